This is an optimization exercise on Yosys and OpenROAD, whose aim is small area and a short achievable clock period, not a production implementation.
Where RTL was checked, it was by simulation tests only, not by an equivalence proof against the original.
Runs are listed by start time; runs that overlapped did not see each other's results, and the first one shown may already differ from the original design.
Some runs may be left out. An edit can pass the tests and still lose a function that they never use.
For run 2, only the layout was checked, not whether the RTL still works.

## design/flow/run.sh

```bash
#!/bin/bash
# synth_recipe.tcl (not shown) runs the flow's synth.tcl, then flattens the netlist and writes it again
# the make line also repeats each setting of config.mk as NAME=value (left out here)
make -C /OpenROAD-flow-scripts/flow DESIGN_CONFIG=/design/flow/config.mk WORK_HOME=/design/flow/orfs CLKGATE_MAP_FILE= SYNTH_SCRIPT=/design/flow/synth_recipe.tcl finish
```

## design/flow/config.mk

```make
export PLATFORM = sky130hd
export DESIGN_NAME = pipe5_cpu
export DESIGN_NICKNAME = pipe5_cpu
export VERILOG_FILES = /design/flow/design.v
export SDC_FILE = /design/flow/constraint.sdc
export NUM_CORES = 4
export LEC_CHECK = 0
export CAP_MARGIN = 20
export CORE_MARGIN = 2
export CORE_UTILIZATION = 40
export SLEW_MARGIN = 20
```

## design/flow/constraint.sdc

```tcl
create_clock -name core_clock -period 11.0 [get_ports {clk}]
set_input_delay 2.2000 -clock core_clock [delete_from_list [all_inputs] [get_ports {clk}]]
set_output_delay 2.2000 -clock core_clock [all_outputs]
set_load 0.01 [all_outputs]
```

## design/flow/design.v

```verilog
module pipe5_cpu (
    input  wire        clk,
    input  wire        reset,         
    output wire [31:0] imem_addr,
    input  wire        imem_mapped,
    input  wire [23:0] imem_word,
    output wire [31:0] dmem_addr,
    output wire        dmem_re,
    output wire        dmem_we,
    output wire [31:0] dmem_wdata,
    input  wire [31:0] dmem_rdata,
    output wire        wb_we,
    output wire [3:0]  wb_addr,
    output wire [31:0] wb_data,
    output wire        done
);
    localparam [4:0] OP_R    = 5'd0;
    localparam [4:0] OP_ADDI = 5'd1;
    localparam [4:0] OP_ORI  = 5'd2;
    localparam [4:0] OP_SLTI = 5'd3;
    localparam [4:0] OP_LW   = 5'd4;
    localparam [4:0] OP_SW   = 5'd5;
    localparam [4:0] OP_BEQ  = 5'd6;
    localparam [4:0] OP_BGTZ = 5'd7;
    localparam [4:0] OP_J    = 5'd8;
    localparam [6:0] F_ADD = 7'd0;
    localparam [6:0] F_SUB = 7'd1;
    localparam [6:0] F_MUL = 7'd2;
    localparam [6:0] F_XOR = 7'd3;
    localparam [6:0] F_SRL = 7'd4;
    localparam [6:0] F_SLL = 7'd5;
    localparam [6:0] F_AND = 7'd6;
    localparam [6:0] F_OR  = 7'd7;
    localparam [6:0] F_NOR = 7'd8;
    reg  [31:0] pc;
    reg         ifid_valid;
    reg  [23:0] ifid_instr;
    reg  [31:0] ifid_pc;
    reg         idex_valid;
    reg  [4:0]  idex_op;
    reg  [3:0]  idex_rt;
    reg  [3:0]  idex_rd;
    reg  [31:0] idex_imm;
    reg  [31:0] idex_rs_val;
    reg  [31:0] idex_rt_val;
    reg  [31:0] idex_pc;
    reg         exmem_valid;
    reg  [4:0]  exmem_op;
    reg  [31:0] exmem_result;
    reg  [31:0] exmem_rt_val;
    reg  [3:0]  exmem_dest;
    reg         memwb_valid;
    reg  [4:0]  memwb_op;
    reg  [31:0] memwb_result;
    reg  [31:0] memwb_mem_data;
    reg  [3:0]  memwb_dest;
    reg  [31:0] regs [1:15];
    assign wb_we   = memwb_valid && (memwb_op <= OP_LW);
    assign wb_addr = memwb_dest;
    assign wb_data = (memwb_op == OP_LW) ? memwb_mem_data : memwb_result;
    integer i;
    always @(posedge clk) begin
        if (reset) begin
            for (i = 1; i < 16; i = i + 1)
                regs[i] <= 32'd0;
        end else if (wb_we && wb_addr != 4'd0) begin
            regs[wb_addr] <= wb_data;
        end
    end
    assign dmem_addr  = exmem_result;
    assign dmem_re    = exmem_valid && (exmem_op == OP_LW);
    assign dmem_we    = exmem_valid && (exmem_op == OP_SW);
    assign dmem_wdata = exmem_rt_val;
    always @(posedge clk) begin
        if (reset) begin
            memwb_valid <= 1'b0;
        end else begin
            memwb_valid <= exmem_valid;
        end
        memwb_op       <= exmem_op;
        memwb_result   <= exmem_result;
        memwb_mem_data <= dmem_rdata;
        memwb_dest     <= exmem_dest;
    end
    wire [31:0] a     = idex_rs_val;
    wire [31:0] b     = idex_rt_val;
    wire [31:0] imm   = idex_imm;
    wire [6:0]  funct = idex_imm[6:0];
    reg  [31:0] ex_result;
    reg         ex_taken;
    always @(*) begin
        ex_result = 32'd0;
        ex_taken  = 1'b0;
        case (idex_op)
            OP_R: begin
                case (funct)
                    F_ADD:   ex_result = a + b;
                    F_SUB:   ex_result = a - b;
                    F_MUL:   ex_result = a * b;
                    F_XOR:   ex_result = a ^ b;
                    F_SRL:   ex_result = {1'b0, a[31:1]};
                    F_SLL:   ex_result = {a[30:0], 1'b0};
                    F_AND:   ex_result = a & b;
                    F_OR:    ex_result = a | b;
                    F_NOR:   ex_result = ~(a | b);
                    default: ex_result = 32'd0;
                endcase
            end
            OP_ADDI: ex_result = a + imm;
            OP_ORI:  ex_result = a | imm;
            OP_SLTI: ex_result = ($signed(a) < $signed(imm)) ? 32'd1 : 32'd0;
            OP_LW:   ex_result = a + imm;
            OP_SW:   ex_result = a + imm;
            OP_BEQ:  ex_taken  = (a == b);
            OP_BGTZ: ex_taken  = ($signed(a) > 0);
            default: ;
        endcase
    end
    wire [3:0]  ex_dest       = (idex_op == OP_R) ? idex_rd : idex_rt;
    wire [31:0] ex_jump_addr  = idex_pc + {21'd0, imm[10:0]};
    wire [31:0] ex_br_target  = idex_pc + imm * 32'd3;
    wire        ex_jump       = idex_valid && (idex_op == OP_J);
    wire        ex_branch     = idex_valid && ((idex_op == OP_BEQ) || (idex_op == OP_BGTZ)) && ex_taken;
    always @(posedge clk) begin
        if (reset) begin
            exmem_valid <= 1'b0;
        end else begin
            exmem_valid <= idex_valid;
        end
        exmem_op     <= idex_op;
        exmem_result <= ex_result;
        exmem_rt_val <= b;
        exmem_dest   <= ex_dest;
    end
    wire [4:0]  id_op = ifid_instr[23:19];
    wire [3:0]  id_rs = ifid_instr[18:15];
    wire [3:0]  id_rt = ifid_instr[14:11];
    wire [3:0]  id_rd = ifid_instr[10:7];
    wire [31:0] id_imm = {{21{ifid_instr[10]}}, ifid_instr[10:0]};
    wire [31:0] id_rs_val = (id_rs == 4'd0)                  ? 32'd0   :
                            (wb_we && wb_addr == id_rs)       ? wb_data :
                                                                regs[id_rs];
    wire [31:0] id_rt_val = (id_rt == 4'd0)                  ? 32'd0   :
                            (wb_we && wb_addr == id_rt)       ? wb_data :
                                                                regs[id_rt];
    always @(posedge clk) begin
        if (reset) begin
            idex_valid <= 1'b0;
        end else begin
            idex_valid <= ifid_valid;
        end
        idex_op     <= id_op;
        idex_rt     <= id_rt;
        idex_rd     <= id_rd;
        idex_imm    <= id_imm;
        idex_rs_val <= id_rs_val;
        idex_rt_val <= id_rt_val;
        idex_pc     <= ifid_pc;
    end
    assign imem_addr = pc;
    always @(posedge clk) begin
        if (reset) begin
            pc         <= 32'd0;
            ifid_valid <= 1'b0;
        end else if (ex_jump) begin
            pc         <= ex_jump_addr;
            ifid_valid <= 1'b0;
        end else if (ex_branch) begin
            pc         <= ex_br_target;
            ifid_valid <= 1'b0;
        end else if (!imem_mapped) begin
            ifid_valid <= 1'b0;
        end else begin
            pc         <= pc + 32'd3;
            ifid_valid <= 1'b1;
        end
        ifid_instr <= imem_word;
        ifid_pc    <= pc;
    end
    assign done = !imem_mapped && !ifid_valid && !idex_valid && !exmem_valid && !memwb_valid;
endmodule
```

==> impl_metrics.toml, run 1 <==
[die]
num_rows = 143
dieArea_um2 = 156500
pin_count = 195
coreArea_um2 = 152100
fp.dieH_um = 395.6
die_w_um = 395.6
start_util_pct = 40.33

[finish]
n_fill_cell = 14272
fin_nets = 6641
syn2layout_area_growth_pct = 12.54
final_area_um2 = 69040
layout_common_cells = "1015 x nor2_1, 539 x inv_1, 512 x edfxtp_1"
multiInputGateArea_um2 = 35730
seq_area_um2 = 22490
layout_commonest_cell = "nor2_1"
drive_above_1_share_pct = 11.95

[setup_path]
startpoint = "idex_rs_val[16]$_SDFF_PN0_"
slowest_stage = "dfxtp_1"
cp_slowest_stage_delay_ps = 880
cp_cell_sequence = "clkinv_1 -> nor2_1 -> fa_1 -> inv_1 -> fa_1 -> fa_1 -> fa_1 -> inv_1 -> fa_1 -> inv_1 -> fa_1 -> inv_1 -> fa_1 -> fa_1 -> ha_1 -> and3_1 -> o211ai_1 -> a31oi_1 -> a211oi_1 -> o21ai_0 -> xor2_1 -> a31oi_1 -> o21ai_0 -> a211o_1"
r2r_cells = 24
r2r-start = "idex_rs_val[16]$_SDFF_PN0_"
critical-path-top-delay-family = "adder cells"
crit_fanout = 16
crit_buf_inv = 5
r2r_slack_ps = 2200
crit_top_cell = "fa_1"
crit_cells = 24
start_kind = "flip-flop"
worstPathArrival_ps = 9390
timing.rr.end = "exmem_result[27]$_DFF_P_"
cp_data_required_time_ps = 11590
worst_setup_path_end_kind = "flip-flop"
cp-endpoint = "exmem_result[27]$_DFF_P_"
critical_path_class = "reg2reg"

[clock_tree]
clock-sinks = 866
post_cts_buffers = 0
cts_buffers = 91
clock_latency_ps = 720
post_cts_resized = 0
h-tree-depth = 3
cts_max_path_buffers = 3
clk_pin_slew_ps = 70
cts_root_buffer = "clkbuf_16"
cts_tree = "built"
postCtsHoldBufs = 0

[synth]
async_reset_ff_share_pct = 0
syn_area_um2 = 61340
synth_top_cell_by_area = "edfxtp_1"
synth_comb_area_leader = "adder cells"
synthTopCellsByArea = "edfxtp_1 25%, fa_1 14%, mux4_2 12%, dfxtp_1 12%, ha_1 7.4%"
synth_cell_types = 84
synth-xor-area-share_pct = 2.898
synth_simple_gate_area_share_pct = 11.79
synth_seq_cells = 866
synthMuxAreaShare_pct = 13.46
ys_seq_area_share_pct = 36.62
synthAdderAreaFrac_pct = 21.21
synthFlopType = "edfxtp_1"
yosysWarnings = 1
syn_avg_cell_area_um2 = 10.82
synth-compound-area-share_pct = 8.440
synth_top_area_share_pct = 25.06
syn_inst = 5668
synth_edf_count = 512

[drt]
via_per_inst = 5.985
vias = 47308
routedWlPerCell_um = 29.22
routed_wirelength_mm = 231.0
drc = 0
drtPass1Iterations = 8
drt_iter0_drc = 5487
ant_nets = 0

[global_routing]
top_usage_layer = "met2"
grt_pass1_wl_mm = 333.0
grt_util_met1_pct = 36.29
grt_max_degree = 97
use_met2_pct = 46.66
grt_pass1_vias = 47890
grtUsageTotal_pct = 29.21
grt_overflow = 0
met3_usage_pct = 6.732
antenna_found_initial = 9

[min_path]
hold_path_class = "reg2reg"

[timing]
period_share_pct = 80.01
rsz0062_at_grt = "no"
fmax_mhz = 113.6
finalClockSkew_ps = 43.40
slew_viol_final = 0
fin_tns_setup_ps = 0
worstMarginPinSlew_ps = 1177
hold_viol_final = 0
finalSetupViolCount = 0
relSlewSlack_pct = 21.50
finalCriticalPeriod_ps = 8801

[placed_design]
portBuffers = 194
dpl_cell_area_um2 = 65960
routabilityCongestion = 1.001
dpl.hpwl_mm = 157.7

[job]
maxCapViolations = 0

[run_status]
outcome = "complete, no violations"
[Yosys cell counts, types with 75 or more instances]
cell type and n:
edfxtp_1 512, nand2_1 379, xnor2_1 143, o21ai_0 118
mux2i_1 105, fa_1 423, nor2_1 1017, clkbuf_1 286
dfxtp_1 354, a21oi_1 178, mux4_2 320, nand3_1 75
ha_1 363, inv_1 539
[state kept, by name, summed over array words and instances, names as in the netlist, 5 cells and up]
register / count
idex_op: 5
idex_rs_val: 32
exmem_result: 32
pc: 32
idex_rt_val: 32
regs: 512
idex_imm: 10
ifid_instr: 24
exmem_rt_val: 32
exmem_op: 5
memwb_op: 5
memwb_mem_data: 32
memwb_result: 32
idex_pc: 32
ifid_pc: 32
[final cells by class]
type	instances	area share, %
inverters	557	3.029
clock buffers	125	3.723
flip-flops and latches	866	32.57
repair buffers	351	4.560
diodes	1	0.003625
multi-input cells	3929	51.75
well taps	2030	3.679
clock inverters	46	0.6833
[kinds of logic after synthesis]
logic type / count (synthesis)
AO/OA/AOI/OAI: 757
XOR/XNOR: 203
adder cells (fa/ha/maj): 786
buffers and inverters: 904
flip-flops: 866
multiplexers: 425
other: 1
AND/OR/NAND/NOR: 1726
[worst min path at each step]
stage,startpoint,to,slack [ps],cells past startpoint
after global routing,ifid_instr[10]$_DFF_P_,idex_rd[3]$_DFF_P_,330,0
after floorplan,ifid_instr[0]$_DFF_P_,idex_imm[0]$_DFF_P_,310,0
after CTS,ifid_pc[0]$_DFF_P_,idex_pc[0]$_DFF_P_,330,0
after global placement,ifid_pc[4]$_DFF_P_,idex_pc[4]$_DFF_P_,310,0
final,ifid_pc[14]$_DFF_P_,idex_pc[14]$_DFF_P_,320,0
after detailed placement,ifid_instr[3]$_DFF_P_,idex_imm[3]$_DFF_P_,310,0
[routing by layer]
metal  share of wire (%)  routed length, um  vias up
li1                    -                  -    19918
met1                  37              84900    23940
met2                  46             106200     2744
met3                  10              23850      696
met4                 6.9              15900       10
met5               0.029                 67        -
[per-stage QoR]
stage	std cells	worst slack, ps	hold slack (ps)	utilization [%]
after CTS	7903	2355	325.6	45.37
after global placement	7731	2427	310.6	43.36
after global routing	7904	1937	329.7	45.39
final	7905	2199	320.9	45.39
after detailed placement	7732	2361	312.1	43.37
after floorplan	5699	3496	309.6	-
Power of run 1 is not shown: the default activity estimate is doubtful for this run.
==> run 2, diff against run 1 <==
==> design/flow/design.v (replaced) <==
module pipe5_cpu (
    input  wire        clk,
    input  wire        reset,         
    output wire [31:0] imem_addr,
    input  wire        imem_mapped,
    input  wire [23:0] imem_word,
    output wire [31:0] dmem_addr,
    output wire        dmem_re,
    output wire        dmem_we,
    output wire [31:0] dmem_wdata,
    input  wire [31:0] dmem_rdata,
    output wire        wb_we,
    output wire [3:0]  wb_addr,
    output wire [31:0] wb_data,
    output wire        done
);
    reg  [31:0] pc;
    reg         ifid_valid;
    reg  [23:0] ifid_instr;
    reg         idex_valid;
    reg  [4:0]  idex_op;
    reg  [10:0] idex_imm;         
    reg  [3:0]  idex_dest;
    reg  [31:0] idex_a;
    reg  [31:0] idex_b;
    reg  [31:0] idex_target;      
    reg         exmem_valid;
    reg         exmem_wr;         
    reg         exmem_lw;
    reg         exmem_sw;
    reg         exmem_mul;
    reg  [3:0]  exmem_dest;
    reg  [31:0] exmem_result;     
    reg  [31:0] exmem_rt_val;     
    reg         memwb_we;
    reg  [3:0]  memwb_dest;
    reg  [31:0] memwb_data;
    reg         empty;            
    reg  [31:0] regs [1:15];
    reg  [15:1] rvalid;
    assign wb_we   = memwb_we;
    assign wb_addr = memwb_dest;
    assign wb_data = memwb_data;
    assign dmem_addr  = exmem_result;
    assign dmem_re    = exmem_lw;
    assign dmem_we    = exmem_sw;
    assign dmem_wdata = exmem_rt_val;
    wire [31:0] mem_sum  = exmem_result + (exmem_rt_val & {32{exmem_mul}});
    wire [31:0] mem_val  = exmem_lw ? dmem_rdata : mem_sum;
    wire        mem_wr   = exmem_wr && exmem_dest != 4'd0;
    always @(posedge clk) begin
        if (reset) begin
            memwb_we <= 1'b0;
            rvalid   <= 15'd0;
        end else begin
            memwb_we <= exmem_wr;
            if (mem_wr)
                rvalid[exmem_dest] <= 1'b1;
        end
        memwb_dest <= exmem_dest;
        memwb_data <= mem_val;
    end
    integer i;
    always @(posedge clk) begin
        for (i = 1; i < 16; i = i + 1)
            if (mem_wr && exmem_dest == i)
                regs[i] <= mem_val;
    end
    wire [31:0] a     = idex_a;
    wire [31:0] b     = idex_b;
    wire [6:0]  funct = idex_imm[6:0];
    wire [31:0] simm  = {{21{idex_imm[10]}}, idex_imm};
    wire op_r    = idex_op == 5'd0;
    wire op_addi = idex_op == 5'd1;
    wire op_ori  = idex_op == 5'd2;
    wire op_slti = idex_op == 5'd3;
    wire op_lw   = idex_op == 5'd4;
    wire op_sw   = idex_op == 5'd5;
    wire op_beq  = idex_op == 5'd6;
    wire op_bgtz = idex_op == 5'd7;
    wire op_j    = idex_op == 5'd8;
    wire is_sub  = (op_r && funct == 7'd1) || op_slti;
    wire [31:0] opb  = op_r ? b : simm;
    wire [31:0] sum  = a + (opb ^ {32{is_sub}}) + {31'd0, is_sub};
    wire        lt   = (a[31] != opb[31]) ? a[31] : sum[31];
    wire [31:0] mul_s, mul_c;
    mul_csa u_mul (.a(a), .b(b), .s(mul_s), .c(mul_c));
    reg  [31:0] ex_result;
    always @(*) begin
        ex_result = 32'd0;
        if (op_r) begin
            case (funct)
                7'd0, 7'd1: ex_result = sum;
                7'd2:       ex_result = mul_s;
                7'd3:       ex_result = a ^ b;
                7'd4:       ex_result = {1'b0, a[31:1]};
                7'd5:       ex_result = {a[30:0], 1'b0};
                7'd6:       ex_result = a & b;
                7'd7:       ex_result = a | b;
                7'd8:       ex_result = ~(a | b);
                default:    ex_result = 32'd0;
            endcase
        end else if (op_addi || op_lw || op_sw) begin
            ex_result = sum;
        end else if (op_ori) begin
            ex_result = a | simm;
        end else if (op_slti) begin
            ex_result = {31'd0, lt};
        end
    end
    wire ex_mul   = op_r && funct == 7'd2;
    wire ex_taken = idex_valid && (op_j || (op_beq && a == b) ||
                                   (op_bgtz && !a[31] && a != 32'd0));
    always @(posedge clk) begin
        if (reset) begin
            exmem_valid <= 1'b0;
            exmem_wr    <= 1'b0;
            exmem_lw    <= 1'b0;
            exmem_sw    <= 1'b0;
        end else begin
            exmem_valid <= idex_valid;
            exmem_wr    <= idex_valid && idex_op <= 5'd4;
            exmem_lw    <= idex_valid && op_lw;
            exmem_sw    <= idex_valid && op_sw;
        end
        exmem_mul    <= ex_mul;
        exmem_dest   <= idex_dest;
        exmem_result <= ex_result;
        exmem_rt_val <= ex_mul ? mul_c : b;
    end
    wire [4:0]  id_op = ifid_instr[23:19];
    wire [3:0]  id_rs = ifid_instr[18:15];
    wire [3:0]  id_rt = ifid_instr[14:11];
    wire [3:0]  id_rd = ifid_instr[10:7];
    wire [10:0] id_imm = ifid_instr[10:0];
    reg  [31:0] id_a, id_b;
    integer k;
    always @(*) begin
        id_a = 32'd0;
        id_b = 32'd0;
        for (k = 1; k < 16; k = k + 1) begin
            id_a = id_a | (regs[k] & {32{rvalid[k] && id_rs == k}});
            id_b = id_b | (regs[k] & {32{rvalid[k] && id_rt == k}});
        end
    end
    wire [12:0] id_simm = {{2{id_imm[10]}}, id_imm};
    wire [12:0] id_off  = (id_op == 5'd8) ? ({2'b00, id_imm} - 13'd3)
                                          : ({id_simm[11:0], 1'b0} + id_simm - 13'd3);
    wire [31:0] id_target = pc + {{19{id_off[12]}}, id_off};
    always @(posedge clk) begin
        if (reset) begin
            idex_valid <= 1'b0;
        end else begin
            idex_valid <= ifid_valid;
        end
        idex_op     <= id_op;
        idex_imm    <= id_imm;
        idex_dest   <= (id_op == 5'd0) ? id_rd : id_rt;
        idex_a      <= id_a;
        idex_b      <= id_b;
        idex_target <= id_target;
    end
    assign imem_addr = pc;
    wire fetch = !ex_taken && imem_mapped;
    always @(posedge clk) begin
        if (reset) begin
            pc         <= 32'd0;
            ifid_valid <= 1'b0;
            empty      <= 1'b1;
        end else begin
            if (ex_taken)
                pc <= idex_target;
            else if (imem_mapped)
                pc <= pc + 32'd3;
            ifid_valid <= fetch;
            empty      <= !fetch && !ifid_valid && !idex_valid && !exmem_valid;
        end
        ifid_instr <= imem_word;
    end
    assign done = !imem_mapped && empty;
endmodule
module mul_csa (input wire [31:0] a, input wire [31:0] b, output wire [31:0] s, output wire [31:0] c);
  wire one0 = b[0] ^ 1'b0;
  wire two0 = (b[1] & ~b[0] & ~1'b0) | (~b[1] & b[0] & 1'b0);
  wire neg0 = b[1];
  wire pp0_0 = (one0 & a[0]) ^ neg0;
  wire pp0_1 = ((one0 & a[1]) | (two0 & a[0])) ^ neg0;
  wire pp0_2 = ((one0 & a[2]) | (two0 & a[1])) ^ neg0;
  wire pp0_3 = ((one0 & a[3]) | (two0 & a[2])) ^ neg0;
  wire pp0_4 = ((one0 & a[4]) | (two0 & a[3])) ^ neg0;
  wire pp0_5 = ((one0 & a[5]) | (two0 & a[4])) ^ neg0;
  wire pp0_6 = ((one0 & a[6]) | (two0 & a[5])) ^ neg0;
  wire pp0_7 = ((one0 & a[7]) | (two0 & a[6])) ^ neg0;
  wire pp0_8 = ((one0 & a[8]) | (two0 & a[7])) ^ neg0;
  wire pp0_9 = ((one0 & a[9]) | (two0 & a[8])) ^ neg0;
  wire pp0_10 = ((one0 & a[10]) | (two0 & a[9])) ^ neg0;
  wire pp0_11 = ((one0 & a[11]) | (two0 & a[10])) ^ neg0;
  wire pp0_12 = ((one0 & a[12]) | (two0 & a[11])) ^ neg0;
  wire pp0_13 = ((one0 & a[13]) | (two0 & a[12])) ^ neg0;
  wire pp0_14 = ((one0 & a[14]) | (two0 & a[13])) ^ neg0;
  wire pp0_15 = ((one0 & a[15]) | (two0 & a[14])) ^ neg0;
  wire pp0_16 = ((one0 & a[16]) | (two0 & a[15])) ^ neg0;
  wire pp0_17 = ((one0 & a[17]) | (two0 & a[16])) ^ neg0;
  wire pp0_18 = ((one0 & a[18]) | (two0 & a[17])) ^ neg0;
  wire pp0_19 = ((one0 & a[19]) | (two0 & a[18])) ^ neg0;
  wire pp0_20 = ((one0 & a[20]) | (two0 & a[19])) ^ neg0;
  wire pp0_21 = ((one0 & a[21]) | (two0 & a[20])) ^ neg0;
  wire pp0_22 = ((one0 & a[22]) | (two0 & a[21])) ^ neg0;
  wire pp0_23 = ((one0 & a[23]) | (two0 & a[22])) ^ neg0;
  wire pp0_24 = ((one0 & a[24]) | (two0 & a[23])) ^ neg0;
  wire pp0_25 = ((one0 & a[25]) | (two0 & a[24])) ^ neg0;
  wire pp0_26 = ((one0 & a[26]) | (two0 & a[25])) ^ neg0;
  wire pp0_27 = ((one0 & a[27]) | (two0 & a[26])) ^ neg0;
  wire pp0_28 = ((one0 & a[28]) | (two0 & a[27])) ^ neg0;
  wire pp0_29 = ((one0 & a[29]) | (two0 & a[28])) ^ neg0;
  wire pp0_30 = ((one0 & a[30]) | (two0 & a[29])) ^ neg0;
  wire pp0_31 = ((one0 & a[31]) | (two0 & a[30])) ^ neg0;
  wire one1 = b[2] ^ b[1];
  wire two1 = (b[3] & ~b[2] & ~b[1]) | (~b[3] & b[2] & b[1]);
  wire neg1 = b[3];
  wire pp1_0 = (one1 & a[0]) ^ neg1;
  wire pp1_1 = ((one1 & a[1]) | (two1 & a[0])) ^ neg1;
  wire pp1_2 = ((one1 & a[2]) | (two1 & a[1])) ^ neg1;
  wire pp1_3 = ((one1 & a[3]) | (two1 & a[2])) ^ neg1;
  wire pp1_4 = ((one1 & a[4]) | (two1 & a[3])) ^ neg1;
  wire pp1_5 = ((one1 & a[5]) | (two1 & a[4])) ^ neg1;
  wire pp1_6 = ((one1 & a[6]) | (two1 & a[5])) ^ neg1;
  wire pp1_7 = ((one1 & a[7]) | (two1 & a[6])) ^ neg1;
  wire pp1_8 = ((one1 & a[8]) | (two1 & a[7])) ^ neg1;
  wire pp1_9 = ((one1 & a[9]) | (two1 & a[8])) ^ neg1;
  wire pp1_10 = ((one1 & a[10]) | (two1 & a[9])) ^ neg1;
  wire pp1_11 = ((one1 & a[11]) | (two1 & a[10])) ^ neg1;
  wire pp1_12 = ((one1 & a[12]) | (two1 & a[11])) ^ neg1;
  wire pp1_13 = ((one1 & a[13]) | (two1 & a[12])) ^ neg1;
  wire pp1_14 = ((one1 & a[14]) | (two1 & a[13])) ^ neg1;
  wire pp1_15 = ((one1 & a[15]) | (two1 & a[14])) ^ neg1;
  wire pp1_16 = ((one1 & a[16]) | (two1 & a[15])) ^ neg1;
  wire pp1_17 = ((one1 & a[17]) | (two1 & a[16])) ^ neg1;
  wire pp1_18 = ((one1 & a[18]) | (two1 & a[17])) ^ neg1;
  wire pp1_19 = ((one1 & a[19]) | (two1 & a[18])) ^ neg1;
  wire pp1_20 = ((one1 & a[20]) | (two1 & a[19])) ^ neg1;
  wire pp1_21 = ((one1 & a[21]) | (two1 & a[20])) ^ neg1;
  wire pp1_22 = ((one1 & a[22]) | (two1 & a[21])) ^ neg1;
  wire pp1_23 = ((one1 & a[23]) | (two1 & a[22])) ^ neg1;
  wire pp1_24 = ((one1 & a[24]) | (two1 & a[23])) ^ neg1;
  wire pp1_25 = ((one1 & a[25]) | (two1 & a[24])) ^ neg1;
  wire pp1_26 = ((one1 & a[26]) | (two1 & a[25])) ^ neg1;
  wire pp1_27 = ((one1 & a[27]) | (two1 & a[26])) ^ neg1;
  wire pp1_28 = ((one1 & a[28]) | (two1 & a[27])) ^ neg1;
  wire pp1_29 = ((one1 & a[29]) | (two1 & a[28])) ^ neg1;
  wire one2 = b[4] ^ b[3];
  wire two2 = (b[5] & ~b[4] & ~b[3]) | (~b[5] & b[4] & b[3]);
  wire neg2 = b[5];
  wire pp2_0 = (one2 & a[0]) ^ neg2;
  wire pp2_1 = ((one2 & a[1]) | (two2 & a[0])) ^ neg2;
  wire pp2_2 = ((one2 & a[2]) | (two2 & a[1])) ^ neg2;
  wire pp2_3 = ((one2 & a[3]) | (two2 & a[2])) ^ neg2;
  wire pp2_4 = ((one2 & a[4]) | (two2 & a[3])) ^ neg2;
  wire pp2_5 = ((one2 & a[5]) | (two2 & a[4])) ^ neg2;
  wire pp2_6 = ((one2 & a[6]) | (two2 & a[5])) ^ neg2;
  wire pp2_7 = ((one2 & a[7]) | (two2 & a[6])) ^ neg2;
  wire pp2_8 = ((one2 & a[8]) | (two2 & a[7])) ^ neg2;
  wire pp2_9 = ((one2 & a[9]) | (two2 & a[8])) ^ neg2;
  wire pp2_10 = ((one2 & a[10]) | (two2 & a[9])) ^ neg2;
  wire pp2_11 = ((one2 & a[11]) | (two2 & a[10])) ^ neg2;
  wire pp2_12 = ((one2 & a[12]) | (two2 & a[11])) ^ neg2;
  wire pp2_13 = ((one2 & a[13]) | (two2 & a[12])) ^ neg2;
  wire pp2_14 = ((one2 & a[14]) | (two2 & a[13])) ^ neg2;
  wire pp2_15 = ((one2 & a[15]) | (two2 & a[14])) ^ neg2;
  wire pp2_16 = ((one2 & a[16]) | (two2 & a[15])) ^ neg2;
  wire pp2_17 = ((one2 & a[17]) | (two2 & a[16])) ^ neg2;
  wire pp2_18 = ((one2 & a[18]) | (two2 & a[17])) ^ neg2;
  wire pp2_19 = ((one2 & a[19]) | (two2 & a[18])) ^ neg2;
  wire pp2_20 = ((one2 & a[20]) | (two2 & a[19])) ^ neg2;
  wire pp2_21 = ((one2 & a[21]) | (two2 & a[20])) ^ neg2;
  wire pp2_22 = ((one2 & a[22]) | (two2 & a[21])) ^ neg2;
  wire pp2_23 = ((one2 & a[23]) | (two2 & a[22])) ^ neg2;
  wire pp2_24 = ((one2 & a[24]) | (two2 & a[23])) ^ neg2;
  wire pp2_25 = ((one2 & a[25]) | (two2 & a[24])) ^ neg2;
  wire pp2_26 = ((one2 & a[26]) | (two2 & a[25])) ^ neg2;
  wire pp2_27 = ((one2 & a[27]) | (two2 & a[26])) ^ neg2;
  wire one3 = b[6] ^ b[5];
  wire two3 = (b[7] & ~b[6] & ~b[5]) | (~b[7] & b[6] & b[5]);
  wire neg3 = b[7];
  wire pp3_0 = (one3 & a[0]) ^ neg3;
  wire pp3_1 = ((one3 & a[1]) | (two3 & a[0])) ^ neg3;
  wire pp3_2 = ((one3 & a[2]) | (two3 & a[1])) ^ neg3;
  wire pp3_3 = ((one3 & a[3]) | (two3 & a[2])) ^ neg3;
  wire pp3_4 = ((one3 & a[4]) | (two3 & a[3])) ^ neg3;
  wire pp3_5 = ((one3 & a[5]) | (two3 & a[4])) ^ neg3;
  wire pp3_6 = ((one3 & a[6]) | (two3 & a[5])) ^ neg3;
  wire pp3_7 = ((one3 & a[7]) | (two3 & a[6])) ^ neg3;
  wire pp3_8 = ((one3 & a[8]) | (two3 & a[7])) ^ neg3;
  wire pp3_9 = ((one3 & a[9]) | (two3 & a[8])) ^ neg3;
  wire pp3_10 = ((one3 & a[10]) | (two3 & a[9])) ^ neg3;
  wire pp3_11 = ((one3 & a[11]) | (two3 & a[10])) ^ neg3;
  wire pp3_12 = ((one3 & a[12]) | (two3 & a[11])) ^ neg3;
  wire pp3_13 = ((one3 & a[13]) | (two3 & a[12])) ^ neg3;
  wire pp3_14 = ((one3 & a[14]) | (two3 & a[13])) ^ neg3;
  wire pp3_15 = ((one3 & a[15]) | (two3 & a[14])) ^ neg3;
  wire pp3_16 = ((one3 & a[16]) | (two3 & a[15])) ^ neg3;
  wire pp3_17 = ((one3 & a[17]) | (two3 & a[16])) ^ neg3;
  wire pp3_18 = ((one3 & a[18]) | (two3 & a[17])) ^ neg3;
  wire pp3_19 = ((one3 & a[19]) | (two3 & a[18])) ^ neg3;
  wire pp3_20 = ((one3 & a[20]) | (two3 & a[19])) ^ neg3;
  wire pp3_21 = ((one3 & a[21]) | (two3 & a[20])) ^ neg3;
  wire pp3_22 = ((one3 & a[22]) | (two3 & a[21])) ^ neg3;
  wire pp3_23 = ((one3 & a[23]) | (two3 & a[22])) ^ neg3;
  wire pp3_24 = ((one3 & a[24]) | (two3 & a[23])) ^ neg3;
  wire pp3_25 = ((one3 & a[25]) | (two3 & a[24])) ^ neg3;
  wire one4 = b[8] ^ b[7];
  wire two4 = (b[9] & ~b[8] & ~b[7]) | (~b[9] & b[8] & b[7]);
  wire neg4 = b[9];
  wire pp4_0 = (one4 & a[0]) ^ neg4;
  wire pp4_1 = ((one4 & a[1]) | (two4 & a[0])) ^ neg4;
  wire pp4_2 = ((one4 & a[2]) | (two4 & a[1])) ^ neg4;
  wire pp4_3 = ((one4 & a[3]) | (two4 & a[2])) ^ neg4;
  wire pp4_4 = ((one4 & a[4]) | (two4 & a[3])) ^ neg4;
  wire pp4_5 = ((one4 & a[5]) | (two4 & a[4])) ^ neg4;
  wire pp4_6 = ((one4 & a[6]) | (two4 & a[5])) ^ neg4;
  wire pp4_7 = ((one4 & a[7]) | (two4 & a[6])) ^ neg4;
  wire pp4_8 = ((one4 & a[8]) | (two4 & a[7])) ^ neg4;
  wire pp4_9 = ((one4 & a[9]) | (two4 & a[8])) ^ neg4;
  wire pp4_10 = ((one4 & a[10]) | (two4 & a[9])) ^ neg4;
  wire pp4_11 = ((one4 & a[11]) | (two4 & a[10])) ^ neg4;
  wire pp4_12 = ((one4 & a[12]) | (two4 & a[11])) ^ neg4;
  wire pp4_13 = ((one4 & a[13]) | (two4 & a[12])) ^ neg4;
  wire pp4_14 = ((one4 & a[14]) | (two4 & a[13])) ^ neg4;
  wire pp4_15 = ((one4 & a[15]) | (two4 & a[14])) ^ neg4;
  wire pp4_16 = ((one4 & a[16]) | (two4 & a[15])) ^ neg4;
  wire pp4_17 = ((one4 & a[17]) | (two4 & a[16])) ^ neg4;
  wire pp4_18 = ((one4 & a[18]) | (two4 & a[17])) ^ neg4;
  wire pp4_19 = ((one4 & a[19]) | (two4 & a[18])) ^ neg4;
  wire pp4_20 = ((one4 & a[20]) | (two4 & a[19])) ^ neg4;
  wire pp4_21 = ((one4 & a[21]) | (two4 & a[20])) ^ neg4;
  wire pp4_22 = ((one4 & a[22]) | (two4 & a[21])) ^ neg4;
  wire pp4_23 = ((one4 & a[23]) | (two4 & a[22])) ^ neg4;
  wire one5 = b[10] ^ b[9];
  wire two5 = (b[11] & ~b[10] & ~b[9]) | (~b[11] & b[10] & b[9]);
  wire neg5 = b[11];
  wire pp5_0 = (one5 & a[0]) ^ neg5;
  wire pp5_1 = ((one5 & a[1]) | (two5 & a[0])) ^ neg5;
  wire pp5_2 = ((one5 & a[2]) | (two5 & a[1])) ^ neg5;
  wire pp5_3 = ((one5 & a[3]) | (two5 & a[2])) ^ neg5;
  wire pp5_4 = ((one5 & a[4]) | (two5 & a[3])) ^ neg5;
  wire pp5_5 = ((one5 & a[5]) | (two5 & a[4])) ^ neg5;
  wire pp5_6 = ((one5 & a[6]) | (two5 & a[5])) ^ neg5;
  wire pp5_7 = ((one5 & a[7]) | (two5 & a[6])) ^ neg5;
  wire pp5_8 = ((one5 & a[8]) | (two5 & a[7])) ^ neg5;
  wire pp5_9 = ((one5 & a[9]) | (two5 & a[8])) ^ neg5;
  wire pp5_10 = ((one5 & a[10]) | (two5 & a[9])) ^ neg5;
  wire pp5_11 = ((one5 & a[11]) | (two5 & a[10])) ^ neg5;
  wire pp5_12 = ((one5 & a[12]) | (two5 & a[11])) ^ neg5;
  wire pp5_13 = ((one5 & a[13]) | (two5 & a[12])) ^ neg5;
  wire pp5_14 = ((one5 & a[14]) | (two5 & a[13])) ^ neg5;
  wire pp5_15 = ((one5 & a[15]) | (two5 & a[14])) ^ neg5;
  wire pp5_16 = ((one5 & a[16]) | (two5 & a[15])) ^ neg5;
  wire pp5_17 = ((one5 & a[17]) | (two5 & a[16])) ^ neg5;
  wire pp5_18 = ((one5 & a[18]) | (two5 & a[17])) ^ neg5;
  wire pp5_19 = ((one5 & a[19]) | (two5 & a[18])) ^ neg5;
  wire pp5_20 = ((one5 & a[20]) | (two5 & a[19])) ^ neg5;
  wire pp5_21 = ((one5 & a[21]) | (two5 & a[20])) ^ neg5;
  wire one6 = b[12] ^ b[11];
  wire two6 = (b[13] & ~b[12] & ~b[11]) | (~b[13] & b[12] & b[11]);
  wire neg6 = b[13];
  wire pp6_0 = (one6 & a[0]) ^ neg6;
  wire pp6_1 = ((one6 & a[1]) | (two6 & a[0])) ^ neg6;
  wire pp6_2 = ((one6 & a[2]) | (two6 & a[1])) ^ neg6;
  wire pp6_3 = ((one6 & a[3]) | (two6 & a[2])) ^ neg6;
  wire pp6_4 = ((one6 & a[4]) | (two6 & a[3])) ^ neg6;
  wire pp6_5 = ((one6 & a[5]) | (two6 & a[4])) ^ neg6;
  wire pp6_6 = ((one6 & a[6]) | (two6 & a[5])) ^ neg6;
  wire pp6_7 = ((one6 & a[7]) | (two6 & a[6])) ^ neg6;
  wire pp6_8 = ((one6 & a[8]) | (two6 & a[7])) ^ neg6;
  wire pp6_9 = ((one6 & a[9]) | (two6 & a[8])) ^ neg6;
  wire pp6_10 = ((one6 & a[10]) | (two6 & a[9])) ^ neg6;
  wire pp6_11 = ((one6 & a[11]) | (two6 & a[10])) ^ neg6;
  wire pp6_12 = ((one6 & a[12]) | (two6 & a[11])) ^ neg6;
  wire pp6_13 = ((one6 & a[13]) | (two6 & a[12])) ^ neg6;
  wire pp6_14 = ((one6 & a[14]) | (two6 & a[13])) ^ neg6;
  wire pp6_15 = ((one6 & a[15]) | (two6 & a[14])) ^ neg6;
  wire pp6_16 = ((one6 & a[16]) | (two6 & a[15])) ^ neg6;
  wire pp6_17 = ((one6 & a[17]) | (two6 & a[16])) ^ neg6;
  wire pp6_18 = ((one6 & a[18]) | (two6 & a[17])) ^ neg6;
  wire pp6_19 = ((one6 & a[19]) | (two6 & a[18])) ^ neg6;
  wire one7 = b[14] ^ b[13];
  wire two7 = (b[15] & ~b[14] & ~b[13]) | (~b[15] & b[14] & b[13]);
  wire neg7 = b[15];
  wire pp7_0 = (one7 & a[0]) ^ neg7;
  wire pp7_1 = ((one7 & a[1]) | (two7 & a[0])) ^ neg7;
  wire pp7_2 = ((one7 & a[2]) | (two7 & a[1])) ^ neg7;
  wire pp7_3 = ((one7 & a[3]) | (two7 & a[2])) ^ neg7;
  wire pp7_4 = ((one7 & a[4]) | (two7 & a[3])) ^ neg7;
  wire pp7_5 = ((one7 & a[5]) | (two7 & a[4])) ^ neg7;
  wire pp7_6 = ((one7 & a[6]) | (two7 & a[5])) ^ neg7;
  wire pp7_7 = ((one7 & a[7]) | (two7 & a[6])) ^ neg7;
  wire pp7_8 = ((one7 & a[8]) | (two7 & a[7])) ^ neg7;
  wire pp7_9 = ((one7 & a[9]) | (two7 & a[8])) ^ neg7;
  wire pp7_10 = ((one7 & a[10]) | (two7 & a[9])) ^ neg7;
  wire pp7_11 = ((one7 & a[11]) | (two7 & a[10])) ^ neg7;
  wire pp7_12 = ((one7 & a[12]) | (two7 & a[11])) ^ neg7;
  wire pp7_13 = ((one7 & a[13]) | (two7 & a[12])) ^ neg7;
  wire pp7_14 = ((one7 & a[14]) | (two7 & a[13])) ^ neg7;
  wire pp7_15 = ((one7 & a[15]) | (two7 & a[14])) ^ neg7;
  wire pp7_16 = ((one7 & a[16]) | (two7 & a[15])) ^ neg7;
  wire pp7_17 = ((one7 & a[17]) | (two7 & a[16])) ^ neg7;
  wire one8 = b[16] ^ b[15];
  wire two8 = (b[17] & ~b[16] & ~b[15]) | (~b[17] & b[16] & b[15]);
  wire neg8 = b[17];
  wire pp8_0 = (one8 & a[0]) ^ neg8;
  wire pp8_1 = ((one8 & a[1]) | (two8 & a[0])) ^ neg8;
  wire pp8_2 = ((one8 & a[2]) | (two8 & a[1])) ^ neg8;
  wire pp8_3 = ((one8 & a[3]) | (two8 & a[2])) ^ neg8;
  wire pp8_4 = ((one8 & a[4]) | (two8 & a[3])) ^ neg8;
  wire pp8_5 = ((one8 & a[5]) | (two8 & a[4])) ^ neg8;
  wire pp8_6 = ((one8 & a[6]) | (two8 & a[5])) ^ neg8;
  wire pp8_7 = ((one8 & a[7]) | (two8 & a[6])) ^ neg8;
  wire pp8_8 = ((one8 & a[8]) | (two8 & a[7])) ^ neg8;
  wire pp8_9 = ((one8 & a[9]) | (two8 & a[8])) ^ neg8;
  wire pp8_10 = ((one8 & a[10]) | (two8 & a[9])) ^ neg8;
  wire pp8_11 = ((one8 & a[11]) | (two8 & a[10])) ^ neg8;
  wire pp8_12 = ((one8 & a[12]) | (two8 & a[11])) ^ neg8;
  wire pp8_13 = ((one8 & a[13]) | (two8 & a[12])) ^ neg8;
  wire pp8_14 = ((one8 & a[14]) | (two8 & a[13])) ^ neg8;
  wire pp8_15 = ((one8 & a[15]) | (two8 & a[14])) ^ neg8;
  wire one9 = b[18] ^ b[17];
  wire two9 = (b[19] & ~b[18] & ~b[17]) | (~b[19] & b[18] & b[17]);
  wire neg9 = b[19];
  wire pp9_0 = (one9 & a[0]) ^ neg9;
  wire pp9_1 = ((one9 & a[1]) | (two9 & a[0])) ^ neg9;
  wire pp9_2 = ((one9 & a[2]) | (two9 & a[1])) ^ neg9;
  wire pp9_3 = ((one9 & a[3]) | (two9 & a[2])) ^ neg9;
  wire pp9_4 = ((one9 & a[4]) | (two9 & a[3])) ^ neg9;
  wire pp9_5 = ((one9 & a[5]) | (two9 & a[4])) ^ neg9;
  wire pp9_6 = ((one9 & a[6]) | (two9 & a[5])) ^ neg9;
  wire pp9_7 = ((one9 & a[7]) | (two9 & a[6])) ^ neg9;
  wire pp9_8 = ((one9 & a[8]) | (two9 & a[7])) ^ neg9;
  wire pp9_9 = ((one9 & a[9]) | (two9 & a[8])) ^ neg9;
  wire pp9_10 = ((one9 & a[10]) | (two9 & a[9])) ^ neg9;
  wire pp9_11 = ((one9 & a[11]) | (two9 & a[10])) ^ neg9;
  wire pp9_12 = ((one9 & a[12]) | (two9 & a[11])) ^ neg9;
  wire pp9_13 = ((one9 & a[13]) | (two9 & a[12])) ^ neg9;
  wire one10 = b[20] ^ b[19];
  wire two10 = (b[21] & ~b[20] & ~b[19]) | (~b[21] & b[20] & b[19]);
  wire neg10 = b[21];
  wire pp10_0 = (one10 & a[0]) ^ neg10;
  wire pp10_1 = ((one10 & a[1]) | (two10 & a[0])) ^ neg10;
  wire pp10_2 = ((one10 & a[2]) | (two10 & a[1])) ^ neg10;
  wire pp10_3 = ((one10 & a[3]) | (two10 & a[2])) ^ neg10;
  wire pp10_4 = ((one10 & a[4]) | (two10 & a[3])) ^ neg10;
  wire pp10_5 = ((one10 & a[5]) | (two10 & a[4])) ^ neg10;
  wire pp10_6 = ((one10 & a[6]) | (two10 & a[5])) ^ neg10;
  wire pp10_7 = ((one10 & a[7]) | (two10 & a[6])) ^ neg10;
  wire pp10_8 = ((one10 & a[8]) | (two10 & a[7])) ^ neg10;
  wire pp10_9 = ((one10 & a[9]) | (two10 & a[8])) ^ neg10;
  wire pp10_10 = ((one10 & a[10]) | (two10 & a[9])) ^ neg10;
  wire pp10_11 = ((one10 & a[11]) | (two10 & a[10])) ^ neg10;
  wire one11 = b[22] ^ b[21];
  wire two11 = (b[23] & ~b[22] & ~b[21]) | (~b[23] & b[22] & b[21]);
  wire neg11 = b[23];
  wire pp11_0 = (one11 & a[0]) ^ neg11;
  wire pp11_1 = ((one11 & a[1]) | (two11 & a[0])) ^ neg11;
  wire pp11_2 = ((one11 & a[2]) | (two11 & a[1])) ^ neg11;
  wire pp11_3 = ((one11 & a[3]) | (two11 & a[2])) ^ neg11;
  wire pp11_4 = ((one11 & a[4]) | (two11 & a[3])) ^ neg11;
  wire pp11_5 = ((one11 & a[5]) | (two11 & a[4])) ^ neg11;
  wire pp11_6 = ((one11 & a[6]) | (two11 & a[5])) ^ neg11;
  wire pp11_7 = ((one11 & a[7]) | (two11 & a[6])) ^ neg11;
  wire pp11_8 = ((one11 & a[8]) | (two11 & a[7])) ^ neg11;
  wire pp11_9 = ((one11 & a[9]) | (two11 & a[8])) ^ neg11;
  wire one12 = b[24] ^ b[23];
  wire two12 = (b[25] & ~b[24] & ~b[23]) | (~b[25] & b[24] & b[23]);
  wire neg12 = b[25];
  wire pp12_0 = (one12 & a[0]) ^ neg12;
  wire pp12_1 = ((one12 & a[1]) | (two12 & a[0])) ^ neg12;
  wire pp12_2 = ((one12 & a[2]) | (two12 & a[1])) ^ neg12;
  wire pp12_3 = ((one12 & a[3]) | (two12 & a[2])) ^ neg12;
  wire pp12_4 = ((one12 & a[4]) | (two12 & a[3])) ^ neg12;
  wire pp12_5 = ((one12 & a[5]) | (two12 & a[4])) ^ neg12;
  wire pp12_6 = ((one12 & a[6]) | (two12 & a[5])) ^ neg12;
  wire pp12_7 = ((one12 & a[7]) | (two12 & a[6])) ^ neg12;
  wire one13 = b[26] ^ b[25];
  wire two13 = (b[27] & ~b[26] & ~b[25]) | (~b[27] & b[26] & b[25]);
  wire neg13 = b[27];
  wire pp13_0 = (one13 & a[0]) ^ neg13;
  wire pp13_1 = ((one13 & a[1]) | (two13 & a[0])) ^ neg13;
  wire pp13_2 = ((one13 & a[2]) | (two13 & a[1])) ^ neg13;
  wire pp13_3 = ((one13 & a[3]) | (two13 & a[2])) ^ neg13;
  wire pp13_4 = ((one13 & a[4]) | (two13 & a[3])) ^ neg13;
  wire pp13_5 = ((one13 & a[5]) | (two13 & a[4])) ^ neg13;
  wire one14 = b[28] ^ b[27];
  wire two14 = (b[29] & ~b[28] & ~b[27]) | (~b[29] & b[28] & b[27]);
  wire neg14 = b[29];
  wire pp14_0 = (one14 & a[0]) ^ neg14;
  wire pp14_1 = ((one14 & a[1]) | (two14 & a[0])) ^ neg14;
  wire pp14_2 = ((one14 & a[2]) | (two14 & a[1])) ^ neg14;
  wire pp14_3 = ((one14 & a[3]) | (two14 & a[2])) ^ neg14;
  wire one15 = b[30] ^ b[29];
  wire two15 = (b[31] & ~b[30] & ~b[29]) | (~b[31] & b[30] & b[29]);
  wire neg15 = b[31];
  wire pp15_0 = (one15 & a[0]) ^ neg15;
  wire pp15_1 = ((one15 & a[1]) | (two15 & a[0])) ^ neg15;
  wire hs1 = pp0_24 ^ pp1_22;
  wire hc2 = pp0_24 & pp1_22;
  wire hs3 = pp0_25 ^ pp1_23;
  wire hc4 = pp0_25 & pp1_23;
  wire fs5 = pp0_26 ^ pp1_24 ^ pp2_22;
  wire fc6 = (pp0_26 & pp1_24) | (pp0_26 & pp2_22) | (pp1_24 & pp2_22);
  wire hs7 = pp3_20 ^ pp4_18;
  wire hc8 = pp3_20 & pp4_18;
  wire fs9 = pp0_27 ^ pp1_25 ^ pp2_23;
  wire fc10 = (pp0_27 & pp1_25) | (pp0_27 & pp2_23) | (pp1_25 & pp2_23);
  wire hs11 = pp3_21 ^ pp4_19;
  wire hc12 = pp3_21 & pp4_19;
  wire fs13 = pp0_28 ^ pp1_26 ^ pp2_24;
  wire fc14 = (pp0_28 & pp1_26) | (pp0_28 & pp2_24) | (pp1_26 & pp2_24);
  wire fs15 = pp3_22 ^ pp4_20 ^ pp5_18;
  wire fc16 = (pp3_22 & pp4_20) | (pp3_22 & pp5_18) | (pp4_20 & pp5_18);
  wire hs17 = pp6_16 ^ pp7_14;
  wire hc18 = pp6_16 & pp7_14;
  wire fs19 = pp0_29 ^ pp1_27 ^ pp2_25;
  wire fc20 = (pp0_29 & pp1_27) | (pp0_29 & pp2_25) | (pp1_27 & pp2_25);
  wire fs21 = pp3_23 ^ pp4_21 ^ pp5_19;
  wire fc22 = (pp3_23 & pp4_21) | (pp3_23 & pp5_19) | (pp4_21 & pp5_19);
  wire hs23 = pp6_17 ^ pp7_15;
  wire hc24 = pp6_17 & pp7_15;
  wire fs25 = pp0_30 ^ pp1_28 ^ pp2_26;
  wire fc26 = (pp0_30 & pp1_28) | (pp0_30 & pp2_26) | (pp1_28 & pp2_26);
  wire fs27 = pp3_24 ^ pp4_22 ^ pp5_20;
  wire fc28 = (pp3_24 & pp4_22) | (pp3_24 & pp5_20) | (pp4_22 & pp5_20);
  wire fs29 = pp6_18 ^ pp7_16 ^ pp8_14;
  wire fc30 = (pp6_18 & pp7_16) | (pp6_18 & pp8_14) | (pp7_16 & pp8_14);
  wire hs31 = pp9_12 ^ pp10_10;
  wire hc32 = pp9_12 & pp10_10;
  wire fs33 = pp0_31 ^ pp1_29 ^ pp2_27;
  wire fs35 = pp3_25 ^ pp4_23 ^ pp5_21;
  wire fs37 = pp6_19 ^ pp7_17 ^ pp8_15;
  wire hs39 = pp9_13 ^ pp10_11;
  wire hs41 = pp0_16 ^ pp1_14;
  wire hc42 = pp0_16 & pp1_14;
  wire hs43 = pp0_17 ^ pp1_15;
  wire hc44 = pp0_17 & pp1_15;
  wire fs45 = pp0_18 ^ pp1_16 ^ pp2_14;
  wire fc46 = (pp0_18 & pp1_16) | (pp0_18 & pp2_14) | (pp1_16 & pp2_14);
  wire hs47 = pp3_12 ^ pp4_10;
  wire hc48 = pp3_12 & pp4_10;
  wire fs49 = pp0_19 ^ pp1_17 ^ pp2_15;
  wire fc50 = (pp0_19 & pp1_17) | (pp0_19 & pp2_15) | (pp1_17 & pp2_15);
  wire hs51 = pp3_13 ^ pp4_11;
  wire hc52 = pp3_13 & pp4_11;
  wire fs53 = pp0_20 ^ pp1_18 ^ pp2_16;
  wire fc54 = (pp0_20 & pp1_18) | (pp0_20 & pp2_16) | (pp1_18 & pp2_16);
  wire fs55 = pp3_14 ^ pp4_12 ^ pp5_10;
  wire fc56 = (pp3_14 & pp4_12) | (pp3_14 & pp5_10) | (pp4_12 & pp5_10);
  wire hs57 = pp6_8 ^ pp7_6;
  wire hc58 = pp6_8 & pp7_6;
  wire fs59 = pp0_21 ^ pp1_19 ^ pp2_17;
  wire fc60 = (pp0_21 & pp1_19) | (pp0_21 & pp2_17) | (pp1_19 & pp2_17);
  wire fs61 = pp3_15 ^ pp4_13 ^ pp5_11;
  wire fc62 = (pp3_15 & pp4_13) | (pp3_15 & pp5_11) | (pp4_13 & pp5_11);
  wire hs63 = pp6_9 ^ pp7_7;
  wire hc64 = pp6_9 & pp7_7;
  wire fs65 = pp0_22 ^ pp1_20 ^ pp2_18;
  wire fc66 = (pp0_22 & pp1_20) | (pp0_22 & pp2_18) | (pp1_20 & pp2_18);
  wire fs67 = pp3_16 ^ pp4_14 ^ pp5_12;
  wire fc68 = (pp3_16 & pp4_14) | (pp3_16 & pp5_12) | (pp4_14 & pp5_12);
  wire fs69 = pp6_10 ^ pp7_8 ^ pp8_6;
  wire fc70 = (pp6_10 & pp7_8) | (pp6_10 & pp8_6) | (pp7_8 & pp8_6);
  wire hs71 = pp9_4 ^ pp10_2;
  wire hc72 = pp9_4 & pp10_2;
  wire fs73 = pp0_23 ^ pp1_21 ^ pp2_19;
  wire fc74 = (pp0_23 & pp1_21) | (pp0_23 & pp2_19) | (pp1_21 & pp2_19);
  wire fs75 = pp3_17 ^ pp4_15 ^ pp5_13;
  wire fc76 = (pp3_17 & pp4_15) | (pp3_17 & pp5_13) | (pp4_15 & pp5_13);
  wire fs77 = pp6_11 ^ pp7_9 ^ pp8_7;
  wire fc78 = (pp6_11 & pp7_9) | (pp6_11 & pp8_7) | (pp7_9 & pp8_7);
  wire hs79 = pp9_5 ^ pp10_3;
  wire hc80 = pp9_5 & pp10_3;
  wire fs81 = hs1 ^ pp2_20 ^ pp3_18;
  wire fc82 = (hs1 & pp2_20) | (hs1 & pp3_18) | (pp2_20 & pp3_18);
  wire fs83 = pp4_16 ^ pp5_14 ^ pp6_12;
  wire fc84 = (pp4_16 & pp5_14) | (pp4_16 & pp6_12) | (pp5_14 & pp6_12);
  wire fs85 = pp7_10 ^ pp8_8 ^ pp9_6;
  wire fc86 = (pp7_10 & pp8_8) | (pp7_10 & pp9_6) | (pp8_8 & pp9_6);
  wire fs87 = pp10_4 ^ pp11_2 ^ pp12_0;
  wire fc88 = (pp10_4 & pp11_2) | (pp10_4 & pp12_0) | (pp11_2 & pp12_0);
  wire fs89 = hc2 ^ hs3 ^ pp2_21;
  wire fc90 = (hc2 & hs3) | (hc2 & pp2_21) | (hs3 & pp2_21);
  wire fs91 = pp3_19 ^ pp4_17 ^ pp5_15;
  wire fc92 = (pp3_19 & pp4_17) | (pp3_19 & pp5_15) | (pp4_17 & pp5_15);
  wire fs93 = pp6_13 ^ pp7_11 ^ pp8_9;
  wire fc94 = (pp6_13 & pp7_11) | (pp6_13 & pp8_9) | (pp7_11 & pp8_9);
  wire fs95 = pp9_7 ^ pp10_5 ^ pp11_3;
  wire fc96 = (pp9_7 & pp10_5) | (pp9_7 & pp11_3) | (pp10_5 & pp11_3);
  wire fs97 = hc4 ^ fs5 ^ hs7;
  wire fc98 = (hc4 & fs5) | (hc4 & hs7) | (fs5 & hs7);
  wire fs99 = pp5_16 ^ pp6_14 ^ pp7_12;
  wire fc100 = (pp5_16 & pp6_14) | (pp5_16 & pp7_12) | (pp6_14 & pp7_12);
  wire fs101 = pp8_10 ^ pp9_8 ^ pp10_6;
  wire fc102 = (pp8_10 & pp9_8) | (pp8_10 & pp10_6) | (pp9_8 & pp10_6);
  wire fs103 = pp11_4 ^ pp12_2 ^ pp13_0;
  wire fc104 = (pp11_4 & pp12_2) | (pp11_4 & pp13_0) | (pp12_2 & pp13_0);
  wire fs105 = fc6 ^ hc8 ^ fs9;
  wire fc106 = (fc6 & hc8) | (fc6 & fs9) | (hc8 & fs9);
  wire fs107 = hs11 ^ pp5_17 ^ pp6_15;
  wire fc108 = (hs11 & pp5_17) | (hs11 & pp6_15) | (pp5_17 & pp6_15);
  wire fs109 = pp7_13 ^ pp8_11 ^ pp9_9;
  wire fc110 = (pp7_13 & pp8_11) | (pp7_13 & pp9_9) | (pp8_11 & pp9_9);
  wire fs111 = pp10_7 ^ pp11_5 ^ pp12_3;
  wire fc112 = (pp10_7 & pp11_5) | (pp10_7 & pp12_3) | (pp11_5 & pp12_3);
  wire fs113 = fc10 ^ hc12 ^ fs13;
  wire fc114 = (fc10 & hc12) | (fc10 & fs13) | (hc12 & fs13);
  wire fs115 = fs15 ^ hs17 ^ pp8_12;
  wire fc116 = (fs15 & hs17) | (fs15 & pp8_12) | (hs17 & pp8_12);
  wire fs117 = pp9_10 ^ pp10_8 ^ pp11_6;
  wire fc118 = (pp9_10 & pp10_8) | (pp9_10 & pp11_6) | (pp10_8 & pp11_6);
  wire fs119 = pp12_4 ^ pp13_2 ^ pp14_0;
  wire fc120 = (pp12_4 & pp13_2) | (pp12_4 & pp14_0) | (pp13_2 & pp14_0);
  wire fs121 = fc14 ^ fc16 ^ hc18;
  wire fc122 = (fc14 & fc16) | (fc14 & hc18) | (fc16 & hc18);
  wire fs123 = fs19 ^ fs21 ^ hs23;
  wire fc124 = (fs19 & fs21) | (fs19 & hs23) | (fs21 & hs23);
  wire fs125 = pp8_13 ^ pp9_11 ^ pp10_9;
  wire fc126 = (pp8_13 & pp9_11) | (pp8_13 & pp10_9) | (pp9_11 & pp10_9);
  wire fs127 = pp11_7 ^ pp12_5 ^ pp13_3;
  wire fc128 = (pp11_7 & pp12_5) | (pp11_7 & pp13_3) | (pp12_5 & pp13_3);
  wire fs129 = fc20 ^ fc22 ^ hc24;
  wire fc130 = (fc20 & fc22) | (fc20 & hc24) | (fc22 & hc24);
  wire fs131 = fs25 ^ fs27 ^ fs29;
  wire fc132 = (fs25 & fs27) | (fs25 & fs29) | (fs27 & fs29);
  wire fs133 = hs31 ^ pp11_8 ^ pp12_6;
  wire fc134 = (hs31 & pp11_8) | (hs31 & pp12_6) | (pp11_8 & pp12_6);
  wire fs135 = pp13_4 ^ pp14_2 ^ pp15_0;
  wire fc136 = (pp13_4 & pp14_2) | (pp13_4 & pp15_0) | (pp14_2 & pp15_0);
  wire fs137 = fc26 ^ fc28 ^ fc30;
  wire fs139 = hc32 ^ fs33 ^ fs35;
  wire fs141 = fs37 ^ hs39 ^ pp11_9;
  wire fs143 = pp12_7 ^ pp13_5 ^ pp14_3;
  wire hs145 = pp0_10 ^ pp1_8;
  wire hc146 = pp0_10 & pp1_8;
  wire hs147 = pp0_11 ^ pp1_9;
  wire hc148 = pp0_11 & pp1_9;
  wire fs149 = pp0_12 ^ pp1_10 ^ pp2_8;
  wire fc150 = (pp0_12 & pp1_10) | (pp0_12 & pp2_8) | (pp1_10 & pp2_8);
  wire hs151 = pp3_6 ^ pp4_4;
  wire hc152 = pp3_6 & pp4_4;
  wire fs153 = pp0_13 ^ pp1_11 ^ pp2_9;
  wire fc154 = (pp0_13 & pp1_11) | (pp0_13 & pp2_9) | (pp1_11 & pp2_9);
  wire hs155 = pp3_7 ^ pp4_5;
  wire hc156 = pp3_7 & pp4_5;
  wire fs157 = pp0_14 ^ pp1_12 ^ pp2_10;
  wire fc158 = (pp0_14 & pp1_12) | (pp0_14 & pp2_10) | (pp1_12 & pp2_10);
  wire fs159 = pp3_8 ^ pp4_6 ^ pp5_4;
  wire fc160 = (pp3_8 & pp4_6) | (pp3_8 & pp5_4) | (pp4_6 & pp5_4);
  wire hs161 = pp6_2 ^ pp7_0;
  wire hc162 = pp6_2 & pp7_0;
  wire fs163 = pp0_15 ^ pp1_13 ^ pp2_11;
  wire fc164 = (pp0_15 & pp1_13) | (pp0_15 & pp2_11) | (pp1_13 & pp2_11);
  wire fs165 = pp3_9 ^ pp4_7 ^ pp5_5;
  wire fc166 = (pp3_9 & pp4_7) | (pp3_9 & pp5_5) | (pp4_7 & pp5_5);
  wire hs167 = pp6_3 ^ pp7_1;
  wire hc168 = pp6_3 & pp7_1;
  wire fs169 = hs41 ^ pp2_12 ^ pp3_10;
  wire fc170 = (hs41 & pp2_12) | (hs41 & pp3_10) | (pp2_12 & pp3_10);
  wire fs171 = pp4_8 ^ pp5_6 ^ pp6_4;
  wire fc172 = (pp4_8 & pp5_6) | (pp4_8 & pp6_4) | (pp5_6 & pp6_4);
  wire fs173 = pp7_2 ^ pp8_0 ^ neg8;
  wire fc174 = (pp7_2 & pp8_0) | (pp7_2 & neg8) | (pp8_0 & neg8);
  wire fs175 = hc42 ^ hs43 ^ pp2_13;
  wire fc176 = (hc42 & hs43) | (hc42 & pp2_13) | (hs43 & pp2_13);
  wire fs177 = pp3_11 ^ pp4_9 ^ pp5_7;
  wire fc178 = (pp3_11 & pp4_9) | (pp3_11 & pp5_7) | (pp4_9 & pp5_7);
  wire fs179 = pp6_5 ^ pp7_3 ^ pp8_1;
  wire fc180 = (pp6_5 & pp7_3) | (pp6_5 & pp8_1) | (pp7_3 & pp8_1);
  wire fs181 = hc44 ^ fs45 ^ hs47;
  wire fc182 = (hc44 & fs45) | (hc44 & hs47) | (fs45 & hs47);
  wire fs183 = pp5_8 ^ pp6_6 ^ pp7_4;
  wire fc184 = (pp5_8 & pp6_6) | (pp5_8 & pp7_4) | (pp6_6 & pp7_4);
  wire fs185 = pp8_2 ^ pp9_0 ^ neg9;
  wire fc186 = (pp8_2 & pp9_0) | (pp8_2 & neg9) | (pp9_0 & neg9);
  wire fs187 = fc46 ^ hc48 ^ fs49;
  wire fc188 = (fc46 & hc48) | (fc46 & fs49) | (hc48 & fs49);
  wire fs189 = hs51 ^ pp5_9 ^ pp6_7;
  wire fc190 = (hs51 & pp5_9) | (hs51 & pp6_7) | (pp5_9 & pp6_7);
  wire fs191 = pp7_5 ^ pp8_3 ^ pp9_1;
  wire fc192 = (pp7_5 & pp8_3) | (pp7_5 & pp9_1) | (pp8_3 & pp9_1);
  wire fs193 = fc50 ^ hc52 ^ fs53;
  wire fc194 = (fc50 & hc52) | (fc50 & fs53) | (hc52 & fs53);
  wire fs195 = fs55 ^ hs57 ^ pp8_4;
  wire fc196 = (fs55 & hs57) | (fs55 & pp8_4) | (hs57 & pp8_4);
  wire fs197 = pp9_2 ^ pp10_0 ^ neg10;
  wire fc198 = (pp9_2 & pp10_0) | (pp9_2 & neg10) | (pp10_0 & neg10);
  wire fs199 = fc54 ^ fc56 ^ hc58;
  wire fc200 = (fc54 & fc56) | (fc54 & hc58) | (fc56 & hc58);
  wire fs201 = fs59 ^ fs61 ^ hs63;
  wire fc202 = (fs59 & fs61) | (fs59 & hs63) | (fs61 & hs63);
  wire fs203 = pp8_5 ^ pp9_3 ^ pp10_1;
  wire fc204 = (pp8_5 & pp9_3) | (pp8_5 & pp10_1) | (pp9_3 & pp10_1);
  wire fs205 = fc60 ^ fc62 ^ hc64;
  wire fc206 = (fc60 & fc62) | (fc60 & hc64) | (fc62 & hc64);
  wire fs207 = fs65 ^ fs67 ^ fs69;
  wire fc208 = (fs65 & fs67) | (fs65 & fs69) | (fs67 & fs69);
  wire fs209 = hs71 ^ pp11_0 ^ neg11;
  wire fc210 = (hs71 & pp11_0) | (hs71 & neg11) | (pp11_0 & neg11);
  wire fs211 = fc66 ^ fc68 ^ fc70;
  wire fc212 = (fc66 & fc68) | (fc66 & fc70) | (fc68 & fc70);
  wire fs213 = hc72 ^ fs73 ^ fs75;
  wire fc214 = (hc72 & fs73) | (hc72 & fs75) | (fs73 & fs75);
  wire fs215 = fs77 ^ hs79 ^ pp11_1;
  wire fc216 = (fs77 & hs79) | (fs77 & pp11_1) | (hs79 & pp11_1);
  wire fs217 = fc74 ^ fc76 ^ fc78;
  wire fc218 = (fc74 & fc76) | (fc74 & fc78) | (fc76 & fc78);
  wire fs219 = hc80 ^ fs81 ^ fs83;
  wire fc220 = (hc80 & fs81) | (hc80 & fs83) | (fs81 & fs83);
  wire fs221 = fs85 ^ fs87 ^ neg12;
  wire fc222 = (fs85 & fs87) | (fs85 & neg12) | (fs87 & neg12);
  wire fs223 = fc82 ^ fc84 ^ fc86;
  wire fc224 = (fc82 & fc84) | (fc82 & fc86) | (fc84 & fc86);
  wire fs225 = fc88 ^ fs89 ^ fs91;
  wire fc226 = (fc88 & fs89) | (fc88 & fs91) | (fs89 & fs91);
  wire fs227 = fs93 ^ fs95 ^ pp12_1;
  wire fc228 = (fs93 & fs95) | (fs93 & pp12_1) | (fs95 & pp12_1);
  wire fs229 = fc90 ^ fc92 ^ fc94;
  wire fc230 = (fc90 & fc92) | (fc90 & fc94) | (fc92 & fc94);
  wire fs231 = fc96 ^ fs97 ^ fs99;
  wire fc232 = (fc96 & fs97) | (fc96 & fs99) | (fs97 & fs99);
  wire fs233 = fs101 ^ fs103 ^ neg13;
  wire fc234 = (fs101 & fs103) | (fs101 & neg13) | (fs103 & neg13);
  wire fs235 = fc98 ^ fc100 ^ fc102;
  wire fc236 = (fc98 & fc100) | (fc98 & fc102) | (fc100 & fc102);
  wire fs237 = fc104 ^ fs105 ^ fs107;
  wire fc238 = (fc104 & fs105) | (fc104 & fs107) | (fs105 & fs107);
  wire fs239 = fs109 ^ fs111 ^ pp13_1;
  wire fc240 = (fs109 & fs111) | (fs109 & pp13_1) | (fs111 & pp13_1);
  wire fs241 = fc106 ^ fc108 ^ fc110;
  wire fc242 = (fc106 & fc108) | (fc106 & fc110) | (fc108 & fc110);
  wire fs243 = fc112 ^ fs113 ^ fs115;
  wire fc244 = (fc112 & fs113) | (fc112 & fs115) | (fs113 & fs115);
  wire fs245 = fs117 ^ fs119 ^ neg14;
  wire fc246 = (fs117 & fs119) | (fs117 & neg14) | (fs119 & neg14);
  wire fs247 = fc114 ^ fc116 ^ fc118;
  wire fc248 = (fc114 & fc116) | (fc114 & fc118) | (fc116 & fc118);
  wire fs249 = fc120 ^ fs121 ^ fs123;
  wire fc250 = (fc120 & fs121) | (fc120 & fs123) | (fs121 & fs123);
  wire fs251 = fs125 ^ fs127 ^ pp14_1;
  wire fc252 = (fs125 & fs127) | (fs125 & pp14_1) | (fs127 & pp14_1);
  wire fs253 = fc122 ^ fc124 ^ fc126;
  wire fc254 = (fc122 & fc124) | (fc122 & fc126) | (fc124 & fc126);
  wire fs255 = fc128 ^ fs129 ^ fs131;
  wire fc256 = (fc128 & fs129) | (fc128 & fs131) | (fs129 & fs131);
  wire fs257 = fs133 ^ fs135 ^ neg15;
  wire fc258 = (fs133 & fs135) | (fs133 & neg15) | (fs135 & neg15);
  wire fs259 = fc130 ^ fc132 ^ fc134;
  wire fs261 = fc136 ^ fs137 ^ fs139;
  wire fs263 = fs141 ^ fs143 ^ pp15_1;
  wire hs265 = pp0_6 ^ pp1_4;
  wire hc266 = pp0_6 & pp1_4;
  wire hs267 = pp0_7 ^ pp1_5;
  wire hc268 = pp0_7 & pp1_5;
  wire fs269 = pp0_8 ^ pp1_6 ^ pp2_4;
  wire fc270 = (pp0_8 & pp1_6) | (pp0_8 & pp2_4) | (pp1_6 & pp2_4);
  wire hs271 = pp3_2 ^ pp4_0;
  wire hc272 = pp3_2 & pp4_0;
  wire fs273 = pp0_9 ^ pp1_7 ^ pp2_5;
  wire fc274 = (pp0_9 & pp1_7) | (pp0_9 & pp2_5) | (pp1_7 & pp2_5);
  wire hs275 = pp3_3 ^ pp4_1;
  wire hc276 = pp3_3 & pp4_1;
  wire fs277 = hs145 ^ pp2_6 ^ pp3_4;
  wire fc278 = (hs145 & pp2_6) | (hs145 & pp3_4) | (pp2_6 & pp3_4);
  wire fs279 = pp4_2 ^ pp5_0 ^ neg5;
  wire fc280 = (pp4_2 & pp5_0) | (pp4_2 & neg5) | (pp5_0 & neg5);
  wire fs281 = hc146 ^ hs147 ^ pp2_7;
  wire fc282 = (hc146 & hs147) | (hc146 & pp2_7) | (hs147 & pp2_7);
  wire fs283 = pp3_5 ^ pp4_3 ^ pp5_1;
  wire fc284 = (pp3_5 & pp4_3) | (pp3_5 & pp5_1) | (pp4_3 & pp5_1);
  wire fs285 = hc148 ^ fs149 ^ hs151;
  wire fc286 = (hc148 & fs149) | (hc148 & hs151) | (fs149 & hs151);
  wire fs287 = pp5_2 ^ pp6_0 ^ neg6;
  wire fc288 = (pp5_2 & pp6_0) | (pp5_2 & neg6) | (pp6_0 & neg6);
  wire fs289 = fc150 ^ hc152 ^ fs153;
  wire fc290 = (fc150 & hc152) | (fc150 & fs153) | (hc152 & fs153);
  wire fs291 = hs155 ^ pp5_3 ^ pp6_1;
  wire fc292 = (hs155 & pp5_3) | (hs155 & pp6_1) | (pp5_3 & pp6_1);
  wire fs293 = fc154 ^ hc156 ^ fs157;
  wire fc294 = (fc154 & hc156) | (fc154 & fs157) | (hc156 & fs157);
  wire fs295 = fs159 ^ hs161 ^ neg7;
  wire fc296 = (fs159 & hs161) | (fs159 & neg7) | (hs161 & neg7);
  wire fs297 = fc158 ^ fc160 ^ hc162;
  wire fc298 = (fc158 & fc160) | (fc158 & hc162) | (fc160 & hc162);
  wire fs299 = fs163 ^ fs165 ^ hs167;
  wire fc300 = (fs163 & fs165) | (fs163 & hs167) | (fs165 & hs167);
  wire fs301 = fc164 ^ fc166 ^ hc168;
  wire fc302 = (fc164 & fc166) | (fc164 & hc168) | (fc166 & hc168);
  wire fs303 = fs169 ^ fs171 ^ fs173;
  wire fc304 = (fs169 & fs171) | (fs169 & fs173) | (fs171 & fs173);
  wire fs305 = fc170 ^ fc172 ^ fc174;
  wire fc306 = (fc170 & fc172) | (fc170 & fc174) | (fc172 & fc174);
  wire fs307 = fs175 ^ fs177 ^ fs179;
  wire fc308 = (fs175 & fs177) | (fs175 & fs179) | (fs177 & fs179);
  wire fs309 = fc176 ^ fc178 ^ fc180;
  wire fc310 = (fc176 & fc178) | (fc176 & fc180) | (fc178 & fc180);
  wire fs311 = fs181 ^ fs183 ^ fs185;
  wire fc312 = (fs181 & fs183) | (fs181 & fs185) | (fs183 & fs185);
  wire fs313 = fc182 ^ fc184 ^ fc186;
  wire fc314 = (fc182 & fc184) | (fc182 & fc186) | (fc184 & fc186);
  wire fs315 = fs187 ^ fs189 ^ fs191;
  wire fc316 = (fs187 & fs189) | (fs187 & fs191) | (fs189 & fs191);
  wire fs317 = fc188 ^ fc190 ^ fc192;
  wire fc318 = (fc188 & fc190) | (fc188 & fc192) | (fc190 & fc192);
  wire fs319 = fs193 ^ fs195 ^ fs197;
  wire fc320 = (fs193 & fs195) | (fs193 & fs197) | (fs195 & fs197);
  wire fs321 = fc194 ^ fc196 ^ fc198;
  wire fc322 = (fc194 & fc196) | (fc194 & fc198) | (fc196 & fc198);
  wire fs323 = fs199 ^ fs201 ^ fs203;
  wire fc324 = (fs199 & fs201) | (fs199 & fs203) | (fs201 & fs203);
  wire fs325 = fc200 ^ fc202 ^ fc204;
  wire fc326 = (fc200 & fc202) | (fc200 & fc204) | (fc202 & fc204);
  wire fs327 = fs205 ^ fs207 ^ fs209;
  wire fc328 = (fs205 & fs207) | (fs205 & fs209) | (fs207 & fs209);
  wire fs329 = fc206 ^ fc208 ^ fc210;
  wire fc330 = (fc206 & fc208) | (fc206 & fc210) | (fc208 & fc210);
  wire fs331 = fs211 ^ fs213 ^ fs215;
  wire fc332 = (fs211 & fs213) | (fs211 & fs215) | (fs213 & fs215);
  wire fs333 = fc212 ^ fc214 ^ fc216;
  wire fc334 = (fc212 & fc214) | (fc212 & fc216) | (fc214 & fc216);
  wire fs335 = fs217 ^ fs219 ^ fs221;
  wire fc336 = (fs217 & fs219) | (fs217 & fs221) | (fs219 & fs221);
  wire fs337 = fc218 ^ fc220 ^ fc222;
  wire fc338 = (fc218 & fc220) | (fc218 & fc222) | (fc220 & fc222);
  wire fs339 = fs223 ^ fs225 ^ fs227;
  wire fc340 = (fs223 & fs225) | (fs223 & fs227) | (fs225 & fs227);
  wire fs341 = fc224 ^ fc226 ^ fc228;
  wire fc342 = (fc224 & fc226) | (fc224 & fc228) | (fc226 & fc228);
  wire fs343 = fs229 ^ fs231 ^ fs233;
  wire fc344 = (fs229 & fs231) | (fs229 & fs233) | (fs231 & fs233);
  wire fs345 = fc230 ^ fc232 ^ fc234;
  wire fc346 = (fc230 & fc232) | (fc230 & fc234) | (fc232 & fc234);
  wire fs347 = fs235 ^ fs237 ^ fs239;
  wire fc348 = (fs235 & fs237) | (fs235 & fs239) | (fs237 & fs239);
  wire fs349 = fc236 ^ fc238 ^ fc240;
  wire fc350 = (fc236 & fc238) | (fc236 & fc240) | (fc238 & fc240);
  wire fs351 = fs241 ^ fs243 ^ fs245;
  wire fc352 = (fs241 & fs243) | (fs241 & fs245) | (fs243 & fs245);
  wire fs353 = fc242 ^ fc244 ^ fc246;
  wire fc354 = (fc242 & fc244) | (fc242 & fc246) | (fc244 & fc246);
  wire fs355 = fs247 ^ fs249 ^ fs251;
  wire fc356 = (fs247 & fs249) | (fs247 & fs251) | (fs249 & fs251);
  wire fs357 = fc248 ^ fc250 ^ fc252;
  wire fc358 = (fc248 & fc250) | (fc248 & fc252) | (fc250 & fc252);
  wire fs359 = fs253 ^ fs255 ^ fs257;
  wire fc360 = (fs253 & fs255) | (fs253 & fs257) | (fs255 & fs257);
  wire fs361 = fc254 ^ fc256 ^ fc258;
  wire fs363 = fs259 ^ fs261 ^ fs263;
  wire hs365 = pp0_4 ^ pp1_2;
  wire hc366 = pp0_4 & pp1_2;
  wire hs367 = pp0_5 ^ pp1_3;
  wire hc368 = pp0_5 & pp1_3;
  wire fs369 = hs265 ^ pp2_2 ^ pp3_0;
  wire fc370 = (hs265 & pp2_2) | (hs265 & pp3_0) | (pp2_2 & pp3_0);
  wire fs371 = hc266 ^ hs267 ^ pp2_3;
  wire fc372 = (hc266 & hs267) | (hc266 & pp2_3) | (hs267 & pp2_3);
  wire fs373 = hc268 ^ fs269 ^ hs271;
  wire fc374 = (hc268 & fs269) | (hc268 & hs271) | (fs269 & hs271);
  wire fs375 = fc270 ^ hc272 ^ fs273;
  wire fc376 = (fc270 & hc272) | (fc270 & fs273) | (hc272 & fs273);
  wire fs377 = fc274 ^ hc276 ^ fs277;
  wire fc378 = (fc274 & hc276) | (fc274 & fs277) | (hc276 & fs277);
  wire fs379 = fc278 ^ fc280 ^ fs281;
  wire fc380 = (fc278 & fc280) | (fc278 & fs281) | (fc280 & fs281);
  wire fs381 = fc282 ^ fc284 ^ fs285;
  wire fc382 = (fc282 & fc284) | (fc282 & fs285) | (fc284 & fs285);
  wire fs383 = fc286 ^ fc288 ^ fs289;
  wire fc384 = (fc286 & fc288) | (fc286 & fs289) | (fc288 & fs289);
  wire fs385 = fc290 ^ fc292 ^ fs293;
  wire fc386 = (fc290 & fc292) | (fc290 & fs293) | (fc292 & fs293);
  wire fs387 = fc294 ^ fc296 ^ fs297;
  wire fc388 = (fc294 & fc296) | (fc294 & fs297) | (fc296 & fs297);
  wire fs389 = fc298 ^ fc300 ^ fs301;
  wire fc390 = (fc298 & fc300) | (fc298 & fs301) | (fc300 & fs301);
  wire fs391 = fc302 ^ fc304 ^ fs305;
  wire fc392 = (fc302 & fc304) | (fc302 & fs305) | (fc304 & fs305);
  wire fs393 = fc306 ^ fc308 ^ fs309;
  wire fc394 = (fc306 & fc308) | (fc306 & fs309) | (fc308 & fs309);
  wire fs395 = fc310 ^ fc312 ^ fs313;
  wire fc396 = (fc310 & fc312) | (fc310 & fs313) | (fc312 & fs313);
  wire fs397 = fc314 ^ fc316 ^ fs317;
  wire fc398 = (fc314 & fc316) | (fc314 & fs317) | (fc316 & fs317);
  wire fs399 = fc318 ^ fc320 ^ fs321;
  wire fc400 = (fc318 & fc320) | (fc318 & fs321) | (fc320 & fs321);
  wire fs401 = fc322 ^ fc324 ^ fs325;
  wire fc402 = (fc322 & fc324) | (fc322 & fs325) | (fc324 & fs325);
  wire fs403 = fc326 ^ fc328 ^ fs329;
  wire fc404 = (fc326 & fc328) | (fc326 & fs329) | (fc328 & fs329);
  wire fs405 = fc330 ^ fc332 ^ fs333;
  wire fc406 = (fc330 & fc332) | (fc330 & fs333) | (fc332 & fs333);
  wire fs407 = fc334 ^ fc336 ^ fs337;
  wire fc408 = (fc334 & fc336) | (fc334 & fs337) | (fc336 & fs337);
  wire fs409 = fc338 ^ fc340 ^ fs341;
  wire fc410 = (fc338 & fc340) | (fc338 & fs341) | (fc340 & fs341);
  wire fs411 = fc342 ^ fc344 ^ fs345;
  wire fc412 = (fc342 & fc344) | (fc342 & fs345) | (fc344 & fs345);
  wire fs413 = fc346 ^ fc348 ^ fs349;
  wire fc414 = (fc346 & fc348) | (fc346 & fs349) | (fc348 & fs349);
  wire fs415 = fc350 ^ fc352 ^ fs353;
  wire fc416 = (fc350 & fc352) | (fc350 & fs353) | (fc352 & fs353);
  wire fs417 = fc354 ^ fc356 ^ fs357;
  wire fc418 = (fc354 & fc356) | (fc354 & fs357) | (fc356 & fs357);
  wire fs419 = fc358 ^ fc360 ^ fs361;
  wire hs421 = pp0_2 ^ pp1_0;
  wire hc422 = pp0_2 & pp1_0;
  wire hs423 = pp0_3 ^ pp1_1;
  wire hc424 = pp0_3 & pp1_1;
  wire fs425 = hs365 ^ pp2_0 ^ neg2;
  wire fc426 = (hs365 & pp2_0) | (hs365 & neg2) | (pp2_0 & neg2);
  wire fs427 = hc366 ^ hs367 ^ pp2_1;
  wire fc428 = (hc366 & hs367) | (hc366 & pp2_1) | (hs367 & pp2_1);
  wire fs429 = hc368 ^ fs369 ^ neg3;
  wire fc430 = (hc368 & fs369) | (hc368 & neg3) | (fs369 & neg3);
  wire fs431 = fc370 ^ fs371 ^ pp3_1;
  wire fc432 = (fc370 & fs371) | (fc370 & pp3_1) | (fs371 & pp3_1);
  wire fs433 = fc372 ^ fs373 ^ neg4;
  wire fc434 = (fc372 & fs373) | (fc372 & neg4) | (fs373 & neg4);
  wire fs435 = fc374 ^ fs375 ^ hs275;
  wire fc436 = (fc374 & fs375) | (fc374 & hs275) | (fs375 & hs275);
  wire fs437 = fc376 ^ fs377 ^ fs279;
  wire fc438 = (fc376 & fs377) | (fc376 & fs279) | (fs377 & fs279);
  wire fs439 = fc378 ^ fs379 ^ fs283;
  wire fc440 = (fc378 & fs379) | (fc378 & fs283) | (fs379 & fs283);
  wire fs441 = fc380 ^ fs381 ^ fs287;
  wire fc442 = (fc380 & fs381) | (fc380 & fs287) | (fs381 & fs287);
  wire fs443 = fc382 ^ fs383 ^ fs291;
  wire fc444 = (fc382 & fs383) | (fc382 & fs291) | (fs383 & fs291);
  wire fs445 = fc384 ^ fs385 ^ fs295;
  wire fc446 = (fc384 & fs385) | (fc384 & fs295) | (fs385 & fs295);
  wire fs447 = fc386 ^ fs387 ^ fs299;
  wire fc448 = (fc386 & fs387) | (fc386 & fs299) | (fs387 & fs299);
  wire fs449 = fc388 ^ fs389 ^ fs303;
  wire fc450 = (fc388 & fs389) | (fc388 & fs303) | (fs389 & fs303);
  wire fs451 = fc390 ^ fs391 ^ fs307;
  wire fc452 = (fc390 & fs391) | (fc390 & fs307) | (fs391 & fs307);
  wire fs453 = fc392 ^ fs393 ^ fs311;
  wire fc454 = (fc392 & fs393) | (fc392 & fs311) | (fs393 & fs311);
  wire fs455 = fc394 ^ fs395 ^ fs315;
  wire fc456 = (fc394 & fs395) | (fc394 & fs315) | (fs395 & fs315);
  wire fs457 = fc396 ^ fs397 ^ fs319;
  wire fc458 = (fc396 & fs397) | (fc396 & fs319) | (fs397 & fs319);
  wire fs459 = fc398 ^ fs399 ^ fs323;
  wire fc460 = (fc398 & fs399) | (fc398 & fs323) | (fs399 & fs323);
  wire fs461 = fc400 ^ fs401 ^ fs327;
  wire fc462 = (fc400 & fs401) | (fc400 & fs327) | (fs401 & fs327);
  wire fs463 = fc402 ^ fs403 ^ fs331;
  wire fc464 = (fc402 & fs403) | (fc402 & fs331) | (fs403 & fs331);
  wire fs465 = fc404 ^ fs405 ^ fs335;
  wire fc466 = (fc404 & fs405) | (fc404 & fs335) | (fs405 & fs335);
  wire fs467 = fc406 ^ fs407 ^ fs339;
  wire fc468 = (fc406 & fs407) | (fc406 & fs339) | (fs407 & fs339);
  wire fs469 = fc408 ^ fs409 ^ fs343;
  wire fc470 = (fc408 & fs409) | (fc408 & fs343) | (fs409 & fs343);
  wire fs471 = fc410 ^ fs411 ^ fs347;
  wire fc472 = (fc410 & fs411) | (fc410 & fs347) | (fs411 & fs347);
  wire fs473 = fc412 ^ fs413 ^ fs351;
  wire fc474 = (fc412 & fs413) | (fc412 & fs351) | (fs413 & fs351);
  wire fs475 = fc414 ^ fs415 ^ fs355;
  wire fc476 = (fc414 & fs415) | (fc414 & fs355) | (fs415 & fs355);
  wire fs477 = fc416 ^ fs417 ^ fs359;
  wire fc478 = (fc416 & fs417) | (fc416 & fs359) | (fs417 & fs359);
  wire fs479 = fc418 ^ fs419 ^ fs363;
  assign s[0] = pp0_0;
  assign c[0] = neg0;
  assign s[1] = pp0_1;
  assign c[1] = 1'b0;
  assign s[2] = hs421;
  assign c[2] = neg1;
  assign s[3] = hc422;
  assign c[3] = hs423;
  assign s[4] = hc424;
  assign c[4] = fs425;
  assign s[5] = fc426;
  assign c[5] = fs427;
  assign s[6] = fc428;
  assign c[6] = fs429;
  assign s[7] = fc430;
  assign c[7] = fs431;
  assign s[8] = fc432;
  assign c[8] = fs433;
  assign s[9] = fc434;
  assign c[9] = fs435;
  assign s[10] = fc436;
  assign c[10] = fs437;
  assign s[11] = fc438;
  assign c[11] = fs439;
  assign s[12] = fc440;
  assign c[12] = fs441;
  assign s[13] = fc442;
  assign c[13] = fs443;
  assign s[14] = fc444;
  assign c[14] = fs445;
  assign s[15] = fc446;
  assign c[15] = fs447;
  assign s[16] = fc448;
  assign c[16] = fs449;
  assign s[17] = fc450;
  assign c[17] = fs451;
  assign s[18] = fc452;
  assign c[18] = fs453;
  assign s[19] = fc454;
  assign c[19] = fs455;
  assign s[20] = fc456;
  assign c[20] = fs457;
  assign s[21] = fc458;
  assign c[21] = fs459;
  assign s[22] = fc460;
  assign c[22] = fs461;
  assign s[23] = fc462;
  assign c[23] = fs463;
  assign s[24] = fc464;
  assign c[24] = fs465;
  assign s[25] = fc466;
  assign c[25] = fs467;
  assign s[26] = fc468;
  assign c[26] = fs469;
  assign s[27] = fc470;
  assign c[27] = fs471;
  assign s[28] = fc472;
  assign c[28] = fs473;
  assign s[29] = fc474;
  assign c[29] = fs475;
  assign s[30] = fc476;
  assign c[30] = fs477;
  assign s[31] = fc478;
  assign c[31] = fs479;
endmodule
--- a/design/flow/config.mk
+++ b/design/flow/config.mk
@@ -5,6 +5,7 @@
 export SDC_FILE = /design/flow/constraint.sdc
 export NUM_CORES = 4
 export LEC_CHECK = 0
+export ABC_AREA = 1
 export CAP_MARGIN = 20
 export CORE_MARGIN = 2
 export CORE_UTILIZATION = 40
==> run 2 against run 1 <==
  * First-iteration DRC count is 6.7% higher
  * Register-to-register slack better by 2100 ps
  * Via count decreased by 5.0%
  * Global-route usage increased by 2.8 points
  * Worst hold slack improved by 6.7 ps
  * Critical path depth decreased by 5
  * Final area down 17%
  * Critical endpoint is now exmem_result[30]$_DFF_P_
==> impl_metrics.toml, run 2 <==
[run_status]
outcome = "complete, no violations"

[setup_path]
cp_data_required_time_ps = 11560
critical_path_class = "reg2reg"
crit_buf_inv = 4
crit_top_cell = "fa_1"
slowest_stage = "dfxtp_1"
worstPathArrival_ps = 7300
crit_fanout = 23
cp_cell_sequence = "inv_2 -> nand2_1 -> nand2_1 -> nand2_1 -> o22ai_1 -> xor2_1 -> fa_1 -> fa_1 -> inv_1 -> fa_1 -> fa_1 -> inv_1 -> fa_1 -> inv_1 -> fa_1 -> a2111oi_0 -> o21ai_0 -> nand2_1 -> nand3_1"
r2r-start = "idex_b[7]$_DFF_P_"
worst_setup_path_end_kind = "flip-flop"
start_kind = "flip-flop"
critical-path-top-delay-family = "adder cells"
cp_slowest_stage_delay_ps = 900
startpoint = "idex_b[7]$_DFF_P_"

[job]
maxCapViolations = 0

[finish]
fin_nets = 6268
layout_common_cells = "983 x nand2_1, 782 x inv_1, 480 x edfxtp_1"
syn2layout_area_growth_pct = 14.22
drive_above_1_share_pct = 6.607
regMostFlops = "regs"
largest_register_ffs = 480
layout_commonest_cell = "nand2_1"
n_fill_cell = 12084

[placed_design]
dpl.hpwl_mm = 148.8
portBuffers = 194
routabilityCongestion = 1.021

[synth]
synth.most_common_cell = "nand2_1"
synth_top_area_share_pct = 28.70
synth_common_cells = "983 x nand2_1, 782 x inv_1, 480 x edfxtp_1"
synth_edf_count = 480
yosysWarnings = 2
synth_cell_types = 66
ys_seq_area_share_pct = 40.66
synth_top_cell_by_area = "edfxtp_1"
syn_inst = 5659
syn_avg_cell_area_um2 = 8.875
async_reset_ff_share_pct = 0
synth_seq_cells = 780
synthTopCellsByArea = "edfxtp_1 29%, dfxtp_1 12%, fa_1 7.7%, nand2_1 7.3%, xor2_1 5.9%"
syn_area_um2 = 50220
synthFlopType = "edfxtp_1"

[timing]
finalCriticalPeriod_ps = 6739
finalSetupViolCount = 0
period_share_pct = 61.27
slew_viol_final = 0
fin_tns_setup_ps = 0
relSlewSlack_pct = 19.71
hold_viol_final = 0
rsz0062_at_grt = "no"
finalClockSkew_ps = 77.21
worstMarginPinSlew_ps = 1192
fmax_mhz = 148.4

[die]
pin_count = 195
coreArea_um2 = 125100
dieArea_um2 = 128400
die_w_um = 358.3
start_util_pct = 40.15
num_rows = 130
fp.dieH_um = 358.3

[drt]
vias = 44926
via_per_inst = 5.970
drt_iter0_drc = 5855
routedWlPerCell_um = 27.89
ant_nets = 0
drtPass1Iterations = 7
drc = 0
routed_wirelength_mm = 209.9

[clock_tree]
post_cts_buffers = 0
clock_latency_ps = 720
cts_tree = "built"
cts_root_buffer = "clkbuf_16"
clk_pin_slew_ps = 70
cts_max_path_buffers = 3
postCtsHoldBufs = 0
clock-sinks = 780
post_cts_resized = 0
cts_buffers = 90
h-tree-depth = 3

[min_path]
hp-start = "idex_dest[1]$_DFF_P_"
hold_path_class = "reg2reg"

[global_routing]
grt_pass1_vias = 42800
antenna_found_initial = 16
grt_pass1_wl_mm = 297.9
grt_overflow = 0
grtUsageTotal_pct = 31.97
grt_max_degree = 53
[run 2: cell count changes after synthesis, moves of 87 or more]
cell / previous run / this run
xor2_1: 60 / 341
fa_1: 423 / 193
o22ai_1: 21 / 368
ha_1: 363 / 221
nand3_1: 75 / 210
clkbuf_1: 286 / 178
a221oi_1: 46 / 154
nand2_1: 379 / 983
mux4_2: 320 / 0
xnor2_1: 143 / 56
inv_1: 539 / 782
o21ai_0: 118 / 270
nor2_1: 1017 / 272
mux2i_1: 105 / 0
[run 2: path summary, 6_finish.rpt]
path                              endpoint  cells after the start  slack (ps)
hold reg to reg      exmem_dest[1]$_DFF_P_                      0         330
setup reg to reg  exmem_result[30]$_DFF_P_                     19        4260
hold / removal       exmem_dest[1]$_DFF_P_                      0         330
setup / recovery  exmem_result[30]$_DFF_P_                     19        4260
[run 2: layout make-up]
type / count / area, um^2 / share of cell area, %
inverter: 818 / 3083 / 5.375
tap: 1650 / 2064 / 3.599
clock inverter: 51 / 653.1 / 1.139
timing repair buffer: 308 / 2803 / 4.886
multi-input combinational: 3797 / 25870 / 45.10
sequential: 780 / 20420 / 35.60
antenna: 2 / 5.005 / 0.008725
clock buffer: 119 / 2462 / 4.293
[run 2: routing by layer]
layer | track usage, % | routed length (um) | up-vias
li1 | - | - | 19825
met1 | 40.81 | 80810 | 21681
met2 | 48.99 | 91730 | 2739
met3 | 6.508 | 21090 | 669
met4 | 21.45 | 16170 | 12
met5 | 0 | 76 | -
[run 2: through the flow]
stage	worst slack [ps]	utilization [%]	cells	hold slack, ps	cell area [um^2]
after floorplan	5797	-	5659	309.6	50220
after global placement	4579	43.35	7352	312.4	54220
after detailed placement	4437	43.35	7352	314.3	54230
after CTS	4378	45.84	7522	327.3	57340
after global routing	3918	45.85	7523	338.2	57360
final	4261	45.86	7525	327.6	57360
[run 2: worst reg2reg max path, cell delays in order (launching register included)]
cell and delay, ps:
dfxtp_1 900, inv_2 480, nand2_1 220, nand2_1 70
nand2_1 740, o22ai_1 180, xor2_1 210, fa_1 510
fa_1 500, inv_1 50, fa_1 430, fa_1 510
inv_1 50, fa_1 520, inv_1 50, fa_1 440
a2111oi_0 410, o21ai_0 160, nand2_1 80, nand3_1 70
[run 2: kinds of logic after synthesis]
kind of cell             after synthesis  share of synthesized area (%)
AO/OA/AOI/OAI                       1265                          16.12
adder cells (fa/ha/maj)              414                          13.20
AND/OR/NAND/NOR                     1721                          14.77
buffers and inverters               1082                          8.329
XOR/XNOR                             397                          6.923
flip-flops                           780                          40.66
Power of run 2 is not shown: the default activity estimate is doubtful for this run.

==> separate check: timing with driven ports <==
How much do the figures lean on ideal ports? The routed layouts below were timed once more, with nothing changed but the port constraints. Step 1 (the two cells are an assumption about what drives the block):
set clk [get_ports {clk}]
set_driving_cell -lib_cell sky130_fd_sc_hd__clkbuf_16 $clk
set_driving_cell -lib_cell sky130_fd_sc_hd__buf_2 [delete_from_list [all_inputs] $clk]
Step 2 adds t to the input delays and takes it off the output delays; t is the mean of the earliest and latest rising clock arrival at the registers after step 1. Input paths then give back, and output paths get back, about the clock's delay inside the block. Slacks: no drivers / after step 1 / after step 2; pairs: no drivers / after step 1.
run	t, ns	setup slack, ns	worst hold slack (ns)	worst setup path after step 2
run 1	0.770	2.199 / 2.199 / 2.199	0.321 / 0.321 / 0.321	register to register
run 2	0.766	4.261 / 4.261 / 4.261	0.328 / 0.328 / 0.328	register to register
After both steps setup and hold are still met in every run listed.
